Source: an optimization exercise on an open RTL-to-GDS flow (aim: small area, a short achievable clock period and few clock cycles). Production flows keep margins and buffers that such runs may drop. Only simulation tests tie the RTL to the original design; equivalence was not proved. Order is by start time. A run may have started before the one above it ended, and the first run may already hold edits. The series may have gaps, and a smaller design here may also do less where the tests do not look. No activity file was given, so power comes from the tool's default toggle rates.

`config.mk`:
```
export PLATFORM = sky130hd
export DESIGN_NAME = surgeon_core
export DESIGN_NICKNAME = surgeon_core
export VERILOG_FILES = /design/flow/design.v
export SDC_FILE = /design/flow/constraint.sdc
export NUM_CORES = 4
export LEC_CHECK = 0
export CAP_MARGIN = 20
export CORE_MARGIN = 2
export CORE_UTILIZATION = 40
export SLEW_MARGIN = 20
```
`constraint.sdc`:
```
create_clock -name core_clock -period 5.0 [get_ports {clk}]
set_input_delay 1.0000 -clock core_clock [delete_from_list [all_inputs] [get_ports {clk}]]
set_output_delay 1.0000 -clock core_clock [all_outputs]
set_load 0.01 [all_outputs]
```
`design.v`:
```
module surgeon_core (
    input  wire        clk,
    input  wire        rst,
    input  wire        cmd_valid,
    output wire        cmd_ready,
    input  wire [63:0] cmd,
    output reg         resp_valid,
    output reg  [63:0] resp
);
    localparam [15:0] TCI_DEFAULT = 16'h0000;
    localparam [47:0] MAC_DEFAULT = 48'h000000000000;
    localparam [15:0] TPID_STD    = 16'h8100;
    localparam [3:0] ST_OK      = 4'd0;
    localparam [3:0] ST_RANGE   = 4'd1;
    localparam [3:0] ST_ISLEN   = 4'd2;
    localparam [3:0] ST_UNKNOWN = 4'd3;
    localparam [3:0] ST_ILLEGAL = 4'd4;
    localparam [7:0] P_DEFAULT     = 8'h10;
    localparam [7:0] P_TRYFROM     = 8'h11;
    localparam [7:0] P_SET         = 8'h12;
    localparam [7:0] P_VALUE       = 8'h13;
    localparam [7:0] P_ISVALID     = 8'h14;
    localparam [7:0] P_MIN         = 8'h15;
    localparam [7:0] P_MAX         = 8'h16;
    localparam [7:0] P_BITS        = 8'h17;
    localparam [7:0] TAG_DEFAULT   = 8'h20;
    localparam [7:0] TAG_NEW       = 8'h21;
    localparam [7:0] TAG_WR_TPID   = 8'h22;
    localparam [7:0] TAG_RD_TPID   = 8'h23;
    localparam [7:0] TAG_RD_TCI    = 8'h24;
    localparam [7:0] TAG_ISVALID   = 8'h25;
    localparam [7:0] TAG_GET_PCP   = 8'h26;
    localparam [7:0] TAG_SET_PCP   = 8'h27;
    localparam [7:0] TAG_GET_DEI   = 8'h28;
    localparam [7:0] TAG_SET_DEI   = 8'h29;
    localparam [7:0] TAG_GET_VID   = 8'h2A;
    localparam [7:0] TAG_SET_VID   = 8'h2B;
    localparam [7:0] HDR_DEFAULT   = 8'h30;
    localparam [7:0] HDR_WR_SRC    = 8'h31;
    localparam [7:0] HDR_WR_DST    = 8'h32;
    localparam [7:0] HDR_RD_SRC    = 8'h33;
    localparam [7:0] HDR_RD_DST    = 8'h34;
    localparam [7:0] HDR_SET_TAG   = 8'h35;
    localparam [7:0] HDR_CLR_TAG   = 8'h36;
    localparam [7:0] HDR_GET_TAG   = 8'h37;
    localparam [7:0] HDR_SET_ETYPE = 8'h38;
    localparam [7:0] HDR_RD_ETYPE  = 8'h39;
    localparam [7:0] ET_TRYFROM    = 8'h3A;
    localparam [7:0] HDR_EQ        = 8'h3B;
    localparam [1:0] SEL_NONE = 2'd0, SEL_W = 2'd1, SEL_H = 2'd2;
    localparam [1:0] DAT_NONE = 2'd0, DAT_D16 = 2'd1, DAT_D1 = 2'd2, DAT_D48 = 2'd3;
    reg        u1;
    reg [1:0]  u2;
    reg [2:0]  u3;
    reg [3:0]  u4;
    reg [11:0] u12;
    reg [15:0] tag_tpid;
    reg [15:0] tag_tci;
    reg [47:0] h_src       [0:1];
    reg [47:0] h_dst       [0:1];
    reg        h_tag_some  [0:1];
    reg [15:0] h_tag_tpid  [0:1];    
    reg [15:0] h_tag_tci   [0:1];
    reg        h_etype_ip4 [0:1];    
    wire [7:0]  op   = cmd[63:56];
    wire [3:0]  sel  = cmd[55:52];
    wire [3:0]  rsv  = cmd[51:48];
    wire [47:0] data = cmd[47:0];
    wire [15:0] v    = data[15:0];
    wire        b    = data[0];
    wire        h    = sel[0];
    wire accept = cmd_valid && cmd_ready;
    assign cmd_ready = 1'b1;
    reg       known;
    reg [1:0] sel_kind;
    reg [1:0] dat_kind;
    always @(*) begin
        known    = 1'b1;
        sel_kind = SEL_NONE;
        dat_kind = DAT_NONE;
        case (op)
            P_DEFAULT, P_VALUE, P_ISVALID, P_MIN, P_MAX, P_BITS:
                sel_kind = SEL_W;
            P_TRYFROM, P_SET: begin
                sel_kind = SEL_W;
                dat_kind = DAT_D16;
            end
            TAG_DEFAULT, TAG_RD_TPID, TAG_RD_TCI, TAG_ISVALID,
            TAG_GET_PCP, TAG_GET_DEI, TAG_GET_VID, HDR_EQ: ;
            TAG_NEW, TAG_WR_TPID, TAG_SET_PCP, TAG_SET_VID:
                dat_kind = DAT_D16;
            TAG_SET_DEI:
                dat_kind = DAT_D1;
            HDR_DEFAULT, HDR_RD_SRC, HDR_RD_DST, HDR_SET_TAG, HDR_CLR_TAG,
            HDR_GET_TAG, HDR_RD_ETYPE:
                sel_kind = SEL_H;
            HDR_WR_SRC, HDR_WR_DST: begin
                sel_kind = SEL_H;
                dat_kind = DAT_D48;
            end
            HDR_SET_ETYPE: begin
                sel_kind = SEL_H;
                dat_kind = DAT_D1;
            end
            ET_TRYFROM: begin
                sel_kind = SEL_H;
                dat_kind = DAT_D16;
            end
            default:
                known = 1'b0;
        endcase
    end
    reg sel_ok;
    always @(*) begin
        case (sel_kind)
            SEL_W:   sel_ok = (sel <= 4'd4);
            SEL_H:   sel_ok = (sel <= 4'd1);
            default: sel_ok = (sel == 4'd0);
        endcase
    end
    reg data_ok;
    always @(*) begin
        case (dat_kind)
            DAT_D16: data_ok = (data[47:16] == 32'd0);
            DAT_D1:  data_ok = (data[47:1] == 47'd0);
            DAT_D48: data_ok = 1'b1;
            default: data_ok = (data == 48'd0);
        endcase
    end
    wire legal = known && (rsv == 4'd0) && sel_ok && data_ok;
    reg [11:0] prim_max;      
    reg [3:0]  prim_bits;     
    reg [11:0] prim_val;      
    always @(*) begin
        case (sel[2:0])
            3'd0:    begin prim_max = 12'h001; prim_bits = 4'd1;  prim_val = {11'd0, u1}; end
            3'd1:    begin prim_max = 12'h003; prim_bits = 4'd2;  prim_val = {10'd0, u2}; end
            3'd2:    begin prim_max = 12'h007; prim_bits = 4'd3;  prim_val = {9'd0,  u3}; end
            3'd3:    begin prim_max = 12'h00F; prim_bits = 4'd4;  prim_val = {8'd0,  u4}; end
            default: begin prim_max = 12'hFFF; prim_bits = 4'd12; prim_val = u12;         end
        endcase
    end
    wire prim_in_range = (v <= {4'd0, prim_max});
    wire tag_eq = (h_tag_some[0] == h_tag_some[1]) &&
                  (!h_tag_some[0] ||
                   ((h_tag_tpid[0] == h_tag_tpid[1]) && (h_tag_tci[0] == h_tag_tci[1])));
    wire hdr_eq = (h_src[0] == h_src[1]) && (h_dst[0] == h_dst[1]) &&
                  tag_eq && (h_etype_ip4[0] == h_etype_ip4[1]);
    reg [3:0]  status;
    reg [47:0] rdata;
    always @(*) begin
        status = ST_OK;
        rdata  = 48'd0;
        if (!legal) begin
            status = ST_ILLEGAL;
        end else begin
            case (op)
                P_TRYFROM: begin
                    if (prim_in_range) rdata = {32'd0, v};
                    else               status = ST_RANGE;
                end
                P_SET:
                    if (!prim_in_range) status = ST_RANGE;
                P_VALUE:     rdata = {36'd0, prim_val};
                P_ISVALID:   rdata = {47'd0, (prim_val <= prim_max)};
                P_MIN:       rdata = 48'd0;
                P_MAX:       rdata = {36'd0, prim_max};
                P_BITS:      rdata = {44'd0, prim_bits};
                TAG_RD_TPID: rdata = {32'd0, tag_tpid};
                TAG_RD_TCI:  rdata = {32'd0, tag_tci};
                TAG_ISVALID: rdata = {47'd0, (tag_tpid == TPID_STD)};
                TAG_GET_PCP: rdata = {45'd0, tag_tci[15:13]};
                TAG_SET_PCP:
                    if (v > 16'd7) status = ST_RANGE;
                TAG_GET_DEI: rdata = {47'd0, tag_tci[12]};
                TAG_GET_VID: rdata = {36'd0, tag_tci[11:0]};
                TAG_SET_VID:
                    if (v > 16'h0FFF) status = ST_RANGE;
                HDR_RD_SRC:  rdata = h_src[h];
                HDR_RD_DST:  rdata = h_dst[h];
                HDR_GET_TAG:
                    if (h_tag_some[h])
                        rdata = {15'd0, 1'b1, h_tag_tpid[h], h_tag_tci[h]};
                HDR_RD_ETYPE: rdata = h_etype_ip4[h] ? 48'h000000000800 : 48'd0;
                ET_TRYFROM: begin
                    if (v <= 16'd1500)       status = ST_ISLEN;
                    else if (v == 16'h0800)  rdata  = 48'h000000000800;
                    else                     status = ST_UNKNOWN;
                end
                HDR_EQ:      rdata = {47'd0, hdr_eq};
                default: ;
            endcase
        end
    end
    wire do_write = accept && (status == ST_OK);
    always @(posedge clk) begin
        if (rst) begin
            u1       <= 1'b0;
            u2       <= 2'd0;
            u3       <= 3'd0;
            u4       <= 4'd0;
            u12      <= 12'd0;
            tag_tpid <= TPID_STD;
            tag_tci  <= TCI_DEFAULT;
            h_src[0] <= MAC_DEFAULT;
            h_src[1] <= MAC_DEFAULT;
            h_dst[0] <= MAC_DEFAULT;
            h_dst[1] <= MAC_DEFAULT;
            h_tag_some[0]  <= 1'b0;
            h_tag_some[1]  <= 1'b0;
            h_etype_ip4[0] <= 1'b0;
            h_etype_ip4[1] <= 1'b0;
        end else if (do_write) begin
            case (op)
                P_DEFAULT, P_TRYFROM, P_SET: begin
                    case (sel[2:0])
                        3'd0:    u1  <= (op == P_DEFAULT) ? 1'b0  : v[0];
                        3'd1:    u2  <= (op == P_DEFAULT) ? 2'd0  : v[1:0];
                        3'd2:    u3  <= (op == P_DEFAULT) ? 3'd0  : v[2:0];
                        3'd3:    u4  <= (op == P_DEFAULT) ? 4'd0  : v[3:0];
                        default: u12 <= (op == P_DEFAULT) ? 12'd0 : v[11:0];
                    endcase
                end
                TAG_DEFAULT: begin
                    tag_tpid <= TPID_STD;
                    tag_tci  <= TCI_DEFAULT;
                end
                TAG_NEW: begin
                    tag_tpid <= TPID_STD;
                    tag_tci  <= v;
                end
                TAG_WR_TPID: tag_tpid <= v;
                TAG_SET_PCP: tag_tci[15:13] <= v[2:0];
                TAG_SET_DEI: tag_tci[12]    <= b;
                TAG_SET_VID: tag_tci[11:0]  <= v[11:0];
                HDR_DEFAULT: begin
                    h_src[h]       <= MAC_DEFAULT;
                    h_dst[h]       <= MAC_DEFAULT;
                    h_tag_some[h]  <= 1'b0;
                    h_etype_ip4[h] <= 1'b0;
                end
                HDR_WR_SRC: h_src[h] <= data;
                HDR_WR_DST: h_dst[h] <= data;
                HDR_SET_TAG: begin
                    h_tag_some[h] <= 1'b1;
                    h_tag_tpid[h] <= tag_tpid;
                    h_tag_tci[h]  <= tag_tci;
                end
                HDR_CLR_TAG: h_tag_some[h] <= 1'b0;
                HDR_GET_TAG:
                    if (h_tag_some[h]) begin
                        tag_tpid <= h_tag_tpid[h];
                        tag_tci  <= h_tag_tci[h];
                    end
                HDR_SET_ETYPE: h_etype_ip4[h] <= b;
                ET_TRYFROM:    h_etype_ip4[h] <= 1'b1;    
                default: ;
            endcase
        end
    end
    always @(posedge clk) begin
        if (rst) begin
            resp_valid <= 1'b0;
        end else begin
            resp_valid <= accept;
        end
        if (accept)
            resp <= {status, 12'd0, rdata};
    end
endmodule
```
`run.sh`:
```
#!/bin/bash
# synth_recipe.tcl (not shown) runs the flow's synth.tcl, then flattens the netlist and writes it again
# the make line also repeats each setting of config.mk as NAME=value (left out here)
make -C /OpenROAD-flow-scripts/flow DESIGN_CONFIG=/design/flow/config.mk WORK_HOME=/design/flow/orfs CLKGATE_MAP_FILE= SYNTH_SCRIPT=/design/flow/synth_recipe.tcl finish
```
==> results.txt, run 1 <==
mux share of post-synthesis cell area - 0.0925
non-filler instance count after layout - 2,391
Critical Path End Type - flop
max cap viols - 0
Max Clk Rate - 235 MHz
worst r2r path cells - 10
first-pass GRT wire length - 89,800 µm
mapped cell area - 19,100 µm²
initial DRC count - 1,340
drt wl/cell - 25.4 µm
worst path arrival time - 4.49 ns
DR vias - 13,900
Worst-Margin Slew - 0.872 ns
main combinational cell family by area after synthesis - simple AND/OR/NAND/NOR gates
WS Path Type - in -> reg
DRC Markers - 0
HPWL after DPL - 41,900 µm
initial antenna violation count - 0
CTS Buf Count - 41
type of origin of the critical path - input port
Setup Fix Bufs, Post-CTS - 0
vias per cell - 5.80
sequential area share after synthesis - 0.547
CP required - 5.24 ns
final period utilization - 0.849
Buffers on Ports - 118
simple-gate area share of the yosys netlist - 0.161
Antenna Nets Post-Route - 0
routability cong. - 0.929
I/O pin count - 133
TritonRoute pass-1 iters - 5
Placed Area - 21,300 µm²
ys async rst share - 0
GRT overflow - 0
Compound-Gate Fraction of Synth Area - 0.0935
Adder-Cell Fraction of Synth Area - 0.0131
Hold Crit Endpoint - u4[0]$_SDFFE_PP0P_
launch point of the critical path - cmd[61]
Fin. Hold Viols - 0
EDFF count, synth - 311
worst hold path class - reg -> reg
starting density of the core - 0.402
minimum clock period after layout - 4.25 ns
max-slew violations - 0
setup slack, reg-to-reg - 2.24 ns
library cells used by synthesis - 67
post_cts resized - 0
Max-slew headroom - 0.417
reg2reg end - resp[0]$_SDFFCE_PN0P_
most common cell after layout, fill and taps aside - edfxtp_1
# rows - 80
Die Height - 222 µm
Min-Delay Path Depth - 2
cell area after layout - 22,700 µm²
Layout Skew - 0.0260 ns
Core Region - 47,400 µm²
fill count - 4,328
synthesized flop and latch total - 366
largest fanout on the critical path - 48
clock-pin slew on the worst setup and hold paths - 0.06 ns
cells after synthesis - 1,622
fin nets - 1,831
clock sink total - 366
Power Dens Cells - 309 nW/µm²
H-tree Lvls - 2
total track usage - 0.245
layout cell share with drive strength beyond 1 - 0.115
outcome - finished clean
Die X - 222 µm
area delta synth->final - 18.9%
Die ar. - 49,500 µm²
hold buffers post-CTS - 0
xor/xnor share of the synthesized area - 0.0592
Peak VDD IR - 0.199 mV
clock latency (worst-skew pair) - 0.58 ns
min-delay src - u4[0]$_SDFFE_PP0P_
Pleak - 8.21 nW
RSZ-0062 raised after global routing - no
pin count of the biggest net entering global routing - 91
commonest cells after routing, fill and taps aside - edfxtp_1, and2_1, mux2i_1
clk buf depth - 3
CTS tree - done
Main synth FF type - edfxtp_1
reg2reg start - u4[2]$_SDFFE_PP0P_
Syn. warnings - 1
Routed WL - 60,700 µm
worst hold slack - 0.460 ns
CTS root buffer - clkbuf_16
average cell area after synthesis - 11.8 µm²
vias in the first global route - 13,600
Placed Cells - 2,316
Final setup viols - 0
## cell usage after synthesis (40+ instances only)
cell type / number / share of area
clkbuf_1: 86 / 0.017
nand2_1: 77 / 0.015
edfxtp_1: 311 / 0.49
xor2_1: 111 / 0.051
nor4_1: 47 / 0.015
a21oi_1: 45 / 0.012
dfxtp_1: 55 / 0.058
nor2_1: 88 / 0.017
and2_1: 193 / 0.063
mux2i_1: 120 / 0.063
mux2_2: 40 / 0.024
## stage by stage
step / util / TNS [ns] / setup slack (ns) / power [mW]
final: 0.478 / 0 / 0.753 / 7.01
after global routing: 0.478 / 0 / 0.644 / 7.21
after global placement: 0.450 / 0 / 0.299 / 4.06
after detailed placement: 0.450 / 0 / 0.211 / 4.07
after CTS: 0.478 / 0 / 0.795 / 7.05
after floorplan: - / -51.03 / -0.550 / 3.79
## sequential cells by signal (all words and copies together) (netlist names)
register	cells
h_dst	96
h_etype_ip4	2
h_tag_some	2
h_src	96
u3	3
u1	1
tag_tpid	16
tag_tci	16
u2	2
resp	51
h_tag_tpid	32
u12	12
h_tag_tci	32
resp_valid	1
u4	4
## how the worst max path moves through the flow
stage | to | slack, ns | depth (start not counted)
floorplan | h_dst[0][0]$_SDFFCE_PN0P_ | -0.55 | 7
global placement | h_dst[0][28]$_SDFFCE_PN0P_ | 0.30 | 12
finish | h_dst[0][27]$_SDFFCE_PN0P_ | 0.75 | 12
detailed placement | h_dst[0][28]$_SDFFCE_PN0P_ | 0.21 | 12
CTS | h_dst[0][24]$_SDFFCE_PN0P_ | 0.80 | 12
global route | h_dst[0][27]$_SDFFCE_PN0P_ | 0.64 | 12
## layer usage
metal  wire, µm  GRT usage  vias up
met5          0          0        -
met3       4110     0.0389      116
met1      26300      0.336     6963
met2      28500      0.396      540
li1           -          -     6255
met4       1790     0.0829        0
## cell families after synthesis
kind of cell,after synthesis
buffers and inverters,139
flip-flops,366
AND/OR/NAND/NOR,545
adder cells (fa/ha/maj),20
AO/OA/AOI/OAI,252
other,2
multiplexers,169
XOR/XNOR,129
## report_power, final
part | switching, mW | total [mW] | internal, mW
registers | 0.0601 | 3.45 | 3.39
logic | 0.341 | 0.558 | 0.217
clock network | 1.25 | 3.00 | 1.75
total | 1.65 | 7.01 | 5.36
## area by class of cell
class	count	area, µm²	share of cell area
inverters	11	41.3	0.00182
flip-flops and latches	366	10400	0.460
clock inverters	23	238	0.0105
multi-input cells	1129	8190	0.361
well taps	615	769	0.0339
clock buffers	51	1080	0.0478
diodes	1	2.50	0.000110
repair buffers	195	1910	0.0844
## worst max-delay path, cell delays in order
cell	delay, ns
clkdlybuf4s50_1	0.42
or4b_2	0.73
nor2_1	0.22
inv_1	0.07
ha_1	0.31
o31a_1	0.12
nor3_1	0.20
o2111a_1	0.25
o2111a_1	0.25
nand2_2	0.13
o41ai_4	0.41
buf_12	0.33
Testbench counts, summed over its fixed seeds: cycles 12,008.
==> inputs of run 2 (changes only) <==
==> design.v (replaced) <==
module surgeon_core (
    input  wire        clk,
    input  wire        rst,
    input  wire        cmd_valid,
    output wire        cmd_ready,
    input  wire [63:0] cmd,
    output reg         resp_valid,
    output wire [63:0] resp
);
    reg        u1;
    reg [1:0]  u2;
    reg [2:0]  u3;
    reg [3:0]  u4;
    reg [11:0] u12;
    reg [15:0] tpid, tci;
    reg [47:0] src0, src1, dst0, dst1;
    reg        some0, some1;
    reg [15:0] ttpid0, ttpid1, ttci0, ttci1;    
    reg        ip40, ip41;                      
    wire [3:0]  grp  = cmd[63:60];
    wire [3:0]  lo   = cmd[59:56];
    wire [3:0]  sel  = cmd[55:52];
    wire [3:0]  rsv  = cmd[51:48];
    wire [47:0] data = cmd[47:0];
    wire [15:0] v    = data[15:0];
    wire        b    = data[0];
    wire        h    = sel[0];
    assign cmd_ready = 1'b1;
    wire g1 = (grp == 4'h1);
    wire g2 = (grp == 4'h2);
    wire g3 = (grp == 4'h3);
    wire [15:0] l;
    genvar gi;
    generate
        for (gi = 0; gi < 16; gi = gi + 1) begin : g_lo
            assign l[gi] = (lo == gi);
        end
    endgenerate
    wire z_hi  = (data[47:16] == 32'd0);    
    wire z_mid = (data[15:1] == 15'd0);
    wire z_b0  = ~data[0];
    wire ok_d1 = z_hi & z_mid;               
    wire ok_d0 = ok_d1 & z_b0;               
    wire sel0  = (sel == 4'd0);
    wire selW  = ~sel[3] & (~sel[2] | (sel[1:0] == 2'd0));
    wire selH  = (sel[3:1] == 3'd0);
    wire leg1 = g1 & ~lo[3] & selW &
                ((l[1] | l[2]) ? z_hi : ok_d0);
    wire leg2 = g2 & (lo <= 4'hB) & sel0 &
                ((l[1] | l[2] | l[7] | l[11]) ? z_hi :
                 l[9] ? ok_d1 : ok_d0);
    wire leg3 = g3 & (lo <= 4'hB) & (l[11] ? sel0 : selH) &
                ((l[1] | l[2]) ? 1'b1 :
                 l[10] ? z_hi :
                 l[8] ? ok_d1 : ok_d0);
    wire legal = (rsv == 4'd0) & (leg1 | leg2 | leg3);
    reg prim_big;                        
    always @(*) begin
        case (sel[2:0])
            3'd0:    prim_big = (v[15:1] != 15'd0);
            3'd1:    prim_big = (v[15:2] != 14'd0);
            3'd2:    prim_big = (v[15:3] != 13'd0);
            3'd3:    prim_big = (v[15:4] != 12'd0);
            default: prim_big = (v[15:12] != 4'd0);
        endcase
    end
    wire v_gt7    = (v[15:3] != 13'd0);
    wire v_gtfff  = (v[15:12] != 4'd0);
    wire v_islen  = (v <= 16'd1500);
    wire v_ip4    = (v == 16'h0800);
    wire e_range = (g1 & (l[1] | l[2]) & prim_big) |
                   (g2 & l[7] & v_gt7) |
                   (g2 & l[11] & v_gtfff);
    wire e_islen = g3 & l[10] & v_islen;
    wire e_unkn  = g3 & l[10] & ~v_islen & ~v_ip4;
    wire [3:0] status = ~legal   ? 4'd4 :
                        e_range  ? 4'd1 :
                        e_islen  ? 4'd2 :
                        e_unkn   ? 4'd3 : 4'd0;
    wire ok = legal & ~e_range & ~e_islen & ~e_unkn;
    wire we = cmd_valid & ok & ~rst;
    wire hdr_eq = (src0 == src1) & (dst0 == dst1) & (ip40 == ip41) &
                  (some0 == some1) &
                  (~some0 | ((ttpid0 == ttpid1) & (ttci0 == ttci1)));
    reg [11:0] prim_val, prim_max;
    reg [3:0]  prim_bits;
    always @(*) begin
        case (sel[2:0])
            3'd0:    begin prim_val = {11'd0, u1}; prim_max = 12'h001; prim_bits = 4'd1;  end
            3'd1:    begin prim_val = {10'd0, u2}; prim_max = 12'h003; prim_bits = 4'd2;  end
            3'd2:    begin prim_val = {9'd0,  u3}; prim_max = 12'h007; prim_bits = 4'd3;  end
            3'd3:    begin prim_val = {8'd0,  u4}; prim_max = 12'h00F; prim_bits = 4'd4;  end
            default: begin prim_val = u12;         prim_max = 12'hFFF; prim_bits = 4'd12; end
        endcase
    end
    wire        some_h  = h ? some1  : some0;
    wire [15:0] ttpid_h = h ? ttpid1 : ttpid0;
    wire [15:0] ttci_h  = h ? ttci1  : ttci0;
    wire        ip4_h   = h ? ip41   : ip40;
    reg [47:0] rdata;
    always @(*) begin
        rdata = 48'd0;
        if (g1) begin
            if (l[1]) rdata[15:0]  = v;
            if (l[3]) rdata[11:0]  = prim_val;
            if (l[4]) rdata[0]     = 1'b1;
            if (l[6]) rdata[11:0]  = prim_max;
            if (l[7]) rdata[3:0]   = prim_bits;
        end
        if (g2) begin
            if (l[3])  rdata[15:0] = tpid;
            if (l[4])  rdata[15:0] = tci;
            if (l[5])  rdata[0]    = (tpid == 16'h8100);
            if (l[6])  rdata[2:0]  = tci[15:13];
            if (l[8])  rdata[0]    = tci[12];
            if (l[10]) rdata[11:0] = tci[11:0];
        end
        if (g3) begin
            if (l[3] & ~h)  rdata = src0;
            if (l[3] &  h)  rdata = src1;
            if (l[4] & ~h)  rdata = dst0;
            if (l[4] &  h)  rdata = dst1;
            if (l[7] & some_h) rdata[32:0] = {1'b1, ttpid_h, ttci_h};
            if ((l[9] & ip4_h) | l[10]) rdata[11] = 1'b1;
            if (l[11]) rdata[0] = hdr_eq;
        end
    end
    reg [3:0]  resp_st;
    reg [47:0] resp_rd;
    always @(posedge clk) begin
        resp_valid <= cmd_valid & ~rst;
        resp_st    <= status;
        resp_rd    <= ok ? rdata : 48'd0;
    end
    assign resp = {resp_st, 12'd0, resp_rd};
    wire        we_p  = we & g1 & (l[0] | l[1] | l[2]);
    wire        clr_p = rst | l[0];
    wire [11:0] pv    = v[11:0] & {12{~clr_p}};
    always @(posedge clk) begin
        if (rst | (we_p & (sel[2:0] == 3'd0))) u1  <= pv[0];
        if (rst | (we_p & (sel[2:0] == 3'd1))) u2  <= pv[1:0];
        if (rst | (we_p & (sel[2:0] == 3'd2))) u3  <= pv[2:0];
        if (rst | (we_p & (sel[2:0] == 3'd3))) u4  <= pv[3:0];
        if (rst | (we_p & (sel[2:0] == 3'd4))) u12 <= pv[11:0];
    end
    wire we2     = we & g2;
    wire get_tag = we & g3 & l[7] & some_h;
    always @(posedge clk) begin
        if (rst) begin
            tpid <= 16'h8100;
            tci  <= 16'h0000;
        end else if (get_tag) begin
            tpid <= ttpid_h;
            tci  <= ttci_h;
        end else if (we2) begin
            if (l[0] | l[1]) tpid <= 16'h8100;
            if (l[2])        tpid <= v;
            if (l[0])        tci  <= 16'h0000;
            if (l[1])        tci  <= v;
            if (l[7])        tci[15:13] <= v[2:0];
            if (l[9])        tci[12]    <= b;
            if (l[11])       tci[11:0]  <= v[11:0];
        end
    end
    wire        we3 = we & g3;
    wire [47:0] md  = data & {48{~rst}};
    wire clr0 = rst | (we3 & l[0] & ~h);
    wire clr1 = rst | (we3 & l[0] &  h);
    always @(posedge clk) begin
        if (clr0 | (we3 & l[1] & ~h)) src0 <= md;
        if (clr1 | (we3 & l[1] &  h)) src1 <= md;
        if (clr0 | (we3 & l[2] & ~h)) dst0 <= md;
        if (clr1 | (we3 & l[2] &  h)) dst1 <= md;
        if (clr0 | (we3 & l[6] & ~h)) some0 <= 1'b0;
        else if (we3 & l[5] & ~h)     some0 <= 1'b1;
        if (clr1 | (we3 & l[6] &  h)) some1 <= 1'b0;
        else if (we3 & l[5] &  h)     some1 <= 1'b1;
        if (we3 & l[5] & ~h) begin ttpid0 <= tpid; ttci0 <= tci; end
        if (we3 & l[5] &  h) begin ttpid1 <= tpid; ttci1 <= tci; end
        if (clr0)                      ip40 <= 1'b0;
        else if (we3 & l[8] & ~h)      ip40 <= b;
        else if (we3 & l[10] & ~h)     ip40 <= 1'b1;
        if (clr1)                      ip41 <= 1'b0;
        else if (we3 & l[8] &  h)      ip41 <= b;
        else if (we3 & l[10] &  h)     ip41 <= 1'b1;
    end
endmodule
==> run 2 against run 1 <==
Worst hold slack better by 0.047 ns. Flip-flop and latch count unchanged. Critical path type unchanged. Synthesized cell count down 15%. Critical path depth down 3. Utilization up 0.88 points. Largest cell class unchanged. Power down 1.1%. Global-route usage up 1.3 points.
==> results.txt, run 2 <==
synth cell count leaders - edfxtp_1, nor2_1, dfxtp_1
main combinational cell family by area after synthesis - compound AO/OA/AOI/OAI gates
Compound-Gate Fraction of Synth Area - 0.133 (+0.0391)
DR vias - 12,400 (-10%)
ys async rst share - 0 (unchanged)
Die Height - 210 µm (-5.4%)
Critical Path End Type - flop
Synth top area share - 0.490 (+0.000549)
Power Dens Cells - 339 nW/µm² (+9.8%)
Sw Share - 0.241 (+0.00535)
worst hold slack - 0.507 ns (+0.0471 ns)
Placed Area - 19,200 µm² (-10%)
Syn. warnings - 1 (unchanged)
Core Region - 41,900 µm² (-12%)
post-synth top area cell - edfxtp_1
top post-synthesis cells by area - edfxtp_1, dfxtp_1, mux2i_1, xor2_1, xnor2_1
Pleak - 6.80 nW (-17%)
Net Switching - 1.67 mW (+1.1%)
cell area after layout - 20,400 µm² (-10%)
minimum clock period after layout - 3.98 ns (-0.269 ns)
clock-pin slew on the worst setup and hold paths - 0.06 ns (about the same)
simple-gate area share of the yosys netlist - 0.117 (-0.0441)
fill count - 3,688 (-15%)
Die ar. - 44,200 µm² (-11%)
CTS tree - done
EDFF count, synth - 278 (-11%)
worst hold path class - reg -> reg
Setup Fix Bufs, Post-CTS - 0 (unchanged)
GRT overflow - 0 (unchanged)
clk buf depth - 3 (unchanged)
average cell area after synthesis - 12.4 µm² (+5.6%)
layout cell share with drive strength beyond 1 - 0.122 (+0.00635)
CTS Buf Count - 39 (-4.9%)
Main synth FF type - edfxtp_1
clock sink total - 366 (unchanged)
vias in the first global route - 12,200 (-10%)
Internal Power - 5.26 mW (-1.8%)
largest fanout on the critical path - 43 (-10%)
initial antenna violation count - 2 (+2)
worst path arrival time - 4.21 ns (-0.28 ns)
TritonRoute pass-1 iters - 8 (+3)
Setup TNS - 0 ns (unchanged)
CP required - 5.23 ns (about the same)
initial DRC count - 1,501 (+12%)
max-slew violations - 0 (unchanged)
Layout Skew - 0.0173 ns (-0.00876 ns)
type of origin of the critical path - input port
max cap viols - 0 (unchanged)
synthesized flop and latch total - 366 (unchanged)
area delta synth->final - 19.9%
clock network fraction of total power - 0.402 (-0.026)
starting density of the core - 0.406 (+0.00400)
Min-Delay Path Depth - 0 (-2)
mux share of post-synthesis cell area - 0.0614 (-0.0311)
Buffers on Ports - 118 (unchanged)
final period utilization - 0.796 (-0.0538)
HPWL after DPL - 41,200 µm (-1.6%)
library cells used by synthesis - 89 (+33%)
Fin. Hold Viols - 0 (unchanged)
Worst-Margin Slew - 0.981 ns (+0.110 ns)
fin nets - 1,580 (-14%)
cells after synthesis - 1,372 (-15%)
post_cts resized - 0 (unchanged)
Adder-Cell Fraction of Synth Area - 0 (-0.0131)
hold buffers post-CTS - 0 (unchanged)
Antenna Nets Post-Route - 0 (unchanged)
mapped cell area - 17,000 µm² (-11%)
WS Path Type - in -> reg
clock latency (worst-skew pair) - 0.56 ns (-0.02 ns)
Max Clk Rate - 251 MHz (+6.8%)
H-tree Lvls - 2 (unchanged)
Die X - 210 µm (-5.4%)
I/O pin count - 133 (unchanged)
CTS root buffer - clkbuf_16
Total Power - 6.93 mW (-1.1%)
# diodes - 0 (-1)
RSZ-0062 raised after global routing - no
Peak VDD IR - 0.259 mV (+30%)
sequential share of power - 0.506 (+0.014)
Routed WL - 57,300 µm (-5.6%)
commonest cells after routing, fill and taps aside - edfxtp_1, clkdlybuf4s50_1, nor2_1
worst r2r path cells - 7 (-3)
DRC Markers - 0 (unchanged)
outcome - finished clean
first-pass GRT wire length - 82,100 µm (-8.6%)
routability cong. - 0.960 (+3.3%)
Final setup viols - 0 (unchanged)
pin count of the biggest net entering global routing - 71 (-22%)
total track usage - 0.258 (+0.0135)
Max-slew headroom - 0.346 (-0.0710)
vias per cell - 5.97 (+2.9%)
most common cell in the netlist - edfxtp_1
# rows - 75 (-6.3%)
xor/xnor share of the synthesized area - 0.0663 (+0.00711)
combinational power share - 0.091 (+0.011)
sequential area share after synthesis - 0.594 (+0.0463)
drt wl/cell - 27.5 µm (+8.4%)
most common cell after layout, fill and taps aside - edfxtp_1
==> run 2: cell count changes after synthesis, sizes merged, moves of 23 or more <==
cell,previous run,this run
edfxtp,311,278
xnor2,18,58
dfxtp,55,88
clkbuf,86,55
mux2i,120,73
and2,193,12
nor2b,26,49
a22oi,29,4
xor2,111,71
==> run 2: power groups by stage <==
stage               Combinational [mW]  Clock (mW)  Sequential, mW
global placement                 0.624           0            3.56
CTS                              0.628        2.83            3.51
global route                     0.670        2.95            3.52
finish                           0.634        2.79            3.51
detailed placement               0.624           0            3.57
floorplan                        0.348           0            3.56
==> run 2: per-layer routing <==
layer | track usage | routed length (µm) | part of all wire
met3 | 0.0705 | 5170 | 0.090
met2 | 0.397 | 25700 | 0.45
met1 | 0.344 | 23700 | 0.41
met5 | 0 | 13 | 0.00023
met4 | 0.112 | 2660 | 0.046
==> run 2: per-stage QoR <==
stage	worst slack, ns	utilization	std cells
floorplan	-0.779	-	1384
global placement	0.444	0.458	2011
detailed placement	0.463	0.458	2011
CTS	1.04	0.487	2082
global route	0.909	0.487	2082
finish	1.02	0.487	2082
==> run 2: cell type report <==
class	instances	area (µm²)	area share
Clock inverter	19	165	0.00809
Inverter	13	48.8	0.00239
Multi-Input combinational cell	909	6620	0.324
Timing Repair Buffer	184	1750	0.0856
Sequential cell	366	10100	0.495
Clock buffer	52	1050	0.0517
Tap cell	539	674	0.0330
==> run 2: worst paths after layout <==
path | startpoint | endpoint | slack (ns)
worst max-delay path | cmd[13] | src0[4]$_DFFE_PP_ | 1.02
worst min-delay path | tci[1]$_SDFFE_PP0P_ | ttci1[1]$_DFFE_PP_ | 0.51
worst max register to register | ttpid0[4]$_DFFE_PP_ | resp_rd[0]$_SDFF_PP0_ | 2.21
worst min register to register | tci[1]$_SDFFE_PP0P_ | ttci1[1]$_DFFE_PP_ | 0.51
==> run 2: cell families (layout without fill, tap and decap cells) <==
logic type	after synthesis	count (layout)
flops	366	366
simple gates	366	366
compound gates	300	300
xor+xnor	129	129
buf+inv	109	268
mux	100	100
other cells	2	14
==> run 2: critical path, stage by stage <==
cell	delay, ns
clkdlybuf4s50_1	0.59
nor4_4	0.53
nand4b_2	0.29
o32ai_4	0.42
o2111ai_2	0.26
a21oi_4	0.22
nand2_2	0.18
o41ai_4	0.35
buf_12	0.33
Testbench counts for the RTL of run 2, summed over its fixed seeds: cycles 12,008.
==> inputs of run 3 (changes only) <==
--- a/config.mk
+++ b/config.mk
@@ -10,2 +10,3 @@
 export CORE_UTILIZATION = 40
+export SETUP_SLACK_MARGIN = 3.0
 export SLEW_MARGIN = 20
==> run 3 against run 2 <==
Cell count increased by 7.1%. Non-clock buffer count increased by 135. Synthesized cell count unchanged. Global-route usage increased by 3.1 points. Clock power increased by about 10%. Clock skew increased by 0.014 ns. Worst hold slack improved by 0.017 ns. Critical path type unchanged. Largest cell class unchanged. Largest power group unchanged.
==> results.txt, run 3 <==
Sw Share - 0.242 (+0.00159)
WS Path Type - in -> reg
Antenna Nets Post-Route - 0 (unchanged)
routability cong. - 0.968 (+0.85%)
cells after synthesis - 1,372 (unchanged)
mapped cell area - 17,000 µm² (unchanged)
most used cell, CP - buf_6
launch point of the critical path - cmd[26]
Syn. warnings - 1 (unchanged)
Net Switching - 1.79 mW (+7.3%)
largest fanout on the critical path - 24 (-44%)
GRT overflow - 0 (unchanged)
Max Clk Rate - 302 MHz (+20%)
Core Region - 41,900 µm² (unchanged)
RSZ-0062 raised after global routing - yes
clock latency (worst-skew pair) - 0.58 ns (+0.02 ns)
Layout Skew - 0.0310 ns (+0.0137 ns)
initial antenna violation count - 0 (-2)
DRC Markers - 0 (unchanged)
layout cell share with drive strength beyond 1 - 0.355 (+0.233)
first-pass GRT wire length - 92,100 µm (+12%)
min-delay src - tci[11]$_SDFFE_PP0P_
Setup TNS - 0 ns (unchanged)
Peak VDD IR - 0.249 mV (-4.0%)
final period utilization - 0.661 (-0.134)
worst-path cell chain - clkbuf_2, nor4_2, nand4_1, buf_6, a2111oi_4, o21ai_2, a21oi_4, nand2_4, buf_6, buf_4, buf_4, o41ai_4, buf_6, buf_16
Die Height - 210 µm (unchanged)
clock-pin slew on the worst setup and hold paths - 0.06 ns (about the same)
top post-synthesis cells by area - edfxtp_1, dfxtp_1, mux2i_1, xor2_1, xnor2_1
Routed WL - 65,600 µm (+15%)
max cap viols - 0 (unchanged)
type of origin of the critical path - input port
worst path arrival time - 3.56 ns (-0.65 ns)
initial DRC count - 1,608 (+7.1%)
Max-slew headroom - 0.417 (+0.0710)
commonest cells after routing, fill and taps aside - edfxtp_1, buf_4, buf_6
cell area after layout - 23,600 µm² (+16%)
clk buf depth - 3 (unchanged)
most common cell in the netlist - edfxtp_1
Final setup viols - 0 (unchanged)
max-slew violations - 0 (unchanged)
Buffers on Ports - 118 (unchanged)
Die X - 210 µm (unchanged)
I/O pin count - 133 (unchanged)
Synth top area share - 0.490 (unchanged)
combinational power share - 0.110 (+0.019)
Fin. Hold Viols - 0 (unchanged)
ys async rst share - 0 (unchanged)
CP required - 5.25 ns (+0.02 ns)
sequential area share after synthesis - 0.594 (unchanged)
slowest cell delay on critical path - 0.40 ns (-0.19 ns)
TritonRoute pass-1 iters - 6 (-2)
clock sink total - 366 (unchanged)
average cell area after synthesis - 12.4 µm² (unchanged)
area delta synth->final - 38.6%
reg2reg start - dst0[43]$_DFFE_PP_
Critical Path End Type - flop
library cells used by synthesis - 89 (unchanged)
starting density of the core - 0.406 (unchanged)
family with the most delay on the worst path - buffers and inverters
minimum clock period after layout - 3.31 ns (-0.672 ns)
Main synth FF type - edfxtp_1
post-synth top area cell - edfxtp_1
drt wl/cell - 29.4 µm (+7.0%)
pin count of the biggest net entering global routing - 71 (unchanged)
CTS tree - done
H-tree Lvls - 2 (unchanged)
fin nets - 1,724 (+9.1%)
Power Dens Cells - 313 nW/µm² (-7.8%)
Worst-Margin Slew - 0.850 ns (-0.131 ns)
outcome - finished clean
Die ar. - 44,200 µm² (unchanged)
Placed Area - 19,400 µm² (+0.87%)
DR vias - 13,600 (+9.2%)
Pleak - 8.36 nW (+23%)
CTS root buffer - clkbuf_16
vias per cell - 6.09 (+2.0%)
synth cell count leaders - edfxtp_1, nor2_1, dfxtp_1
worst hold path class - reg -> reg
vias in the first global route - 13,200 (+8.4%)
most common cell after layout, fill and taps aside - edfxtp_1
HPWL after DPL - 41,700 µm (+1.2%)
EDFF count, synth - 278 (unchanged)
CTS Buf Count - 40 (+2.6%)
Internal Power - 5.60 mW (+6.4%)
crit path buf inv count - 7 (+5)
# rows - 75 (unchanged)
clock network fraction of total power - 0.415 (+0.013)
slowest cell on the critical path - a2111oi_4
synthesized flop and latch total - 366 (unchanged)
sequential share of power - 0.475 (-0.031)
total track usage - 0.289 (+0.0306)
==> run 3: cell counts after synthesis <==
No cell type changed its count.
==> run 3: stage by stage <==
step	utilization	hold WS (ns)	instances	total power, mW	setup slack [ns]
after floorplan	-	0.440	1384	3.92	0.355
after global placement	0.462	0.487	2001	4.20	0.520
after detailed placement	0.462	0.492	2001	4.21	0.560
after CTS	0.541	0.504	2199	7.36	1.77
after global routing	0.563	0.525	2228	7.57	1.64
final	0.563	0.524	2229	7.39	1.69
==> run 3: routing by layer <==
layer / global-route usage / routed length [µm] / vias to the layer above
met3: 0.0624 / 6100 / 183
met5: 0 / 0 / -
li1: - / - / 5876
met2: 0.451 / 29900 / 758
met1: 0.392 / 26600 / 6762
met4: 0.118 / 2990 / 0
==> run 3: kinds of logic (layout without fill, tap and decap cells) <==
kind of cell	count (synthesis)	after routing	synth area share
AO/OA/AOI/OAI	300	300	0.133
XOR/XNOR	129	129	0.0663
buffers and inverters	109	406	0.0284
flip-flops	366	366	0.594
multiplexers	100	100	0.0614
other	2	15	0.000441
AND/OR/NAND/NOR	366	374	0.117
==> run 3: area by class of cell <==
cell class	instances	area (µm²)
Sequential cell	366	10200
Timing Repair Buffer	319	3590
Tap cell	539	674
Multi-Input combinational cell	917	7800
Fill cell	3357	18300
Antenna cell	1	2.50
Clock inverter	15	210
Inverter	13	53.8
Clock buffer	59	1130
==> run 3: power by group through the flow <==
stage	Combinational [mW]	Clock (mW)	Sequential [mW]
2_1_floorplan	0.368	0	3.56
3_3_place_gp	0.641	0	3.56
3_5_place_dp	0.638	0	3.57
4_1_cts	0.768	3.09	3.51
5_1_grt	0.846	3.20	3.52
6_report	0.813	3.07	3.51
==> run 3: repair_timing <==
action	in CTS	in global routing
setup buffers	95	18
resized for setup	655	174
pin swaps	53	62
gates cloned	29	11
hold buffers	0	0
endpoints found under the setup margin	443	409
==> run 3: worst paths after layout <==
kind                           end  cells past startpoint  slack [ns]
min            ttci1[11]$_DFFE_PP_                      0        0.52
max             src1[21]$_DFFE_PP_                     14        1.69
min reg2reg    ttci1[11]$_DFFE_PP_                      0        0.52
max reg2reg  resp_rd[0]$_SDFF_PP0_                      7        2.32
==> inputs of run 4 (changes only) <==
--- a/config.mk
+++ b/config.mk
@@ -7,2 +7,3 @@
 export LEC_CHECK = 0
+export ABC_CLOCK_PERIOD_IN_PS = 1000
 export CAP_MARGIN = 20
@@ -10,3 +11,2 @@
 export CORE_UTILIZATION = 40
-export SETUP_SLACK_MARGIN = 3.0
 export SLEW_MARGIN = 20
==> run 4 against run 3 <==
Global-route usage is 3.1 points lower. Cell count is 6.6% lower. Fmax shrank 17%. Sequential share of layout area increased by 6.5 points. First-iteration DRC count fell by 6.7%. Final area fell by 14%. Sequential power is essentially flat. Wire length down 13%. Flip-flop and latch count did not move.
==> results.txt, run 4 <==
clock-pin slew on the worst setup and hold paths - 0.06 ns (about the same)
Power Dens Cells - 339 nW/µm² (+8.5%)
post_cts resized - 0 (-100%)
Critical Path End Type - flop
Core Region - 41,900 µm² (unchanged)
Setup Fix Bufs, Post-CTS - 0 (-100%)
starting density of the core - 0.406 (unchanged)
Die X - 210 µm (unchanged)
WS Path Type - in -> reg
H-tree Lvls - 2 (unchanged)
max-slew violations - 0 (unchanged)
mapped cell area - 17,000 µm² (unchanged)
non-filler instance count after layout - 2,082 (-6.6%)
Final setup viols - 0 (unchanged)
type of origin of the critical path - input port
most common cell after layout, fill and taps aside - edfxtp_1
ys async rst share - 0 (unchanged)
DRC Markers - 0 (unchanged)
Placed Area - 19,200 µm² (-0.86%)
Syn. warnings - 1 (unchanged)
CP required - 5.23 ns (-0.02 ns)
cells after synthesis - 1,372 (unchanged)
Register Area - 10,100 µm² (-0.43%)
Peak VDD IR - 0.259 mV (+4.2%)
synth cell count leaders - edfxtp_1, nor2_1, dfxtp_1
cell area after layout - 20,400 µm² (-14%)
worst path arrival time - 4.21 ns (+0.65 ns)
outcome - finished clean
routability cong. - 0.960 (-0.85%)
most common cell in the netlist - edfxtp_1
Max-slew headroom - 0.346 (-0.0710)
post-synth top area cell - edfxtp_1
CTS root buffer - clkbuf_16
DR vias - 12,400 (-8.4%)
clock sink total - 366 (unchanged)
layout cell share with drive strength beyond 1 - 0.122 (-0.233)
final period utilization - 0.796 (+0.134)
Total Power - 6.93 mW (-6.2%)
clock latency (worst-skew pair) - 0.56 ns (-0.02 ns)
Setup TNS - 0 ns (unchanged)
worst hold path class - reg -> reg
average cell area after synthesis - 12.4 µm² (unchanged)
Pleak - 6.80 nW (-19%)
sequential area share after synthesis - 0.594 (unchanged)
Max Clk Rate - 251 MHz (-17%)
slowest cell delay on critical path - 0.59 ns (+0.19 ns)
EDFF count, synth - 278 (unchanged)
Synth top area share - 0.490 (unchanged)
area delta synth->final - 19.9%
Layout Skew - 0.0173 ns (-0.0137 ns)
TritonRoute pass-1 iters - 8 (+2)
HPWL after DPL - 41,200 µm (-1.2%)
Post-Route Utilization - 0.487 (-0.0762)
library cells used by synthesis - 89 (unchanged)
Fin. Hold Viols - 0 (unchanged)
hold buffers post-CTS - 0 (unchanged)
slowest cell on the critical path - clkdlybuf4s50_1
Routed WL - 57,300 µm (-13%)
pre-CTS WS - 0.463 ns (-0.0969 ns)
vias in the first global route - 12,200 (-7.8%)
first-pass GRT wire length - 82,100 µm (-11%)
Main synth FF type - edfxtp_1
RSZ-0062 raised after global routing - no
Die Height - 210 µm (unchanged)
drt wl/cell - 27.5 µm (-6.6%)
CTS Buf Count - 39 (-2.5%)
Buffers on Ports - 118 (unchanged)
Die ar. - 44,200 µm² (unchanged)
commonest cells after routing, fill and taps aside - edfxtp_1, clkdlybuf4s50_1, nor2_1
initial DRC count - 1,501 (-6.7%)
top post-synthesis cells by area - edfxtp_1, dfxtp_1, mux2i_1, xor2_1, xnor2_1
minimum clock period after layout - 3.98 ns (+0.672 ns)
I/O pin count - 133 (unchanged)
Placed Cells - 2,011 (+0.50%)
# rows - 75 (unchanged)
Antenna Nets Post-Route - 0 (unchanged)
# diodes - 0 (-1)
vias per cell - 5.97 (-2.0%)
clk buf depth - 3 (unchanged)
pin count of the biggest net entering global routing - 71 (unchanged)
synthesized flop and latch total - 366 (unchanged)
fill count - 3,688 (+9.9%)
total track usage - 0.258 (-0.0306)
worst setup margin - 1.02 ns (-0.672 ns)
fin nets - 1,580 (-8.4%)
Worst-Margin Slew - 0.981 ns (+0.131 ns)
GRT overflow - 0 (unchanged)
largest fanout on the critical path - 43 (+79%)
worst hold slack - 0.507 ns (-0.0169 ns)
max cap viols - 0 (unchanged)
CTS tree - done
worst-path cell chain - clkdlybuf4s50_1, nor4_4, nand4b_2, o32ai_4, o2111ai_2, a21oi_4, nand2_2, o41ai_4, buf_12
initial antenna violation count - 2 (+2)
footprint of the multi-input gates - 6620 µm² (-15%)
==> run 4: changes by cell type in the layout (fill, tap and decap cells not counted), moves of 31 or more <==
| cell | previous run | this run |
|---|---|---|
| buf_2 | 40 | 1 |
| buf_6 | 79 | 1 |
| clkdlybuf4s50_1 | 0 | 116 |
| nor2_4 | 35 | 0 |
| buf_4 | 107 | 60 |
| nor2_1 | 57 | 107 |
| dfxtp_1 | 57 | 88 |
==> run 4: path summary, 6_finish.rpt <==
path                                               to           startpoint  cells after the start  slack, ns
worst max-delay path                src0[4]$_DFFE_PP_              cmd[13]                      9       1.02
worst min register to register     ttci1[1]$_DFFE_PP_  tci[1]$_SDFFE_PP0P_                      0       0.51
worst max register to register  resp_rd[0]$_SDFF_PP0_  ttpid0[4]$_DFFE_PP_                      7       2.21
worst min-delay path               ttci1[1]$_DFFE_PP_  tci[1]$_SDFFE_PP0P_                      0       0.51
==> run 4: critical path, delay by kind of cell <==
kind	cells	cell delay, ns
AO/OA/AOI/OAI	4	1.25
buffers and inverters	2	0.92
AND/OR/NAND/NOR	3	1.00
==> run 4: kinds of logic (layout without fill, tap and decap cells) <==
logic type | after synthesis | in the layout | synth area share
flops | 366 | 366 | 0.594
simple gates | 366 | 366 | 0.117
compound gates | 300 | 300 | 0.133
xor+xnor | 129 | 129 | 0.0663
buf+inv | 109 | 268 | 0.0284
mux | 100 | 100 | 0.0614
other cells | 2 | 14 | 0.000441
==> run 4: metal layers <==
layer | vias up | track usage | routed length, µm
met5 | - | 0 | 13
met4 | 2 | 0.112 | 2660
met3 | 118 | 0.0705 | 5170
met2 | 570 | 0.397 | 25700
met1 | 6203 | 0.344 | 23700
li1 | 5543 | - | -
==> run 4: power breakdown <==
part / leakage [nW] / internal (mW) / switching, mW
Sequential: 3.22 / 3.42 / 0.0854
Clock: 0.594 / 1.60 / 1.19
Combinational: 2.98 / 0.241 / 0.393
==> run 4: layout make-up <==
class | instances | share of cell area
clock buffer | 52 | 0.0517
clock inverter | 19 | 0.00809
inverter | 13 | 0.00239
multi-input combinational | 909 | 0.324
sequential | 366 | 0.495
tap | 539 | 0.0330
timing repair buffer | 184 | 0.0856
==> inputs of run 5 (changes only) <==
==> design.v (replaced) <==
module surgeon_core (
    input  wire        clk,
    input  wire        rst,
    input  wire        cmd_valid,
    output wire        cmd_ready,
    input  wire [63:0] cmd,
    output reg         resp_valid,
    output wire [63:0] resp
);
    reg        u1;
    reg [1:0]  u2;
    reg [2:0]  u3;
    reg [3:0]  u4;
    reg [11:0] u12;
    reg [15:0] tpid, tci;
    reg [47:0] src0, src1, dst0, dst1;
    reg        fs0, fs1, fd0, fd1;
    reg        some0, some1;
    reg [15:0] ttpid0, ttpid1, ttci0, ttci1;    
    reg        ip40, ip41;                      
    assign cmd_ready = 1'b1;
    wire [7:0]  op   = cmd[63:56];
    wire [3:0]  sel  = cmd[55:52];
    wire [3:0]  rsv  = cmd[51:48];
    wire [47:0] data = cmd[47:0];
    wire [15:0] v    = data[15:0];
    wire        b    = data[0];
    wire zh  = (data[47:16] == 32'd0);       
    wire zm  = (data[15:1] == 15'd0);
    wire d1  = zh & zm;                      
    wire dz  = d1 & ~data[0];                
    wire r0  = (rsv == 4'd0);
    wire s0  = (sel == 4'd0);
    wire s1  = (sel == 4'd1);
    wire sH  = (sel[3:1] == 3'd0);
    wire sW  = ~sel[3] & (~sel[2] | (sel[1:0] == 2'd0));
    function automatic m(input [7:0] x);
        m = (op == x);
    endfunction
    wire rw = r0 & sW;
    wire r_0 = r0 & s0;
    wire rH = r0 & sH;
    wire l10 = rw & m(8'h10) & dz;
    wire l11 = rw & m(8'h11) & zh;
    wire l12 = rw & m(8'h12) & zh;
    wire l13 = rw & m(8'h13) & dz;
    wire l14 = rw & m(8'h14) & dz;
    wire l15 = rw & m(8'h15) & dz;
    wire l16 = rw & m(8'h16) & dz;
    wire l17 = rw & m(8'h17) & dz;
    wire l20 = r_0 & m(8'h20) & dz;
    wire l21 = r_0 & m(8'h21) & zh;
    wire l22 = r_0 & m(8'h22) & zh;
    wire l23 = r_0 & m(8'h23) & dz;
    wire l24 = r_0 & m(8'h24) & dz;
    wire l25 = r_0 & m(8'h25) & dz;
    wire l26 = r_0 & m(8'h26) & dz;
    wire l27 = r_0 & m(8'h27) & zh;
    wire l28 = r_0 & m(8'h28) & dz;
    wire l29 = r_0 & m(8'h29) & d1;
    wire l2a = r_0 & m(8'h2A) & dz;
    wire l2b = r_0 & m(8'h2B) & zh;
    wire l30 = rH & m(8'h30) & dz;
    wire l31 = rH & m(8'h31);
    wire l32 = rH & m(8'h32);
    wire l33 = rH & m(8'h33) & dz;
    wire l34 = rH & m(8'h34) & dz;
    wire l35 = rH & m(8'h35) & dz;
    wire l36 = rH & m(8'h36) & dz;
    wire l37 = rH & m(8'h37) & dz;
    wire l38 = rH & m(8'h38) & d1;
    wire l39 = rH & m(8'h39) & dz;
    wire l3a = rH & m(8'h3A) & zh;
    wire l3b = r_0 & m(8'h3B) & dz;
    wire legal = l10 | l11 | l12 | l13 | l14 | l15 | l16 | l17 |
                 l20 | l21 | l22 | l23 | l24 | l25 | l26 | l27 |
                 l28 | l29 | l2a | l2b |
                 l30 | l31 | l32 | l33 | l34 | l35 | l36 | l37 |
                 l38 | l39 | l3a | l3b;
    reg prim_big;                        
    always @(*) begin
        case (sel[2:0])
            3'd0:    prim_big = (v[15:1] != 15'd0);
            3'd1:    prim_big = (v[15:2] != 14'd0);
            3'd2:    prim_big = (v[15:3] != 13'd0);
            3'd3:    prim_big = (v[15:4] != 12'd0);
            default: prim_big = (v[15:12] != 4'd0);
        endcase
    end
    wire v_le7    = (v[15:3] == 13'd0);
    wire v_lefff  = (v[15:12] == 4'd0);
    wire v_islen  = (v <= 16'd1500);
    wire v_ip4    = (v == 16'h0800);
    wire e_range = ((l11 | l12) & prim_big) | (l27 & ~v_le7) | (l2b & ~v_lefff);
    wire e_islen = l3a & v_islen;
    wire e_unkn  = l3a & ~v_islen & ~v_ip4;
    wire zs0 = (src0 == 48'd0), zs1 = (src1 == 48'd0);
    wire zd0 = (dst0 == 48'd0), zd1 = (dst1 == 48'd0);
    wire eq_src = fs0 ? (fs1 ? (src0 == src1) : zs0) : (fs1 ? zs1 : 1'b1);
    wire eq_dst = fd0 ? (fd1 ? (dst0 == dst1) : zd0) : (fd1 ? zd1 : 1'b1);
    wire hdr_eq = eq_src & eq_dst & (ip40 == ip41) &
                  (some0 == some1) &
                  (~some0 | ((ttpid0 == ttpid1) & (ttci0 == ttci1)));
    wire h = sel[0];
    reg [11:0] prim_val, prim_max;
    reg [3:0]  prim_bits;
    always @(*) begin
        case (sel[2:0])
            3'd0:    begin prim_val = {11'd0, u1}; prim_max = 12'h001; prim_bits = 4'd1;  end
            3'd1:    begin prim_val = {10'd0, u2}; prim_max = 12'h003; prim_bits = 4'd2;  end
            3'd2:    begin prim_val = {9'd0,  u3}; prim_max = 12'h007; prim_bits = 4'd3;  end
            3'd3:    begin prim_val = {8'd0,  u4}; prim_max = 12'h00F; prim_bits = 4'd4;  end
            default: begin prim_val = u12;         prim_max = 12'hFFF; prim_bits = 4'd12; end
        endcase
    end
    wire gt0 = l37 & ~h & some0;
    wire gt1 = l37 &  h & some1;
    wire [47:0] rdata =
        ({48{l33 & ~h & fs0}} & src0) |
        ({48{l33 &  h & fs1}} & src1) |
        ({48{l34 & ~h & fd0}} & dst0) |
        ({48{l34 &  h & fd1}} & dst1) |
        ({48{gt0}} & {15'd0, 1'b1, ttpid0, ttci0}) |
        ({48{gt1}} & {15'd0, 1'b1, ttpid1, ttci1}) |
        ({48{l23}} & {32'd0, tpid}) |
        ({48{l24}} & {32'd0, tci}) |
        ({48{l2a}} & {36'd0, tci[11:0]}) |
        ({48{l26}} & {45'd0, tci[15:13]}) |
        ({48{l28}} & {47'd0, tci[12]}) |
        ({48{l25}} & {47'd0, (tpid == 16'h8100)}) |
        ({48{l11 & ~prim_big}} & {36'd0, v[11:0]}) |
        ({48{l13}} & {36'd0, prim_val}) |
        ({48{l16}} & {36'd0, prim_max}) |
        ({48{l17}} & {44'd0, prim_bits}) |
        ({48{l14}} & 48'd1) |
        ({48{l3b}} & {47'd0, hdr_eq}) |
        ({48{(l39 & (h ? ip41 : ip40)) | (l3a & v_ip4)}} & 48'h800);
    reg [2:0]  resp_st;
    reg [47:0] resp_rd;
    always @(posedge clk) begin
        resp_valid <= cmd_valid & ~rst;
        resp_st[2] <= ~legal;
        resp_st[1] <= e_islen | e_unkn;
        resp_st[0] <= e_range | e_unkn;
        resp_rd    <= rdata;
    end
    assign resp = {1'b0, resp_st, 12'd0, resp_rd};
    wire        go  = cmd_valid & ~rst;
    wire [47:0] md  = data & {48{~rst}};
    wire wp = go & (l10 | ((l11 | l12) & ~prim_big));
    always @(posedge clk) begin
        if (rst | (wp & (sel[2:0] == 3'd0))) u1  <= md[0];
        if (rst | (wp & (sel[2:0] == 3'd1))) u2  <= md[1:0];
        if (rst | (wp & (sel[2:0] == 3'd2))) u3  <= md[2:0];
        if (rst | (wp & (sel[2:0] == 3'd3))) u4  <= md[3:0];
        if (rst | (wp & (sel[2:0] == 3'd4))) u12 <= md[11:0];
    end
    wire t_get  = go & (gt0 | gt1);
    wire t_std  = go & (l20 | l21);           
    wire t_tpid = go & l22;
    wire t_pcp  = go & l27 & v_le7;
    wire t_dei  = go & l29;
    wire t_vid  = go & l2b & v_lefff;
    always @(posedge clk) begin
        if (rst) begin
            tpid <= 16'h8100;
            tci  <= 16'h0000;
        end else if (t_get) begin
            tpid <= h ? ttpid1 : ttpid0;
            tci  <= h ? ttci1  : ttci0;
        end else begin
            if (t_std)  tpid <= 16'h8100;
            if (t_tpid) tpid <= v;
            if (t_std)  tci  <= v;
            if (t_pcp)  tci[15:13] <= v[2:0];
            if (t_dei)  tci[12]    <= b;
            if (t_vid)  tci[11:0]  <= v[11:0];
        end
    end
    wire c0 = rst | (go & l30 & ~h);
    wire c1 = rst | (go & l30 &  h);
    always @(posedge clk) begin
        if (cmd_valid & l31 & ~h) src0 <= data;
        if (cmd_valid & l31 &  h) src1 <= data;
        if (cmd_valid & l32 & ~h) dst0 <= data;
        if (cmd_valid & l32 &  h) dst1 <= data;
        if (c0 | (go & l31 & ~h)) fs0 <= ~c0;
        if (c1 | (go & l31 &  h)) fs1 <= ~c1;
        if (c0 | (go & l32 & ~h)) fd0 <= ~c0;
        if (c1 | (go & l32 &  h)) fd1 <= ~c1;
        if (c0 | (go & (l35 | l36) & ~h)) some0 <= ~c0 & l35;
        if (c1 | (go & (l35 | l36) &  h)) some1 <= ~c1 & l35;
        if (go & l35 & ~h) begin ttpid0 <= tpid; ttci0 <= tci; end
        if (go & l35 &  h) begin ttpid1 <= tpid; ttci1 <= tci; end
        if (c0 | (go & (l38 | (l3a & v_ip4)) & ~h)) ip40 <= ~c0 & (l3a | b);
        if (c1 | (go & (l38 | (l3a & v_ip4)) &  h)) ip41 <= ~c1 & (l3a | b);
    end
endmodule
--- a/config.mk
+++ b/config.mk
@@ -7,3 +7,2 @@
 export LEC_CHECK = 0
-export ABC_CLOCK_PERIOD_IN_PS = 1000
 export CAP_MARGIN = 20
@@ -11,2 +10,3 @@
 export CORE_UTILIZATION = 40
+export SETUP_SLACK_MARGIN = 2.5
 export SLEW_MARGIN = 20
==> run 5 against run 4 <==
Still clean. Register-to-register slack better by 0.12 ns. Cell count up 4.7%. Clock-buffer cell count up 8. Flip-flop and latch count up 4. Combinational power down 46%. Worst setup slack better by 1.2 ns. Utilization up 9.3 points. First-iteration DRC count up 61%. Critical path depth down 3. Global-route usage up 6.5 points. Sequential power down 5%. Largest cell class unchanged. Highest routed layer is now met4.
==> results.txt, run 5 <==
final period utilization - 0.558 (-0.237)
fin nets - 1,686 (+6.7%)
Worst-Margin Slew - 1.11 ns (+0.125 ns)
Critical Path End Type - flop
H-tree Lvls - 2 (unchanged)
WS Path Type - in -> reg
xor/xnor share of the synthesized area - 0.0648 (-0.00149)
Die X - 209 µm (-0.82%)
worst path arrival time - 3.15 ns (-1.06 ns)
worst-path cell chain - dlygate4sd2_1, nor2_4, and3_4, buf_12, a222oi_1, nand2_1
Final setup viols - 0 (unchanged)
Routed WL - 73,800 µm (+29%)
EDFF count, synth - 286 (+2.9%)
sequential area share after synthesis - 0.613 (+0.0196)
setup slack, reg-to-reg - 2.33 ns (+0.12 ns)
RSZ-0062 raised after global routing - yes
# diodes - 0 (unchanged)
most common cell in the netlist - edfxtp_1
Buffers on Ports - 118 (unchanged)
worst setup margin - 2.21 ns (+1.19 ns)
clk buf depth - 3 (unchanged)
post-synth top area cell - edfxtp_1
layout cell share with drive strength beyond 1 - 0.336 (+0.214)
pin count of the biggest net entering global routing - 54 (-24%)
TritonRoute pass-1 iters - 9 (+1)
cells after synthesis - 1,296 (-5.5%)
top post-synthesis cells by area - edfxtp_1, dfxtp_1, xnor2_1, nor4_1, xor2_1
crit path buf inv count - 2 (unchanged)
DRC Markers - 0 (unchanged)
Compound-Gate Fraction of Synth Area - 0.134 (+0.00179)
Setup TNS - 0 ns (unchanged)
worst hold slack - 0.495 ns (-0.0122 ns)
DR vias - 14,500 (+17%)
library cells used by synthesis - 79 (-11%)
Pleak - 8.49 nW (+25%)
CTS Buf Count - 39 (unchanged)
I/O pin count - 133 (unchanged)
routability cong. - 0.988 (+2.9%)
Max-slew headroom - 0.263 (-0.0830)
Core Region - 41,100 µm² (-2.0%)
outcome - finished clean
GRT overflow - 0 (unchanged)
synthesized flop and latch total - 370 (+1.1%)
clock sink total - 370 (+1.1%)
type of origin of the critical path - input port
synth cell count leaders - edfxtp_1, dfxtp_1, nor4_1
Antenna Nets Post-Route - 0 (unchanged)
# rows - 74 (-1.3%)
largest fanout on the critical path - 8 (-81%)
Peak VDD IR - 0.199 mV (-23%)
Synth top area share - 0.513 (+0.0226)
CTS root buffer - clkbuf_16
HPWL after DPL - 46,600 µm (+13%)
area delta synth->final - 42.2%
Main synth FF type - edfxtp_1
mux share of post-synthesis cell area - 0.0235 (-0.0380)
starting density of the core - 0.407 (+0.00139)
commonest cells after routing, fill and taps aside - edfxtp_1, buf_4, dfxtp_1
max cap viols - 0 (unchanged)
most common cell after layout, fill and taps aside - edfxtp_1
CTS tree - done
pre-CTS WS - 0.532 ns (+0.0688 ns)
mapped cell area - 16,700 µm² (-1.7%)
clock latency (worst-skew pair) - 0.55 ns (about the same)
minimum clock period after layout - 2.79 ns (-1.19 ns)
vias per cell - 6.66 (+11%)
initial antenna violation count - 0 (-2)
drt wl/cell - 33.9 µm (+23%)
Adder-Cell Fraction of Synth Area - 0 (unchanged)
Layout Skew - 0.0114 ns (-0.00589 ns)
clock-pin slew on the worst setup and hold paths - 0.06 ns (about the same)
CP required - 5.36 ns (+0.13 ns)
Power Dens Cells - 276 nW/µm² (-19%)
Die ar. - 43,500 µm² (-1.6%)
Syn. warnings - 1 (unchanged)
Fin. Hold Viols - 0 (unchanged)
vias in the first global route - 13,700 (+12%)
slowest cell on the critical path - a222oi_1
Max Clk Rate - 358 MHz (+43%)
total track usage - 0.323 (+0.0647)
max-slew violations - 0 (unchanged)
ys async rst share - 0 (unchanged)
average cell area after synthesis - 12.9 µm² (+4.1%)
slowest cell delay on critical path - 0.90 ns (+0.31 ns)
main combinational cell family by area after synthesis - simple AND/OR/NAND/NOR gates
family with the most delay on the worst path - compound AO/OA/AOI/OAI gates
initial DRC count - 2,411 (+61%)
worst hold path class - reg -> reg
simple-gate area share of the yosys netlist - 0.134 (+0.0170)
first-pass GRT wire length - 101,000 µm (+23%)
Die Height - 209 µm (-0.82%)
## run 5: layer usage
layer  vias up  wire [µm]  GRT usage
li1       5886          -          -
met5         -          0          0
met2      1293      32700      0.501
met1      7038      26600      0.422
met4         0       5460      0.189
met3       298       9010     0.0655
## run 5: repair_timing
action / in CTS / in global routing
cloned: 25 / 18
gates resized for setup: 481 / 133
hold buffers: 0 / 0
setup buffers: 109 / 38
endpoints found under the setup margin: 379 / 306
pin swaps: 93 / 100
## run 5: per-stage QoR
stage / std cells / total power [mW] / utilization / cell area, µm²
finish: 2180 / 6.58 / 0.579 / 23800
global route: 2180 / 6.71 / 0.579 / 23800
CTS: 2124 / 6.56 / 0.549 / 22600
detailed placement: 1920 / 3.67 / 0.463 / 19000
global placement: 1920 / 3.67 / 0.463 / 19000
floorplan: 1308 / 3.51 / - / 17300
## run 5: final timing paths
check | start | to | depth (start not counted)
hold / removal | u12[8]$_DFFE_PP_ | resp_rd[8]$_DFF_P_ | 2
hold reg to reg | u12[8]$_DFFE_PP_ | resp_rd[8]$_DFF_P_ | 2
setup / recovery | cmd[0] | resp_rd[22]$_DFF_P_ | 6
setup reg to reg | src1[46]$_DFFE_PP_ | resp_rd[0]$_DFF_P_ | 6
## run 5: layout make-up
| cell class | count | area [µm²] |
|---|---|---|
| tap | 532 | 666 |
| clock buffer | 60 | 1100 |
| timing repair buffer | 354 | 4420 |
| fill | 3277 | 17300 |
| multi-input combinational | 841 | 7180 |
| clock inverter | 10 | 131 |
| inverter | 13 | 52.6 |
| sequential | 370 | 10300 |
## run 5: worst min-delay path, delay by kind of cell, from the launching register on
kind / cells / cell delay [ns]
AO/OA/AOI/OAI: 1 / 0.07
flip-flops: 1 / 0.33
AND/OR/NAND/NOR: 1 / 0.08
## run 5: kinds of logic (layout without fill, tap and decap cells)
logic type	Yosys count	count (layout)
flip-flops	370	370
buffers and inverters	101	437
XOR/XNOR	124	124
multiplexers	36	36
other	2	14
AND/OR/NAND/NOR	373	376
AO/OA/AOI/OAI	290	291
## run 5: power breakdown
group | total (mW) | internal, mW | switching [mW]
Sequential | 3.33 | 3.32 | 0.0162
Combinational | 0.340 | 0.130 | 0.210
Clock | 2.91 | 1.68 | 1.23
Total | 6.58 | 5.13 | 1.45
Testbench counts for the RTL of run 5, summed over its fixed seeds: cycles 12,008.
==> inputs of run 6 (changes only) <==
--- a/config.mk
+++ b/config.mk
@@ -10,2 +10,3 @@
 export CORE_UTILIZATION = 40
+export CTS_BUF_LIST = sky130_fd_sc_hd__clkbuf_8
 export SETUP_SLACK_MARGIN = 2.5
==> run 6 against run 5 <==
Sequential power about the same. Final area down 5.1%. Combinational power fell by 4%. Cell count decreased by 1.3%. Still clean on timing, DRC and antenna. Global-route usage shrank 0.75 points. Clock skew rose by 0.024 ns. Worst setup slack improved by 0.13 ns. Non-clock buffer count fell by 70. Die area is the same. Largest cell class unchanged. Flip-flop and latch count did not move. Power decreased by 0.38%. First-iteration DRC count is 5.8% higher.
==> results.txt, run 6 <==
commonest cells after routing, fill and taps aside - edfxtp_1, dfxtp_1, buf_4
EDFF count, synth - 286 (unchanged)
cell area after layout - 22,600 µm² (-5.1%)
RSZ-0062 raised after global routing - yes
post-synth top area cell - edfxtp_1
total track usage - 0.315 (-0.00748)
fill count - 3,437 (+4.9%)
Buffers on Ports - 118 (unchanged)
max cap viols - 0 (unchanged)
Die ar. - 43,500 µm² (unchanged)
most used cell, CP - buf_6
clock latency (worst-skew pair) - 0.68 ns (+0.13 ns)
# rows - 74 (unchanged)
most common cell after layout, fill and taps aside - edfxtp_1
slowest cell on the critical path - nor4_4
Critical Path End Type - flop
worst-path cell chain - buf_12, nor4_4, nand4_4, buf_6, nor3_4, and2_4, and3_4, buf_6, a222oi_1, o2111ai_1
TritonRoute pass-1 iters - 6 (-3)
Placed Area - 19,000 µm² (unchanged)
Power Dens Cells - 290 nW/µm² (+4.9%)
cells after synthesis - 1,296 (unchanged)
Worst-Margin Slew - 1.06 ns (-0.0447 ns)
Register Area - 10,300 µm² (unchanged)
Syn. warnings - 1 (unchanged)
Peak VDD IR - 0.165 mV (-17%)
grt peak-use layer - met2
DRC Markers - 0 (unchanged)
drt wl/cell - 33.5 µm (-0.91%)
Antenna Nets Post-Route - 0 (unchanged)
family with the most delay on the worst path - simple AND/OR/NAND/NOR gates
fin nets - 1,637 (-2.9%)
starting density of the core - 0.407 (unchanged)
vias in the first global route - 13,400 (-2.2%)
CTS tree - done
I/O pin count - 133 (unchanged)
Max Clk Rate - 376 MHz (+5.0%)
vias per cell - 6.62 (-0.60%)
sequential area share after synthesis - 0.613 (unchanged)
met3 global-route usage - 0.0747 (+0.00917)
slowest cell delay on critical path - 0.41 ns (-0.49 ns)
max-slew violations - 0 (unchanged)
clock sink total - 370 (unchanged)
Setup TNS - 0 ns (unchanged)
HPWL after DPL - 46,600 µm (unchanged)
CTS Buf Count - 59 (+51%)
first-pass GRT wire length - 98,300 µm (-2.5%)
Core Region - 41,100 µm² (unchanged)
mapped cell area - 16,700 µm² (unchanged)
average cell area after synthesis - 12.9 µm² (unchanged)
library cells used by synthesis - 79 (unchanged)
Pleak - 8.32 nW (-2.0%)
met2 usage - 0.482 (-0.0190)
initial DRC count - 2,552 (+5.8%)
Main synth FF type - edfxtp_1
crit path buf inv count - 3 (+1)
hold buffers post-CTS - 0 (unchanged)
layout cell share with drive strength beyond 1 - 0.309 (-0.0267)
outcome - finished clean
ys async rst share - 0 (unchanged)
worst path arrival time - 3.21 ns (+0.06 ns)
minimum clock period after layout - 2.66 ns (-0.133 ns)
Die Height - 209 µm (unchanged)
type of origin of the critical path - input port
DR vias - 14,200 (-1.9%)
GRT overflow - 0 (unchanged)
H-tree Lvls - 2 (unchanged)
WS Path Type - in -> reg
worst hold slack - 0.509 ns (+0.0142 ns)
Fin. Hold Viols - 0 (unchanged)
final period utilization - 0.532 (-0.0265)
routability cong. - 0.988 (unchanged)
met1 usage - 0.414 (-0.00778)
Max-slew headroom - 0.293 (+0.0298)
footprint of the multi-input gates - 7090 µm² (-1.3%)
Die X - 209 µm (unchanged)
initial antenna violation count - 1 (+1)
clock-pin slew on the worst setup and hold paths - 0.07 ns (about the same)
area delta synth->final - 35.0%
Synth top area share - 0.513 (unchanged)
Routed WL - 72,200 µm (-2.2%)
Final setup viols - 0 (unchanged)
CTS root buffer - clkbuf_8
synthesized flop and latch total - 370 (unchanged)
CP required - 5.55 ns (+0.19 ns)
synth cell count leaders - edfxtp_1, dfxtp_1, nor4_1
worst hold path class - in -> reg
clk buf depth - 3 (unchanged)
most common cell in the netlist - edfxtp_1
Layout Skew - 0.0352 ns (+0.0238 ns)
pin count of the biggest net entering global routing - 54 (unchanged)
largest fanout on the critical path - 6 (-2)
top post-synthesis cells by area - edfxtp_1, dfxtp_1, xnor2_1, nor4_1, xor2_1
## run 6: cell counts after synthesis
No cell type changed its count.
## run 6: cell type report
type,count,share of cell area
multi-input combinational,842,0.314
timing repair buffer,284,0.143
tap,532,0.0294
sequential,370,0.454
inverter,13,0.00216
clock inverter,37,0.0136
clock buffer,73,0.0444
antenna,1,0.000111
## run 6: worst paths after layout
check	cells past startpoint	to	start	slack, ns
setup / recovery	10	resp_rd[3]$_DFF_P_	cmd[28]	2.34
hold / removal	1	src1[28]$_DFFE_PP_	cmd[28]	0.51
setup reg to reg	6	resp_rd[0]$_DFF_P_	fs1$_DFFE_PP_	2.36
hold reg to reg	2	resp_rd[4]$_DFF_P_	u12[4]$_DFFE_PP_	0.52
## run 6: power by group
group | switching [mW] | total [mW] | internal (mW)
sequential | 0.0143 | 3.33 | 3.32
clock | 1.27 | 2.90 | 1.62
combinational | 0.209 | 0.327 | 0.118
## run 6: layer usage
layer	up-vias	wire length (µm)
met2	1204	32100
met5	-	0
met3	274	8690
met1	6976	26800
met4	0	4660
li1	5789	-
## run 6: kinds of logic (layout without fill, tap and decap cells)
group           after synthesis  after routing  share of synthesized area
xor+xnor                    124            124                     0.0648
buf+inv                     101            407                     0.0294
simple gates                373            377                      0.134
flops                       370            370                      0.613
compound gates              290            291                      0.134
mux                          36             36                     0.0235
other cells                   2             15                   0.000448
## run 6: what timing repair did
action / in CTS / in global routing
endpoints found under the setup margin: 429 / 249
resized for setup: 416 / 154
setup buffers: 66 / 27
cloned: 12 / 16
pin swaps: 60 / 101
## run 6: per-stage QoR
| stage | setup slack [ns] | cells | utilization | total power [mW] |
|---|---|---|---|---|
| finish | 2.34 | 2152 | 0.550 | 6.56 |
| global route | 2.37 | 2151 | 0.550 | 6.71 |
| CTS | 2.44 | 2108 | 0.525 | 6.55 |
| detailed placement | 0.532 | 1920 | 0.463 | 3.67 |
| global placement | 0.485 | 1920 | 0.463 | 3.67 |
| floorplan | 1.57 | 1308 | - | 3.51 |
==> inputs of run 7 (changes only) <==
==> flow/run.sh (new file) <==
#!/bin/bash
set -euo pipefail
export BUFFER_PORTS_ARGS="-buffer_cell sky130_fd_sc_hd__buf_4"
bash standard.sh > standard_flow.log 2>&1
==> standard.sh (new file) <==
#!/bin/bash
# synth_recipe.tcl (not shown) runs the flow's synth.tcl, then flattens the netlist and writes it again
# the make line also repeats each setting of config.mk as NAME=value (left out here)
make -C /OpenROAD-flow-scripts/flow DESIGN_CONFIG=/design/flow/config.mk WORK_HOME=/design/flow/orfs CLKGATE_MAP_FILE= SYNTH_SCRIPT=/design/flow/synth_recipe.tcl "${@:-finish}"
removed: run.sh
==> run 7 against run 6 <==
Critical path type unchanged. Final area is 4.1% lower. First-iteration DRC count shrank 22%. Still clean. Non-clock buffer count shrank 48. Highest routed layer is now met5. Utilization down 2.3 points. Global-route usage decreased by 1.4 points. Synthesized cell count unchanged.
==> results.txt, run 7 <==
initial antenna violation count - 1 (unchanged)
RSZ-0062 raised after global routing - yes
# rows - 74 (unchanged)
cells after synthesis - 1,296 (unchanged)
min-delay src - tci[3]$_SDFFE_PP0P_
CP required - 5.49 ns (-0.06 ns)
slowest cell delay on critical path - 0.49 ns (+0.08 ns)
layout cell share with drive strength beyond 1 - 0.312 (+0.00267)
family with the most delay on the worst path - simple AND/OR/NAND/NOR gates
post-synth top area cell - edfxtp_1
total track usage - 0.302 (-0.0139)
max-slew violations - 0 (unchanged)
Antenna Nets Post-Route - 0 (unchanged)
area delta synth->final - 29.4%
HPWL after DPL - 46,300 µm (-0.62%)
Die ar. - 43,500 µm² (unchanged)
I/O pin count - 133 (unchanged)
largest fanout on the critical path - 15 (+9)
Fin. Hold Viols - 0 (unchanged)
Syn. warnings - 1 (unchanged)
WS Path Type - in -> reg
hold buffers post-CTS - 0 (unchanged)
Internal Power - 4.99 mW (-1.4%)
Die X - 209 µm (unchanged)
Routed WL - 70,000 µm (-3.0%)
worst hold slack - 0.495 ns (-0.0138 ns)
type of origin of the critical path - input port
TritonRoute pass-1 iters - 7 (+1)
CTS tree - done
Peak VDD IR - 0.171 mV (+4.1%)
pre-CTS WS - 1.02 ns (+0.489 ns)
outcome - finished clean
max cap viols - 0 (unchanged)
Critical Path End Type - flop
average cell area after synthesis - 12.9 µm² (unchanged)
most common cell in the netlist - edfxtp_1
sequential share of power - 0.514 (+0.006)
clock network fraction of total power - 0.441 (about the same)
Setup TNS - 0 ns (unchanged)
reg2reg end - resp_rd[0]$_DFF_P_
crit path buf inv count - 3 (unchanged)
setup slack, reg-to-reg - 2.39 ns (+0.03 ns)
H-tree Lvls - 2 (unchanged)
vias per cell - 6.54 (-1.2%)
minimum clock period after layout - 2.62 ns (-0.0433 ns)
final period utilization - 0.523 (-0.00866)
CTS Buf Count - 59 (unchanged)
clock sink total - 370 (unchanged)
Max-slew headroom - 0.440 (+0.147)
synthesized flop and latch total - 370 (unchanged)
Worst-Margin Slew - 0.841 ns (-0.221 ns)
slowest cell on the critical path - a222oi_1
GRT overflow - 0 (unchanged)
CTS root buffer - clkbuf_8
worst r2r path cells - 7 (+1)
Net Switching - 1.49 mW (-0.46%)
EDFF count, synth - 286 (unchanged)
Layout Skew - 0.0349 ns (-0.000363 ns)
most common cell after layout, fill and taps aside - edfxtp_1
most used cell, CP - buf_4
pin count of the biggest net entering global routing - 54 (unchanged)
drt wl/cell - 33.3 µm (-0.87%)
Pleak - 7.77 nW (-6.6%)
library cells used by synthesis - 79 (unchanged)
ys async rst share - 0 (unchanged)
starting density of the core - 0.407 (unchanged)
clk buf depth - 3 (unchanged)
Main synth FF type - edfxtp_1
sequential area share after synthesis - 0.613 (unchanged)
worst-path cell chain - buf_4, nand2b_4, nor2_2, and2_1, nor3b_4, buf_4, buf_12, a222oi_1, o2111ai_2
synth cell count leaders - edfxtp_1, dfxtp_1, nor4_1
Core Region - 41,100 µm² (unchanged)
combinational power share - 0.045 (-0.005)
worst setup margin - 2.38 ns (+0.0433 ns)
Min-Delay Path Depth - 0 (-1)
Synth top area share - 0.513 (unchanged)
routability cong. - 0.973 (-1.5%)
Buffers on Ports - 118 (unchanged)
# diodes - 0 (-1)
initial DRC count - 1,987 (-22%)
DRC Markers - 0 (unchanged)
fin nets - 1,589 (-2.9%)
first-pass GRT wire length - 94,200 µm (-4.2%)
Die Height - 209 µm (unchanged)
Hold Crit Endpoint - ttci1[3]$_DFFE_PP_
vias in the first global route - 12,900 (-3.5%)
worst hold path class - reg -> reg
top post-synthesis cells by area - edfxtp_1, dfxtp_1, xnor2_1, nor4_1, xor2_1
commonest cells after routing, fill and taps aside - edfxtp_1, buf_4, dfxtp_1
reg2reg start - ttpid0[7]$_DFFE_PP_
DR vias - 13,800 (-3.4%)
mapped cell area - 16,700 µm² (unchanged)
clock latency (worst-skew pair) - 0.69 ns (about the same)
Final setup viols - 0 (unchanged)
Power Dens Cells - 299 nW/µm² (+3.1%)
worst path arrival time - 3.11 ns (-0.10 ns)
clock-pin slew on the worst setup and hold paths - 0.06 ns (about the same)
Sw Share - 0.230 (+0.00162)
Total Power - 6.48 mW (-1.2%)
Post-Route Utilization - 0.527 (-0.0228)
Max Clk Rate - 382 MHz (+1.7%)
==> run 7: area by class of cell <==
| class | instances | area (µm²) |
|---|---|---|
| clock buffers | 69 | 950 |
| clock inverters | 43 | 349 |
| fillers | 3528 | 19400 |
| inverters | 13 | 48.8 |
| multi-input cells | 842 | 6940 |
| flip-flops and latches | 370 | 10300 |
| well taps | 532 | 666 |
| repair buffers | 236 | 2450 |
==> run 7: cells by family after synthesis <==
logic type	count (synthesis)	synth area share
compound gates	290	0.134
xor+xnor	124	0.0648
buf+inv	101	0.0294
flops	370	0.613
mux	36	0.0235
other cells	2	0.000448
simple gates	373	0.134
==> run 7: what timing repair did <==
item	4_1_cts	5_1_grt
endpoints found under the setup margin	231	218
setup buffers	33	38
resized for setup	70	108
cloned	5	17
pin swaps	26	60
==> run 7: layer usage <==
layer / vias to the layer above / share of wire / global-route usage
met2: 1072 / 0.45 / 0.467
met3: 235 / 0.12 / 0.0676
li1: 5687 / - / -
met5: - / 0.00016 / 0
met1: 6767 / 0.37 / 0.399
met4: 2 / 0.058 / 0.153
==> run 7: worst register-to-register path: cells and delay by family, from the launching register on <==
kind	cells	cell delay, ns
xor+xnor	1	0.25
flops	1	0.54
compound gates	2	0.42
simple gates	4	1.36
==> run 7: worst max path at each step <==
stage | end | from | depth (start not counted) | slack [ns]
floorplan | fd0$_DFFE_PP_ | cmd[49] | 4 | 1.57
global placement | tci[5]$_SDFFE_PP0P_ | cmd[8] | 9 | 0.98
detailed placement | tci[3]$_SDFFE_PP0P_ | cmd[8] | 9 | 1.02
CTS | tpid[8]$_SDFFE_PP1P_ | cmd[18] | 9 | 2.45
global route | resp_rd[0]$_DFF_P_ | ttci1[15]$_DFFE_PP_ | 7 | 2.43
finish | resp_rd[3]$_DFF_P_ | cmd[59] | 9 | 2.38
==> run 7: power by group through the flow <==
stage,clock network (mW),logic (mW),registers [mW]
6_report,2.85,0.294,3.33
5_1_grt,3.01,0.304,3.33
4_1_cts,2.87,0.264,3.33
3_5_place_dp,0,0.247,3.40
3_3_place_gp,0,0.246,3.40
2_1_floorplan,0,0.122,3.39
==> run 7: per-stage QoR <==
| stage | cells | instance area (µm²) |
|---|---|---|
| finish | 2105 | 21700 |
| global route | 2105 | 21700 |
| floorplan | 1308 | 17300 |
| CTS | 2050 | 20600 |
| detailed placement | 1900 | 18500 |
| global placement | 1900 | 18500 |
==> inputs of run 8 (changes only) <==
==> flow/run.sh (replaced) <==
#!/bin/bash
set -euo pipefail
export BUFFER_PORTS_ARGS="-buffer_cell sky130_fd_sc_hd__buf_4"
export DONT_USE_CELLS="sky130_fd_sc_hd__a2111o_1 sky130_fd_sc_hd__a2111o_2 sky130_fd_sc_hd__a2111o_4 sky130_fd_sc_hd__a2111oi_0 sky130_fd_sc_hd__a2111oi_1 sky130_fd_sc_hd__a2111oi_2 sky130_fd_sc_hd__a2111oi_4 sky130_fd_sc_hd__nor4_1 sky130_fd_sc_hd__nor4_2 sky130_fd_sc_hd__nor4_4 sky130_fd_sc_hd__nor4b_1 sky130_fd_sc_hd__nor4b_2 sky130_fd_sc_hd__nor4b_4 sky130_fd_sc_hd__nor4bb_1 sky130_fd_sc_hd__nor4bb_2 sky130_fd_sc_hd__nor4bb_4 sky130_fd_sc_hd__o2111a_1 sky130_fd_sc_hd__o2111a_2 sky130_fd_sc_hd__o2111a_4 sky130_fd_sc_hd__o2111ai_1 sky130_fd_sc_hd__o2111ai_2 sky130_fd_sc_hd__o2111ai_4 sky130_fd_sc_hd__or4_1 sky130_fd_sc_hd__or4_2 sky130_fd_sc_hd__or4_4 sky130_fd_sc_hd__or4b_1 sky130_fd_sc_hd__or4b_2 sky130_fd_sc_hd__or4b_4 sky130_fd_sc_hd__or4bb_1 sky130_fd_sc_hd__or4bb_2 sky130_fd_sc_hd__or4bb_4 "
bash standard.sh > standard_flow.log 2>&1
--- a/config.mk
+++ b/config.mk
@@ -9,3 +9,3 @@
 export CORE_MARGIN = 2
-export CORE_UTILIZATION = 40
+export CORE_UTILIZATION = 55
 export CTS_BUF_LIST = sky130_fd_sc_hd__clkbuf_8
==> run 8 against run 7 <==
Worst hold slack got worse by 0.011 ns. Via count up 2.9%. First-iteration DRC count grew 28%. Synthesized cell count unchanged. Die area is 27% lower. Sequential share of layout area grew 0.73 points. Area after synthesis unchanged. Register-to-register slack improved by 0.03 ns. Utilization rose by 19 points. Power decreased by 5.8%. Critical path type unchanged.
==> results.txt, run 8 <==
outcome - finished clean
launch point of the critical path - cmd[4]
Routed WL - 65,800 µm (-6.0%)
reg2reg start - dst1[22]$_DFFE_PP_
Layout Skew - 0.0190 ns (-0.0159 ns)
slowest cell on the critical path - nor4_4
Syn. warnings - 1 (unchanged)
post-synth top area cell - edfxtp_1
Fin. Hold Viols - 0 (unchanged)
total track usage - 0.401 (+0.0997)
Antenna Nets Post-Route - 0 (unchanged)
CP required - 5.55 ns (+0.06 ns)
footprint of the multi-input gates - 6960 µm² (+0.27%)
pre-CTS WS - 1.08 ns (+0.0573 ns)
Buffers on Ports - 118 (unchanged)
# rows - 63 (-15%)
CTS Buf Count - 59 (unchanged)
Die Height - 179 µm (-14%)
initial DRC count - 2,547 (+28%)
largest fanout on the critical path - 11 (-4)
H-tree Lvls - 2 (unchanged)
Synth top area share - 0.513 (unchanged)
most common cell after layout, fill and taps aside - edfxtp_1
HPWL after DPL - 44,000 µm (-4.9%)
final period utilization - 0.527 (+0.00399)
first-pass GRT wire length - 90,600 µm (-3.8%)
CTS tree - done
max-slew violations - 0 (unchanged)
DRC Markers - 0 (unchanged)
synthesized flop and latch total - 370 (unchanged)
pin count of the biggest net entering global routing - 55 (+1.9%)
initial antenna violation count - 2 (+1)
hold buffers post-CTS - 0 (unchanged)
clk buf depth - 3 (unchanged)
# diodes - 0 (unchanged)
family with the most delay on the worst path - simple AND/OR/NAND/NOR gates
DR vias - 14,200 (+2.9%)
cells after synthesis - 1,296 (unchanged)
sequential area share after synthesis - 0.613 (unchanged)
Core Region - 29,800 µm² (-28%)
EDFF count, synth - 286 (unchanged)
most common cell in the netlist - edfxtp_1
worst hold path class - reg -> reg
vias in the first global route - 13,100 (+1.2%)
clock-pin slew on the worst setup and hold paths - 0.06 ns (about the same)
worst r2r path cells - 6 (-1)
crit path to - resp_rd[2]$_DFF_P_
clock latency (worst-skew pair) - 0.64 ns (-0.05 ns)
RSZ-0062 raised after global routing - yes
Critical Path End Type - flop
Max-slew headroom - 0.558 (+0.119)
worst setup margin - 2.36 ns (-0.0199 ns)
Register Area - 10,300 µm² (unchanged)
mapped cell area - 16,700 µm² (unchanged)
Die ar. - 31,900 µm² (-27%)
Peak VDD IR - 0.217 mV (+27%)
worst-path cell chain - buf_12, nor4_4, nand4_1, buf_4, nor2_4, buf_4, nand3_1, nor2_4, buf_12, buf_12, a22oi_1, nand4b_1
library cells used by synthesis - 79 (unchanged)
setup slack, reg-to-reg - 2.42 ns (+0.03 ns)
worst path arrival time - 3.18 ns (+0.07 ns)
CTS root buffer - clkbuf_8
commonest cells after routing, fill and taps aside - edfxtp_1, buf_4, dfxtp_1
average cell area after synthesis - 12.9 µm² (unchanged)
Worst-Margin Slew - 0.663 ns (-0.178 ns)
fin nets - 1,603 (+0.88%)
type of origin of the critical path - input port
non-filler instance count after layout - 1,977 (-6.1%)
slowest cell delay on critical path - 0.40 ns (-0.09 ns)
starting density of the core - 0.562 (+0.155)
Main synth FF type - edfxtp_1
crit path buf inv count - 5 (+2)
reg2reg end - resp_rd[0]$_DFF_P_
Final setup viols - 0 (unchanged)
area delta synth->final - 27.4%
Power Dens Cells - 286 nW/µm² (-4.3%)
max cap viols - 0 (unchanged)
Die X - 179 µm (-14%)
ys async rst share - 0 (unchanged)
Placed Cells - 1,758 (-7.5%)
routability cong. - 1.00 (+2.8%)
Setup TNS - 0 ns (unchanged)
Max Clk Rate - 379 MHz (-0.76%)
Worst path depth - 12 (+3)
fill count - 2,103 (-40%)
drt wl/cell - 33.3 µm (+0.11%)
Pleak - 7.69 nW (-1.1%)
clock sink total - 370 (unchanged)
top post-synthesis cells by area - edfxtp_1, dfxtp_1, xnor2_1, nor4_1, xor2_1
TritonRoute pass-1 iters - 8 (+1)
layout cell share with drive strength beyond 1 - 0.314 (+0.00292)
vias per cell - 7.17 (+9.6%)
Post-Route Utilization - 0.716 (+0.189)
GRT overflow - 0 (unchanged)
most used cell, CP - buf_12
synth cell count leaders - edfxtp_1, dfxtp_1, nor4_1
minimum clock period after layout - 2.64 ns (+0.0199 ns)
I/O pin count - 133 (unchanged)
WS Path Type - in -> reg
-- run 8: cell counts after synthesis --
No cell type changed its count.
-- run 8: per-layer routing --
metal / wire length, µm / track usage
met5: 9 / 0
met1: 23400 / 0.520
met3: 8000 / 0.0968
met4: 5040 / 0.215
met2: 29300 / 0.625
-- run 8: metrics by stage --
stage          power (mW)  cell area [µm²]  hold slack (ns)
2_1_floorplan        3.51            17300            0.438
3_3_place_gp         3.63            18400            0.474
3_5_place_dp         3.64            18400            0.484
4_1_cts              6.09            20500            0.486
5_1_grt              6.26            21300            0.489
6_report             6.10            21300            0.485
-- run 8: area by class of cell --
cell class                      count  area share
Clock buffer                       63      0.0406
Clock inverter                     49      0.0117
Inverter                           13     0.00229
Multi-Input combinational cell    841       0.326
Sequential cell                   370       0.481
Tap cell                          390      0.0229
Timing Repair Buffer              251       0.115
-- run 8: worst min-delay path by stage --
| stage | slack [ns] | startpoint | end | cells past startpoint |
|---|---|---|---|---|
| floorplan | 0.44 | u12[4]$_DFFE_PP_ | resp_rd[4]$_DFF_P_ | 2 |
| global placement | 0.47 | tci[0]$_SDFFE_PP0P_ | ttci0[0]$_DFFE_PP_ | 0 |
| detailed placement | 0.48 | tci[3]$_SDFFE_PP0P_ | ttci1[3]$_DFFE_PP_ | 0 |
| CTS | 0.49 | tci[5]$_SDFFE_PP0P_ | ttci0[5]$_DFFE_PP_ | 0 |
| global route | 0.49 | tci[5]$_SDFFE_PP0P_ | ttci0[5]$_DFFE_PP_ | 0 |
| finish | 0.48 | tci[5]$_SDFFE_PP0P_ | ttci0[5]$_DFFE_PP_ | 0 |
-- run 8: power by group --
group	leakage, nW	switching, mW	internal [mW]
registers	3.42	0.0131	3.32
clock network	0.632	1.25	1.23
logic	3.63	0.189	0.104
total	7.69	1.46	4.65
-- run 8: cells by family (layout without fill, tap and decap cells) --
logic type	Yosys count	after routing	synth area share
AND/OR/NAND/NOR	373	376	0.134
flip-flops	370	370	0.613
AO/OA/AOI/OAI	290	291	0.134
XOR/XNOR	124	124	0.0648
buffers and inverters	101	376	0.0294
multiplexers	36	36	0.0235
other	2	14	0.000448
-- run 8: worst reg2reg max path: cells and delay by family, from the launching register on --
| kind | cells | cell delay (ns) |
|---|---|---|
| DFF | 1 | 0.60 |
| and+or+nand+nor | 3 | 1.07 |
| AOI/OAI and AO/OA | 3 | 0.81 |
-- run 8: repair_timing --
item | 4_1_cts | 5_1_grt
setup buffers | 61 | 34
endpoints found under the setup margin | 246 | 205
gates cloned | 6 | 6
pin swaps | 37 | 59
gates resized for setup | 97 | 97
==> inputs of run 9 (changes only) <==
--- a/config.mk
+++ b/config.mk
@@ -10,3 +10,3 @@
 export CORE_UTILIZATION = 55
-export CTS_BUF_LIST = sky130_fd_sc_hd__clkbuf_8
+export CTS_BUF_LIST = sky130_fd_sc_hd__clkbuf_4
 export SETUP_SLACK_MARGIN = 2.5
==> run 9 against run 8 <==
Worst setup slack improved by 0.046 ns. Fmax increased by 1.8%. Worst hold slack got worse by 0.037 ns. Area after synthesis unchanged. Global-route usage decreased by 0.80 points. Wire length decreased by 3.3%. Power increased by 1.1%. Utilization decreased by 2.5 points. Critical path type unchanged. Highest routed layer is now met4.
==> results.txt, run 9 <==
most common cell in the netlist - edfxtp_1
Die Height - 179 µm (unchanged)
Fin. Hold Viols - 0 (unchanged)
Max-slew headroom - 0.565 (+0.00649)
Critical Path End Type - flop
outcome - finished clean
EDFF count, synth - 286 (unchanged)
non-filler instance count after layout - 1,990 (+0.66%)
cells after synthesis - 1,296 (unchanged)
Core Region - 29,800 µm² (unchanged)
Die ar. - 31,900 µm² (unchanged)
sequential area share after synthesis - 0.613 (unchanged)
final period utilization - 0.518 (-0.00920)
worst-path cell chain - buf_4, nor4_4, nand4_1, buf_4, or2_4, or2_4, nor3_4, a222oi_1, nand4_1
clock latency (worst-skew pair) - 0.78 ns (+0.14 ns)
footprint of the multi-input gates - 6790 µm² (-2.4%)
worst hold path class - in -> reg
vias in the first global route - 13,000 (-0.26%)
Register Area - 10,300 µm² (unchanged)
Pleak - 7.38 nW (-4.0%)
Worst-Margin Slew - 0.653 ns (-0.00974 ns)
first-pass GRT wire length - 88,900 µm (-1.9%)
pin count of the biggest net entering global routing - 54 (-1.8%)
average cell area after synthesis - 12.9 µm² (unchanged)
HPWL after DPL - 44,000 µm (unchanged)
CTS tree - done
hold buffers post-CTS - 0 (unchanged)
I/O pin count - 133 (unchanged)
drt wl/cell - 32.0 µm (-3.9%)
Power Dens Cells - 300 nW/µm² (+4.9%)
CP required - 5.66 ns (+0.11 ns)
clk buf depth - 3 (unchanged)
max-slew violations - 0 (unchanged)
worst setup margin - 2.41 ns (+0.0460 ns)
commonest cells after routing, fill and taps aside - edfxtp_1, buf_4, clkbuf_4
slowest cell on the critical path - nor4_4
type of origin of the critical path - input port
library cells used by synthesis - 79 (unchanged)
TritonRoute pass-1 iters - 7 (-1)
Routed WL - 63,700 µm (-3.3%)
WS Path Type - in -> reg
CTS root buffer - clkbuf_4
Setup TNS - 0 ns (unchanged)
DRC Markers - 0 (unchanged)
CTS Buf Count - 92 (+56%)
ys async rst share - 0 (unchanged)
pre-CTS WS - 1.08 ns (unchanged)
Peak VDD IR - 0.237 mV (+8.9%)
Placed Cells - 1,758 (unchanged)
family with the most delay on the worst path - simple AND/OR/NAND/NOR gates
worst hold slack - 0.448 ns (-0.0365 ns)
routability cong. - 1.00 (unchanged)
synthesized flop and latch total - 370 (unchanged)
Min-Delay Path Depth - 1 (+1)
largest fanout on the critical path - 8 (-3)
area delta synth->final - 22.9%
Layout Skew - 0.0415 ns (+0.0226 ns)
Total Power - 6.17 mW (+1.1%)
initial DRC count - 2,572 (+0.98%)
Worst path depth - 9 (-3)
# rows - 63 (unchanged)
Buffers on Ports - 118 (unchanged)
Max Clk Rate - 386 MHz (+1.8%)
Synth top area share - 0.513 (unchanged)
total track usage - 0.393 (-0.00801)
slowest cell delay on critical path - 0.45 ns (+0.05 ns)
synth cell count leaders - edfxtp_1, dfxtp_1, nor4_1
H-tree Lvls - 3 (+1)
top post-synthesis cells by area - edfxtp_1, dfxtp_1, xnor2_1, nor4_1, xor2_1
Main synth FF type - edfxtp_1
max cap viols - 0 (unchanged)
worst path arrival time - 3.25 ns (+0.07 ns)
DR vias - 14,000 (-1.1%)
RSZ-0062 raised after global routing - yes
post-synth top area cell - edfxtp_1
layout cell share with drive strength beyond 1 - 0.310 (-0.00486)
Syn. warnings - 1 (unchanged)
Final setup viols - 0 (unchanged)
fin nets - 1,588 (-0.94%)
most common cell after layout, fill and taps aside - edfxtp_1
Die X - 179 µm (unchanged)
mapped cell area - 16,700 µm² (unchanged)
clock sink total - 370 (unchanged)
starting density of the core - 0.562 (unchanged)
worst r2r path cells - 7 (+1)
initial antenna violation count - 1 (-1)
fill count - 2,243 (+6.7%)
vias per cell - 7.04 (-1.8%)
crit path buf inv count - 2 (-3)
Antenna Nets Post-Route - 0 (unchanged)
GRT overflow - 0 (unchanged)
clock-pin slew on the worst setup and hold paths - 0.07 ns (about the same)
minimum clock period after layout - 2.59 ns (-0.0460 ns)
[run 9: path summary, 6_finish.rpt]
path,start,end,slack (ns)
worst max register to register,src0[43]$_DFFE_PP_,resp_rd[0]$_DFF_P_,2.42
worst min-delay path,cmd[45],dst1[45]$_DFFE_PP_,0.45
worst max-delay path,cmd[15],resp_rd[4]$_DFF_P_,2.41
worst min register to register,tci[3]$_SDFFE_PP0P_,ttci1[3]$_DFFE_PP_,0.50
[run 9: worst reg2reg max path: cells and delay by family (launching register included)]
family / cells / cell delay, ns
XOR/XNOR: 1 / 0.23
AND/OR/NAND/NOR: 3 / 0.89
flip-flops: 1 / 0.53
AO/OA/AOI/OAI: 3 / 0.84
[run 9: logic make-up after synthesis]
logic type | synth area share
buf+inv | 0.0294
xor+xnor | 0.0648
mux | 0.0235
simple gates | 0.134
flops | 0.613
other cells | 0.000448
compound gates | 0.134
[run 9: metrics by stage]
step / util / area [µm²]
after CTS: 0.673 / 20100
final: 0.691 / 20600
after global placement: 0.617 / 18400
after global routing: 0.691 / 20600
after floorplan: - / 17300
after detailed placement: 0.617 / 18400
[run 9: layout make-up]
type,instances,share of cell area
diodes,1,0.000122
clock buffers,136,0.0496
repair buffers,203,0.0870
well taps,390,0.0237
flip-flops and latches,370,0.499
clock inverters,36,0.00851
multi-input cells,841,0.330
inverters,13,0.00237
[run 9: metal layers]
layer	global-route usage	vias up	part of all wire	routed length (µm)
li1	-	5729	-	-
met1	0.519	6814	0.36	22700
met2	0.615	1194	0.45	28900
met3	0.0816	270	0.12	7940
met4	0.205	0	0.064	4070
met5	0	-	0	0
[run 9: timing repair]
action / 4_1_cts / 5_1_grt
setup endpoints to repair: 216 / 247
pin swaps: 16 / 25
cloned: 2 / 4
gates resized for setup: 48 / 47
setup buffers: 24 / 29
endpoints found under the hold margin: 0 / 0
[run 9: where the power goes]
part | internal, mW | switching (mW)
registers | 3.32 | 0.0126
clock network | 1.31 | 1.27
logic | 0.0847 | 0.181
total | 4.71 | 1.46
==> inputs of run 10 (changes only) <==
--- a/config.mk
+++ b/config.mk
@@ -10,3 +10,2 @@
 export CORE_UTILIZATION = 55
-export CTS_BUF_LIST = sky130_fd_sc_hd__clkbuf_4
 export SETUP_SLACK_MARGIN = 2.5
==> run 10 against run 9 <==
Non-clock buffer count is 97 higher. Clock skew is 0.021 ns lower. Cell count hardly changed. Die area stayed put. Critical path depth is 3 higher. Wire length is 9.4% higher. Clock-buffer cell count is 84 lower. Sequential share of layout area is 4.5 points lower. Fmax is 6.6% lower. Register-to-register slack worse by 0.12 ns. Global-route usage is 2.9 points higher. Largest power group unchanged. Area after synthesis stayed put.
==> results.txt, run 10 <==
most common cell in the netlist - edfxtp_1
Min-Delay Path Depth - 2 (+1)
area delta synth->final - 35.0%
top post-synthesis cells by area - edfxtp_1, dfxtp_1, xnor2_1, nor4_1, xor2_1
Pleak - 8.21 nW (+11%)
max-slew violations - 0 (unchanged)
total track usage - 0.422 (+0.0292)
outcome - finished clean
DR vias - 14,700 (+5.1%)
cells after synthesis - 1,296 (unchanged)
CTS tree - done
sequential area share after synthesis - 0.613 (unchanged)
pin count of the biggest net entering global routing - 55 (+1.9%)
sequential share of power - 0.514 (-0.025)
Total Power - 6.49 mW (+5.1%)
Main synth FF type - edfxtp_1
Antenna Nets Post-Route - 0 (unchanged)
synth cell count leaders - edfxtp_1, dfxtp_1, nor4_1
Power Dens Cells - 287 nW/µm² (-4.4%)
H-tree Lvls - 2 (-1)
worst setup margin - 2.23 ns (-0.183 ns)
Sw Share - 0.221 (-0.0165)
# diodes - 0 (-1)
CP required - 5.24 ns (-0.42 ns)
initial antenna violation count - 0 (-1)
Critical Path End Type - flop
clock-pin slew on the worst setup and hold paths - 0.06 ns (about the same)
slowest cell delay on critical path - 0.41 ns (-0.04 ns)
worst-path cell chain - buf_12, nor4_4, buf_4, nand4_1, buf_6, nor2_4, and3_4, nand2_8, nor3_4, buf_6, buf_12, buf_16
non-filler instance count after layout - 1,989 (-0.050%)
worst hold path class - reg -> reg
slowest cell on the critical path - nor4_4
most common cell after layout, fill and taps aside - edfxtp_1
routability cong. - 1.00 (unchanged)
HPWL after DPL - 44,000 µm (unchanged)
vias per cell - 7.40 (+5.1%)
type of origin of the critical path - input port
# rows - 63 (unchanged)
Syn. warnings - 1 (unchanged)
fin nets - 1,635 (+3.0%)
Layout Skew - 0.0209 ns (-0.0206 ns)
max cap viols - 0 (unchanged)
pre-CTS WS - 1.08 ns (unchanged)
worst hold slack - 0.505 ns (+0.0567 ns)
Max-slew headroom - 0.498 (-0.0670)
Routed WL - 69,700 µm (+9.4%)
worst r2r path cells - 6 (-1)
drt wl/cell - 35.0 µm (+9.5%)
Buffers on Ports - 118 (unchanged)
synthesized flop and latch total - 370 (unchanged)
Max Clk Rate - 361 MHz (-6.6%)
Placed Cells - 1,758 (unchanged)
CTS root buffer - clkbuf_16
Setup TNS - 0 ns (unchanged)
clk buf depth - 3 (unchanged)
Final setup viols - 0 (unchanged)
Die ar. - 31,900 µm² (unchanged)
Core Region - 29,800 µm² (unchanged)
GRT overflow - 0 (unchanged)
I/O pin count - 133 (unchanged)
library cells used by synthesis - 79 (unchanged)
hold buffers post-CTS - 0 (unchanged)
layout cell share with drive strength beyond 1 - 0.351 (+0.0419)
CTS Buf Count - 39 (-58%)
ys async rst share - 0 (unchanged)
commonest cells after routing, fill and taps aside - edfxtp_1, buf_4, dfxtp_1
combinational power share - 0.047 (+0.004)
worst path arrival time - 3.01 ns (-0.24 ns)
starting density of the core - 0.562 (unchanged)
WS Path Type - in -> reg
clock latency (worst-skew pair) - 0.54 ns (-0.24 ns)
final period utilization - 0.555 (+0.0366)
cell area after layout - 22,600 µm² (+9.9%)
initial DRC count - 2,944 (+14%)
Placed Area - 18,400 µm² (unchanged)
Internal Power - 5.06 mW (+7.4%)
vias in the first global route - 13,600 (+4.6%)
EDFF count, synth - 286 (unchanged)
clock network fraction of total power - 0.439 (+0.021)
post-synth top area cell - edfxtp_1
clock sink total - 370 (unchanged)
largest fanout on the critical path - 8 (unchanged)
Net Switching - 1.43 mW (-2.2%)
Fin. Hold Viols - 0 (unchanged)
Synth top area share - 0.513 (unchanged)
DRC Markers - 0 (unchanged)
TritonRoute pass-1 iters - 9 (+2)
RSZ-0062 raised after global routing - yes
first-pass GRT wire length - 95,200 µm (+7.1%)
minimum clock period after layout - 2.77 ns (+0.183 ns)
Die Height - 179 µm (unchanged)
average cell area after synthesis - 12.9 µm² (unchanged)
Peak VDD IR - 0.251 mV (+5.8%)
Die X - 179 µm (unchanged)
mapped cell area - 16,700 µm² (unchanged)
Worst-Margin Slew - 0.753 ns (+0.101 ns)
Post-Route Utilization - 0.759 (+0.0682)
run 10: final timing paths:
kind,start,endpoint,slack (ns)
hold / removal,u12[6]$_DFFE_PP_,resp_rd[6]$_DFF_P_,0.50
hold reg to reg,u12[6]$_DFFE_PP_,resp_rd[6]$_DFF_P_,0.50
setup / recovery,cmd[14],ttci1[11]$_DFFE_PP_,2.23
setup reg to reg,dst0[42]$_DFFE_PP_,resp_rd[0]$_DFF_P_,2.30
run 10: repair_timing:
action / CTS / global route
gates resized for setup: 191 / 112
setup buffers: 101 / 33
endpoints found under the setup margin: 308 / 212
gates cloned: 19 / 6
pin swaps: 70 / 84
run 10: cells by family after synthesis:
| logic type | after synthesis | synth area share |
|---|---|---|
| flip-flops | 370 | 0.613 |
| other | 2 | 0.000448 |
| AO/OA/AOI/OAI | 290 | 0.134 |
| XOR/XNOR | 124 | 0.0648 |
| AND/OR/NAND/NOR | 373 | 0.134 |
| buffers and inverters | 101 | 0.0294 |
| multiplexers | 36 | 0.0235 |
run 10: metal layers:
metal | vias up | part of all wire | track usage
met4 | 0 | 0.087 | 0.270
met1 | 7129 | 0.34 | 0.541
met3 | 395 | 0.13 | 0.0997
li1 | 5774 | - | -
met5 | - | 0 | 0
met2 | 1417 | 0.44 | 0.647
run 10: final cells by class:
cell class | count | area [µm²]
clock inverters | 20 | 160
fillers | 1900 | 7180
repair buffers | 300 | 3310
inverters | 13 | 48.8
flip-flops and latches | 370 | 10300
clock buffers | 52 | 1080
multi-input cells | 844 | 7260
well taps | 390 | 488
run 10: power groups by stage:
stage	Clock (mW)	Sequential, mW	Combinational (mW)
2_1_floorplan	0	3.39	0.122
3_3_place_gp	0	3.40	0.238
3_5_place_dp	0	3.40	0.240
4_1_cts	2.84	3.33	0.275
5_1_grt	2.95	3.33	0.316
6_report	2.85	3.33	0.307
run 10: worst max-delay path, delay by kind of cell:
family                 cells  cell delay [ns]
buffers and inverters      6             0.91
and+or+nand+nor            6             1.08
==> inputs of run 11 (changes only) <==
--- a/design.v
+++ b/design.v
@@ -16,3 +16,3 @@
     reg [47:0] src0, src1, dst0, dst1;
-    reg        fs0, fs1, fd0, fd1;
+    reg        fs0, fs1, fd0, fd1;              
     reg        some0, some1;
@@ -20,3 +20,28 @@
     reg        ip40, ip41;                      
+    reg [15:0] pv;                              
+    reg [4:0]  w_u;                             
+    reg        w_std;                           
+    reg        w_tpid;                          
+    reg        w_pcp, w_dei, w_vid;             
+    reg        w_get0, w_get1;                  
+    reg        w_set0, w_set1;                  
+    reg        eq_wait;                         
     assign cmd_ready = 1'b1;
+    wire        n_u1  = w_u[0] ? pv[0]    : u1;
+    wire [1:0]  n_u2  = w_u[1] ? pv[1:0]  : u2;
+    wire [2:0]  n_u3  = w_u[2] ? pv[2:0]  : u3;
+    wire [3:0]  n_u4  = w_u[3] ? pv[3:0]  : u4;
+    wire [11:0] n_u12 = w_u[4] ? pv[11:0] : u12;
+    reg [15:0] n_tpid, n_tci;
+    always @(*) begin
+        n_tpid = tpid;
+        n_tci  = tci;
+        if (w_std)  begin n_tpid = 16'h8100; n_tci = pv; end
+        if (w_tpid) n_tpid = pv;
+        if (w_pcp)  n_tci[15:13] = pv[2:0];
+        if (w_dei)  n_tci[12]    = pv[0];
+        if (w_vid)  n_tci[11:0]  = pv[11:0];
+        if (w_get0) begin n_tpid = ttpid0; n_tci = ttci0; end
+        if (w_get1) begin n_tpid = ttpid1; n_tci = ttci1; end
+    end
     wire [7:0]  op   = cmd[63:56];
@@ -27,2 +52,3 @@
     wire        b    = data[0];
+    wire        h    = sel[0];
     wire zh  = (data[47:16] == 32'd0);       
@@ -31,5 +57,4 @@
     wire dz  = d1 & ~data[0];                
-    wire r0  = (rsv == 4'd0);
+    wire r0  = (rsv == 4'd0) & ~eq_wait;
     wire s0  = (sel == 4'd0);
-    wire s1  = (sel == 4'd1);
     wire sH  = (sel[3:1] == 3'd0);
@@ -39,5 +64,5 @@
     endfunction
-    wire rw = r0 & sW;
+    wire rw  = r0 & sW;
     wire r_0 = r0 & s0;
-    wire rH = r0 & sH;
+    wire rH  = r0 & sH;
     wire l10 = rw & m(8'h10) & dz;
@@ -100,6 +125,5 @@
     wire eq_dst = fd0 ? (fd1 ? (dst0 == dst1) : zd0) : (fd1 ? zd1 : 1'b1);
-    wire hdr_eq = eq_src & eq_dst & (ip40 == ip41) &
-                  (some0 == some1) &
+    wire hdr_eq = eq_src & eq_dst & (ip40 == ip41) & (some0 == some1) &
                   (~some0 | ((ttpid0 == ttpid1) & (ttci0 == ttci1)));
-    wire h = sel[0];
+    wire eq_late = l3b & (w_set0 | w_set1);
     reg [11:0] prim_val, prim_max;
@@ -108,11 +132,14 @@
         case (sel[2:0])
-            3'd0:    begin prim_val = {11'd0, u1}; prim_max = 12'h001; prim_bits = 4'd1;  end
-            3'd1:    begin prim_val = {10'd0, u2}; prim_max = 12'h003; prim_bits = 4'd2;  end
-            3'd2:    begin prim_val = {9'd0,  u3}; prim_max = 12'h007; prim_bits = 4'd3;  end
-            3'd3:    begin prim_val = {8'd0,  u4}; prim_max = 12'h00F; prim_bits = 4'd4;  end
-            default: begin prim_val = u12;         prim_max = 12'hFFF; prim_bits = 4'd12; end
+            3'd0:    begin prim_val = {11'd0, n_u1}; prim_max = 12'h001; prim_bits = 4'd1;  end
+            3'd1:    begin prim_val = {10'd0, n_u2}; prim_max = 12'h003; prim_bits = 4'd2;  end
+            3'd2:    begin prim_val = {9'd0,  n_u3}; prim_max = 12'h007; prim_bits = 4'd3;  end
+            3'd3:    begin prim_val = {8'd0,  n_u4}; prim_max = 12'h00F; prim_bits = 4'd4;  end
+            default: begin prim_val = n_u12;         prim_max = 12'hFFF; prim_bits = 4'd12; end
         endcase
     end
-    wire gt0 = l37 & ~h & some0;
-    wire gt1 = l37 &  h & some1;
+    wire gt0  = l37 & ~h & some0;
+    wire gt1  = l37 &  h & some1;
+    wire gt0r = gt0 & ~w_set0;
+    wire gt1r = gt1 & ~w_set1;
+    wire gtw  = (gt0 & w_set0) | (gt1 & w_set1);
     wire [47:0] rdata =
@@ -122,10 +149,11 @@
         ({48{l34 &  h & fd1}} & dst1) |
-        ({48{gt0}} & {15'd0, 1'b1, ttpid0, ttci0}) |
-        ({48{gt1}} & {15'd0, 1'b1, ttpid1, ttci1}) |
-        ({48{l23}} & {32'd0, tpid}) |
-        ({48{l24}} & {32'd0, tci}) |
-        ({48{l2a}} & {36'd0, tci[11:0]}) |
-        ({48{l26}} & {45'd0, tci[15:13]}) |
-        ({48{l28}} & {47'd0, tci[12]}) |
-        ({48{l25}} & {47'd0, (tpid == 16'h8100)}) |
+        ({48{gt0r}} & {15'd0, 1'b1, ttpid0, ttci0}) |
+        ({48{gt1r}} & {15'd0, 1'b1, ttpid1, ttci1}) |
+        ({48{gtw}}  & {15'd0, 1'b1, tpid, tci}) |
+        ({48{l23}} & {32'd0, n_tpid}) |
+        ({48{l24}} & {32'd0, n_tci}) |
+        ({48{l2a}} & {36'd0, n_tci[11:0]}) |
+        ({48{l26}} & {45'd0, n_tci[15:13]}) |
+        ({48{l28}} & {47'd0, n_tci[12]}) |
+        ({48{l25}} & {47'd0, (n_tpid == 16'h8100)}) |
         ({48{l11 & ~prim_big}} & {36'd0, v[11:0]}) |
@@ -135,4 +163,5 @@
         ({48{l14}} & 48'd1) |
-        ({48{l3b}} & {47'd0, hdr_eq}) |
+        ({48{(l3b & ~eq_late) | eq_wait}} & {47'd0, hdr_eq}) |
         ({48{(l39 & (h ? ip41 : ip40)) | (l3a & v_ip4)}} & 48'h800);
+    wire go = cmd_valid & ~rst;
     reg [2:0]  resp_st;
@@ -140,4 +169,5 @@
     always @(posedge clk) begin
-        resp_valid <= cmd_valid & ~rst;
-        resp_st[2] <= ~legal;
+        resp_valid <= (go & ~eq_late) | (eq_wait & ~rst);
+        eq_wait    <= go & eq_late;
+        resp_st[2] <= ~legal & ~eq_wait;
         resp_st[1] <= e_islen | e_unkn;
@@ -147,34 +177,2 @@
     assign resp = {1'b0, resp_st, 12'd0, resp_rd};
-    wire        go  = cmd_valid & ~rst;
-    wire [47:0] md  = data & {48{~rst}};
-    wire wp = go & (l10 | ((l11 | l12) & ~prim_big));
-    always @(posedge clk) begin
-        if (rst | (wp & (sel[2:0] == 3'd0))) u1  <= md[0];
-        if (rst | (wp & (sel[2:0] == 3'd1))) u2  <= md[1:0];
-        if (rst | (wp & (sel[2:0] == 3'd2))) u3  <= md[2:0];
-        if (rst | (wp & (sel[2:0] == 3'd3))) u4  <= md[3:0];
-        if (rst | (wp & (sel[2:0] == 3'd4))) u12 <= md[11:0];
-    end
-    wire t_get  = go & (gt0 | gt1);
-    wire t_std  = go & (l20 | l21);           
-    wire t_tpid = go & l22;
-    wire t_pcp  = go & l27 & v_le7;
-    wire t_dei  = go & l29;
-    wire t_vid  = go & l2b & v_lefff;
-    always @(posedge clk) begin
-        if (rst) begin
-            tpid <= 16'h8100;
-            tci  <= 16'h0000;
-        end else if (t_get) begin
-            tpid <= h ? ttpid1 : ttpid0;
-            tci  <= h ? ttci1  : ttci0;
-        end else begin
-            if (t_std)  tpid <= 16'h8100;
-            if (t_tpid) tpid <= v;
-            if (t_std)  tci  <= v;
-            if (t_pcp)  tci[15:13] <= v[2:0];
-            if (t_dei)  tci[12]    <= b;
-            if (t_vid)  tci[11:0]  <= v[11:0];
-        end
-    end
     wire c0 = rst | (go & l30 & ~h);
@@ -192,6 +190,40 @@
         if (c1 | (go & (l35 | l36) &  h)) some1 <= ~c1 & l35;
-        if (go & l35 & ~h) begin ttpid0 <= tpid; ttci0 <= tci; end
-        if (go & l35 &  h) begin ttpid1 <= tpid; ttci1 <= tci; end
         if (c0 | (go & (l38 | (l3a & v_ip4)) & ~h)) ip40 <= ~c0 & (l3a | b);
         if (c1 | (go & (l38 | (l3a & v_ip4)) &  h)) ip41 <= ~c1 & (l3a | b);
+        pv     <= v;
+        w_u[0] <= go & (l10 | ((l11 | l12) & ~prim_big)) & (sel[2:0] == 3'd0);
+        w_u[1] <= go & (l10 | ((l11 | l12) & ~prim_big)) & (sel[2:0] == 3'd1);
+        w_u[2] <= go & (l10 | ((l11 | l12) & ~prim_big)) & (sel[2:0] == 3'd2);
+        w_u[3] <= go & (l10 | ((l11 | l12) & ~prim_big)) & (sel[2:0] == 3'd3);
+        w_u[4] <= go & (l10 | ((l11 | l12) & ~prim_big)) & (sel[2:0] == 3'd4);
+        w_std  <= go & (l20 | l21);
+        w_tpid <= go & l22;
+        w_pcp  <= go & l27 & v_le7;
+        w_dei  <= go & l29;
+        w_vid  <= go & l2b & v_lefff;
+        w_get0 <= go & gt0;
+        w_get1 <= go & gt1;
+        w_set0 <= go & l35 & ~h;
+        w_set1 <= go & l35 &  h;
+    end
+    always @(posedge clk) begin
+        if (rst) begin
+            u1   <= 1'b0;
+            u2   <= 2'd0;
+            u3   <= 3'd0;
+            u4   <= 4'd0;
+            u12  <= 12'd0;
+            tpid <= 16'h8100;
+            tci  <= 16'h0000;
+        end else begin
+            u1   <= n_u1;
+            u2   <= n_u2;
+            u3   <= n_u3;
+            u4   <= n_u4;
+            u12  <= n_u12;
+            tpid <= n_tpid;
+            tci  <= n_tci;
+        end
+        if (w_set0) begin ttpid0 <= tpid; ttci0 <= tci; end
+        if (w_set1) begin ttpid1 <= tpid; ttci1 <= tci; end
     end
==> run 11 against run 10 <==
Still clean on timing, DRC and antenna. Final area fell by 2.8%. Power increased by 8.2%. Critical path depth down 3. Cell count is 3.6% higher. Worst hold slack lost 0.020 ns. Non-clock buffer count fell by 87. First-iteration DRC count rose by 1.6%. Register-to-register slack improved by 0.02 ns. Combinational power fell by 27%. Critical path type unchanged. Highest routed layer unchanged.
==> results.txt, run 11 <==
crit path buf inv count - 2 (-4)
Max Clk Rate - 357 MHz (-1.1%)
CTS tree - done
slowest cell on the critical path - or4_4
fill count - 2,289 (+20%)
Syn. warnings - 1 (unchanged)
Buffers on Ports - 118 (unchanged)
Worst-Margin Slew - 1.09 ns (+0.341 ns)
clk buf depth - 3 (unchanged)
reg2reg start - ttci0[6]$_DFFE_PP_
Power Dens Cells - 319 nW/µm² (+11%)
Fin. Hold Viols - 0 (unchanged)
pin count of the biggest net entering global routing - 61 (+11%)
hold buffers post-CTS - 0 (unchanged)
Die Height - 182 µm (+2.2%)
Worst path depth - 9 (-3)
mapped cell area - 17,500 µm² (+4.5%)
Layout Skew - 0.0167 ns (-0.00415 ns)
worst hold slack - 0.485 ns (-0.0200 ns)
vias in the first global route - 13,800 (+1.4%)
area delta synth->final - 25.5%
clock network fraction of total power - 0.462 (+0.023)
Sw Share - 0.212 (-0.00846)
launch point of the critical path - cmd[12]
worst path arrival time - 3.28 ns (+0.27 ns)
DRC Markers - 0 (unchanged)
sequential area share after synthesis - 0.609 (-0.00377)
synth cell count leaders - edfxtp_1, dfxtp_1, xor2_1
ys async rst share - 0 (unchanged)
total track usage - 0.416 (-0.00657)
worst-path cell chain - buf_12, nor4_4, nand2_1, or4_4, nor3_4, buf_6, and3_4, a222oi_1, nand4_1
Core Region - 31,500 µm² (+5.6%)
routability cong. - 1.00 (+0.11%)
Synth top area share - 0.453 (-0.0600)
most common cell after layout, fill and taps aside - edfxtp_1
synthesized flop and latch total - 401 (+8.4%)
CP required - 5.47 ns (+0.23 ns)
GRT overflow - 0 (unchanged)
Setup TNS - 0 ns (unchanged)
fin nets - 1,692 (+3.5%)
Final setup viols - 0 (unchanged)
RSZ-0062 raised after global routing - yes
worst hold path class - reg -> reg
reg2reg end - resp_rd[0]$_DFF_P_
top routing layer in use - met4
Die ar. - 33,300 µm² (+4.4%)
most common cell in the netlist - edfxtp_1
# rows - 65 (+3.2%)
outcome - finished clean
cell area after layout - 22,000 µm² (-2.8%)
crit path to - resp_rd[5]$_DFF_P_
Placed Area - 19,000 µm² (+3.4%)
top post-synthesis cells by area - edfxtp_1, dfxtp_1, xor2_1, a222oi_1, nor4_1
Main synth FF type - edfxtp_1
CTS root buffer - clkbuf_16
vias per cell - 7.22 (-2.4%)
post-synth top area cell - edfxtp_1
minimum clock period after layout - 2.80 ns (+0.0297 ns)
Max-slew headroom - 0.270 (-0.227)
first-pass GRT wire length - 98,500 µm (+3.5%)
layout cell share with drive strength beyond 1 - 0.250 (-0.101)
clock sink total - 401 (+8.4%)
combinational power share - 0.032 (-0.015)
WL met1 - 25,900 µm (+9.0%)
setup slack, reg-to-reg - 2.32 ns (+0.02 ns)
Pleak - 7.71 nW (-6.1%)
library cells used by synthesis - 71 (-10%)
clock-pin slew on the worst setup and hold paths - 0.06 ns (about the same)
slowest cell delay on critical path - 0.58 ns (+0.17 ns)
drt wl/cell - 34.3 µm (-2.1%)
initial DRC count - 2,990 (+1.6%)
sequential share of power - 0.506 (-0.008)
EDFF count, synth - 264 (-7.7%)
Antenna Nets Post-Route - 0 (unchanged)
Die X - 182 µm (+2.2%)
TritonRoute pass-1 iters - 10 (+1)
starting density of the core - 0.556 (-0.00580)
max-slew violations - 0 (unchanged)
Internal Power - 5.53 mW (+9.4%)
Peak VDD IR - 0.340 mV (+36%)
largest fanout on the critical path - 6 (-2)
final period utilization - 0.561 (+0.00594)
HPWL after DPL - 47,100 µm (+7.0%)
Critical Path End Type - flop
DR vias - 14,900 (+1.1%)
average cell area after synthesis - 12.2 µm² (-5.8%)
metal2 WL - 30,100 µm (-1.5%)
WL met3 - 10,500 µm (+13%)
I/O pin count - 133 (unchanged)
Net Switching - 1.49 mW (+4.1%)
initial antenna violation count - 0 (unchanged)
worst r2r path cells - 7 (+1)
commonest cells after routing, fill and taps aside - edfxtp_1, buf_4, dfxtp_1
cells after synthesis - 1,438 (+11%)
WS Path Type - in -> reg
clock latency (worst-skew pair) - 0.54 ns (about the same)
family with the most delay on the worst path - simple AND/OR/NAND/NOR gates
CTS Buf Count - 42 (+7.7%)
type of origin of the critical path - input port
Routed WL - 70,700 µm (+1.4%)
H-tree Lvls - 2 (unchanged)
max cap viols - 0 (unchanged)
==> run 11: changes by cell type in the layout (fill, tap and decap cells not counted), moves of 25 or more <==
cell     delta
xor2_1     +61
xnor2_1    -54
nor2_1     +50
dfxtp_1    +52
nand2_1    +49
buf_6      -25
buf_4      -34
==> run 11: worst register-to-register path, stage by stage (launching register included) <==
cell and delay, ns:
edfxtp_1 0.44, xor2_1 0.26, nor4_1 0.42, nand4_1 0.14, nor4_1 0.33, a41oi_1 0.29, nor4_2 0.49, a311o_1 0.24
==> run 11: area by class of cell <==
type                    instances  area (µm²)  share of cell area
multi-input cells             957        7190               0.327
well taps                     402         503              0.0229
clock inverters                19         223              0.0101
inverters                      10        40.0             0.00182
repair buffers                213        2160              0.0984
flip-flops and latches        401       10700               0.486
clock buffers                  58        1190              0.0541
diodes                          1        2.50            0.000114
==> run 11: worst min path at each step <==
| stage | start | to | cells after the start |
|---|---|---|---|
| after floorplan | tpid[5]$_SDFF_PP0_ | ttpid0[5]$_DFFE_PP_ | 0 |
| after global placement | tci[1]$_SDFF_PP0_ | ttci1[1]$_DFFE_PP_ | 0 |
| after detailed placement | tci[15]$_SDFF_PP0_ | ttci1[15]$_DFFE_PP_ | 0 |
| after CTS | tci[15]$_SDFF_PP0_ | ttci1[15]$_DFFE_PP_ | 0 |
| after global routing | tpid[4]$_SDFF_PP0_ | ttpid0[4]$_DFFE_PP_ | 0 |
| final | u4[2]$_SDFF_PP0_ | u4[2]$_SDFF_PP0_ | 2 |
==> run 11: layer usage <==
layer,GRT usage,vias to the layer above
met5,0,-
met4,0.179,0
met3,0.126,281
met1,0.573,7196
li1,-,6045
met2,0.613,1357
==> run 11: what timing repair did <==
item,CTS,global route
pin swaps,62,39
cloned,14,3
resized for setup,115,66
endpoints found under the setup margin,223,167
setup buffers,32,27
==> run 11: power groups by stage <==
stage	Sequential, mW	Combinational (mW)	Clock [mW]
global placement	3.62	0.186	0
detailed placement	3.62	0.188	0
CTS	3.55	0.208	3.23
finish	3.55	0.225	3.24
global route	3.55	0.234	3.35
floorplan	3.61	0.0847	0
==> run 11: per-stage QoR <==
step	power, mW	cells	utilization	setup WS (ns)
final	7.02	2061	0.698	2.20
after global routing	7.14	2060	0.698	2.18
after floorplan	3.69	1450	-	1.94
after global placement	3.81	1906	0.604	0.944
after CTS	6.99	2029	0.681	2.29
after detailed placement	3.81	1906	0.604	0.914
==> run 11: kinds of logic after synthesis <==
family	share of synthesized area
mux	0.0237
buf+inv	0.0272
other cells	0.000429
simple gates	0.154
xor+xnor	0.0655
compound gates	0.120
flops	0.609
Testbench counts for the RTL of run 11, summed over its fixed seeds: cycles 12,027.

## what the ideal ports hide
How much do the figures lean on ideal ports? The routed layouts below were timed once more, with nothing changed but the port constraints. Step 1: set_driving_cell puts a clkbuf_16 on clk and a buf_2 on each other input, an assumption about the parent block. Step 2 times the ports against the registers' clock, not the clock port: input delays grow and output delays shrink by t, the midpoint of the rising clock arrivals with the driver on. Slacks: no drivers / after step 1 / after step 2; pairs: no drivers / after step 1.
run | shift t [ns] | slack for setup (ns) | worst setup path after step 2 | pins driven straight from the clock port
run 1 | 0.619 | 0.753 / 0.782 / 0.163 | input to register | 1
run 2 | 0.617 | 1.022 / 1.061 / 0.444 | input to register | 1
run 3 | 0.627 | 1.693 / 1.718 / 1.091 | input to register | 1
run 4 | 0.617 | 1.022 / 1.061 / 0.444 | input to register | 1
run 5 | 0.600 | 2.208 / 2.238 / 1.638 | input to register | 1
run 6 | 0.712 | 2.341 / 2.340 / 1.629 | input to register | 1
run 7 | 0.722 | 2.384 / 2.379 / 1.657 | input to register | 1
run 8 | 0.681 | 2.364 / 2.369 / 1.688 | input to register | 1
run 9 | 0.805 | 2.410 / 2.405 / 1.600 | input to register | 1
run 10 | 0.583 | 2.227 / 2.232 / 1.650 | input to register | 1
run 11 | 0.589 | 2.198 / 2.206 / 1.617 | input to register | 1
After both steps every run listed still meets setup and hold. The setup slack of run 9, which loses most, moves by -0.005 ns with the drivers and by -0.810 ns with both steps.
